Context: an optimization exercise on an open-source flow, tuned for small area and few clock cycles. The choices shown serve that exercise and are no tape-out recipe.
Function was checked by simulation only, so behaviour that the tests miss may differ from the original.
The runs stand in the order in which they began. Some may have run side by side, so a run need not build on the results above it, and the first need not be the original design.
The series may have gaps, and a smaller design here may also do less where the tests do not look.
Power figures rest on the tool's default switching activity, not on a simulated workload.

[flow/config.mk]
export PLATFORM = sky130hd
export DESIGN_NAME = fsk_dem
export DESIGN_NICKNAME = fsk_dem
export VERILOG_FILES = /design/flow/design.v
export SDC_FILE = /design/flow/constraint.sdc
export NUM_CORES = 4
export LEC_CHECK = 0
export CAP_MARGIN = 20
export CORE_MARGIN = 2
export CORE_UTILIZATION = 40
export PLACE_DENSITY = 0.6
export SLEW_MARGIN = 20
[flow/constraint.sdc]
create_clock -name core_clock -period 10.0 [get_ports {clk}]
set_input_delay 2.0000 -clock core_clock [delete_from_list [all_inputs] [get_ports {clk}]]
set_output_delay 2.0000 -clock core_clock [all_outputs]
set_load 0.01 [all_outputs]
[flow/design.v]
module fsk_dem (
    input  wire        clk,
    input  wire        rst,           
    input  wire        cmd_valid,
    output wire        cmd_ready,
    input  wire [31:0] cmd_data,
    input  wire        det_space,
    input  wire        det_mark,
    output reg         out_valid,
    input  wire        out_ready,
    output reg  [7:0]  out_data,
    input  wire [11:0] rd_addr,
    output reg  [31:0] rd_data
);
    localparam [2:0] S_IDLE = 3'd0, S_PSPACE = 3'd1, S_PMARK = 3'd2,
                     S_DECODE = 3'd3, S_DONE = 3'd4, S_ERROR = 3'd5;
    localparam [7:0] E_ILLEGAL_CMD   = 8'h01, E_STATE        = 8'h02,
                     E_FRAME_LEN     = 8'h03, E_CFG_MISSING  = 8'h10,
                     E_CFG_SPF_ZERO  = 8'h11, E_CFG_SPF_RANGE = 8'h12,
                     E_PREAMBLE      = 8'h20;
    localparam [2:0] F_HDR = 3'd0, F_PAY = 3'd1, F_DIV_SPF = 3'd2,
                     F_CHK = 3'd3, F_DIV_K = 3'd4;
    reg        ill;
    reg [2:0]  d_state;
    reg [7:0]  d_cause;
    reg [31:0] d_fcmd;
    reg [31:0] d_baud, d_space, d_mark, d_sr, d_spf;
    reg [31:0] d_sr_eff, d_spf_eff, d_ksym;
    reg [31:0] d_clock, d_spaces, d_marks;
    reg [7:0]  d_acc;
    reg [3:0]  d_bitpos;
    reg [2:0]  phase;
    reg [31:0] hdr;           
    reg [15:0] remaining;     
    reg [31:0] pay0;          
    reg [31:0] st_sr;         
    reg [31:0] st_spf;        
    reg [31:0] dv_quo;        
    reg [47:0] dv_rem;
    reg [47:0] dv_div;
    reg [5:0]  dv_cnt;
    wire out_free  = !out_valid || out_ready;
    assign cmd_ready = (phase == F_HDR || phase == F_PAY) && out_free;
    wire take      = cmd_valid && cmd_ready;
    wire        in_hdr   = (phase == F_HDR);
    wire [31:0] h        = in_hdr ? cmd_data : hdr;
    wire [31:0] p0       = (phase == F_PAY && remaining == hdr[15:0]) ? cmd_data : pay0;
    wire        last     = take && (in_hdr ? (cmd_data[15:0] == 16'd0) : (remaining == 16'd1));
    wire [3:0]  h_u = h[31:28];
    wire [3:0]  h_o = h[27:24];
    wire [7:0]  h_a = h[23:16];
    wire [15:0] h_l = h[15:0];
    reg legal;
    always @(*) begin
        case (h_o)
            4'h1:    legal = (h_a <= 8'd4) && (h_l == 16'd1);
            4'h2:    legal = (h_a == 8'd0) && (h_l == 16'd0);
            4'h3:    legal = (h_a == 8'd0);
            4'h4:    legal = (h_a == 8'd0) && (h_l == 16'd0);
            4'h5:    legal = (h_a <= 8'd3) && (h_l == 16'd0);
            4'hF:    legal = (h_a == 8'd0) && (h_l == 16'd0);
            default: legal = 1'b0;
        endcase
    end
    wire running = (d_state == S_PSPACE) || (d_state == S_PMARK) || (d_state == S_DECODE);
    wire [1:0] cls     = (h_o == 4'h5) ? h_a[1:0] : {det_mark, det_space};
    wire       c_space = (cls == 2'b01);
    wire       c_mark  = (cls == 2'b10);
    wire [31:0] clk_inc    = d_clock + 32'd1;
    wire        boundary   = (clk_inc >= d_ksym);
    wire [31:0] spaces_nxt = d_spaces + {31'd0, c_space};
    wire [31:0] marks_nxt  = d_marks  + {31'd0, c_mark};
    wire        bit_dec    = (marks_nxt > spaces_nxt);
    wire [31:0] err_dec    = bit_dec ? spaces_nxt : marks_nxt;
    wire [7:0]  acc_nxt    = {bit_dec, d_acc[7:1]};
    wire [3:0]  bitpos_nxt = d_bitpos + 4'd1;
    wire [15:0] frame_len  = d_spf_eff[16:1] + {15'd0, d_spf_eff[0]};
    wire        cfg_missing = (d_baud == 32'd0) || (d_space == 32'd0) || (d_mark == 32'd0);
    wire [31:0] sr_sel      = (d_sr == 32'd0) ? 32'd8000 : d_sr;
    wire [34:0] baud_x5     = {3'd0, d_baud} + {1'd0, d_baud, 2'd0};
    wire [47:0] spf_x_baud  = st_spf[15:0] * d_baud;
    wire [48:0] dv_shift = {dv_rem[47:0], dv_quo[31]};
    wire        dv_ge    = (dv_shift >= {1'b0, dv_div});
    wire [47:0] dv_sub   = dv_shift[47:0] - dv_div;
    task automatic fault(input [7:0] cause);
        begin
            d_state <= S_ERROR;
            d_cause <= cause;
            d_fcmd  <= h;
        end
    endtask
    task automatic reset_unit;
        begin
            d_state   <= S_IDLE;
            d_cause   <= 8'd0;
            d_fcmd    <= 32'd0;
            d_baud    <= 32'd0;
            d_space   <= 32'd0;
            d_mark    <= 32'd0;
            d_sr      <= 32'd0;
            d_spf     <= 32'd0;
            d_sr_eff  <= 32'd0;
            d_spf_eff <= 32'd0;
            d_ksym    <= 32'd0;
            d_clock   <= 32'd0;
            d_spaces  <= 32'd0;
            d_marks   <= 32'd0;
            d_acc     <= 8'd0;
            d_bitpos  <= 4'd0;
        end
    endtask
    task automatic start_k_division;
        begin
            dv_quo <= st_sr - 32'd1;
            dv_rem <= 48'd0;
            dv_div <= spf_x_baud;
            dv_cnt <= 6'd0;
            phase  <= F_DIV_K;
        end
    endtask
    always @(posedge clk) begin
        if (rst) begin
            ill       <= 1'b0;
            reset_unit;
            phase     <= F_HDR;
            hdr       <= 32'd0;
            remaining <= 16'd0;
            pay0      <= 32'd0;
            out_valid <= 1'b0;
            out_data  <= 8'd0;
            st_sr     <= 32'd0;
            st_spf    <= 32'd0;
            dv_quo    <= 32'd0;
            dv_rem    <= 48'd0;
            dv_div    <= 48'd0;
            dv_cnt    <= 6'd0;
        end else begin
            if (out_valid && out_ready)
                out_valid <= 1'b0;
            case (phase)
            F_HDR, F_PAY: begin
                if (take) begin
                    if (in_hdr) begin
                        hdr       <= cmd_data;
                        remaining <= cmd_data[15:0];
                        if (cmd_data[15:0] != 16'd0)
                            phase <= F_PAY;
                    end else begin
                        if (remaining == hdr[15:0])
                            pay0 <= cmd_data;
                        remaining <= remaining - 16'd1;
                        if (remaining == 16'd1)
                            phase <= F_HDR;
                    end
                end
                if (last) begin
                    if (h_u == 4'd0) begin
                        if (h_o == 4'd0) begin
                        end else if (h_o == 4'd1 && h_a == 8'd0 && h_l == 16'd0) begin
                            reset_unit;              
                            ill <= 1'b0;
                        end else begin
                            ill <= 1'b1;
                        end
                    end else if (h_u == 4'd1) begin
                    end else if (h_u != 4'd2) begin
                        ill <= 1'b1;
                    end else if (!legal) begin
                        if (d_state != S_ERROR)
                            fault(E_ILLEGAL_CMD);
                    end else if (h_o == 4'hF) begin
                        reset_unit;                  
                    end else if (d_state == S_ERROR) begin
                    end else if ((h_o == 4'h1 || h_o == 4'h2) ? (d_state != S_IDLE) : !running) begin
                        fault(E_STATE);
                    end else begin
                        case (h_o)
                        4'h1: begin                  
                            case (h_a[2:0])
                                3'd0: d_baud  <= p0;
                                3'd1: d_space <= p0;
                                3'd2: d_mark  <= p0;
                                3'd3: d_sr    <= p0;
                                default: d_spf <= p0;
                            endcase
                        end
                        4'h2: begin                  
                            if (cfg_missing) begin
                                fault(E_CFG_MISSING);
                            end else begin
                                st_sr <= sr_sel;
                                if (d_spf == 32'd0) begin
                                    dv_quo <= sr_sel;
                                    dv_rem <= 48'd0;
                                    dv_div <= {13'd0, baud_x5};
                                    dv_cnt <= 6'd0;
                                    phase  <= F_DIV_SPF;
                                end else begin
                                    st_spf <= d_spf;
                                    phase  <= F_CHK;
                                end
                            end
                        end
                        4'h4: begin                  
                            d_state <= S_DONE;
                        end
                        default: begin               
                            if (h_o == 4'h3 && h_l != frame_len) begin
                                fault(E_FRAME_LEN);
                            end else begin
                                case (d_state)
                                S_PSPACE: begin
                                    if (c_mark) begin
                                        d_clock <= 32'd0;
                                        d_state <= S_PMARK;
                                    end
                                end
                                S_PMARK: begin
                                    if (!c_mark) begin
                                        fault(E_PREAMBLE);
                                    end else if (boundary) begin
                                        d_clock <= 32'd0;
                                        d_state <= S_DECODE;
                                    end else begin
                                        d_clock <= clk_inc;
                                    end
                                end
                                default: begin       
                                    if (boundary) begin
                                        d_spaces <= 32'd0;
                                        d_marks  <= 32'd0;
                                        d_clock  <= err_dec;
                                        if (bitpos_nxt == 4'd8) begin
                                            out_valid <= 1'b1;
                                            out_data  <= acc_nxt;
                                            d_acc     <= 8'd0;
                                            d_bitpos  <= 4'd0;
                                        end else begin
                                            d_acc     <= acc_nxt;
                                            d_bitpos  <= bitpos_nxt;
                                        end
                                    end else begin
                                        d_spaces <= spaces_nxt;
                                        d_marks  <= marks_nxt;
                                        d_clock  <= clk_inc;
                                    end
                                end
                                endcase
                            end
                        end
                        endcase
                    end
                end
            end
            F_DIV_SPF, F_DIV_K: begin
                dv_rem <= dv_ge ? dv_sub : dv_shift[47:0];
                dv_quo <= {dv_quo[30:0], dv_ge};
                dv_cnt <= dv_cnt + 6'd1;
                if (dv_cnt == 6'd31) begin
                    if (phase == F_DIV_SPF) begin
                        st_spf <= {dv_quo[30:0], dv_ge};
                        phase  <= F_CHK;
                    end else begin
                        d_sr_eff  <= st_sr;
                        d_spf_eff <= st_spf;
                        d_ksym    <= {dv_quo[30:0], dv_ge} + 32'd1;
                        d_clock   <= 32'd0;
                        d_spaces  <= 32'd0;
                        d_marks   <= 32'd0;
                        d_acc     <= 8'd0;
                        d_bitpos  <= 4'd0;
                        d_state   <= S_PSPACE;
                        phase     <= F_HDR;
                    end
                end
            end
            F_CHK: begin
                if (st_spf == 32'd0) begin
                    fault(E_CFG_SPF_ZERO);
                    phase <= F_HDR;
                end else if (st_spf > 32'd65535) begin
                    fault(E_CFG_SPF_RANGE);
                    phase <= F_HDR;
                end else begin
                    start_k_division;
                end
            end
            default: phase <= F_HDR;
            endcase
        end
    end
    always @(*) begin
        case (rd_addr)
            12'h000: rd_data = {29'd0, d_state == S_ERROR, 1'b0, ill};
            12'h200: rd_data = {16'd0, d_cause, 5'd0, d_state};
            12'h204: rd_data = d_fcmd;
            12'h210: rd_data = d_baud;
            12'h214: rd_data = d_space;
            12'h218: rd_data = d_mark;
            12'h21C: rd_data = d_sr;
            12'h220: rd_data = d_spf;
            12'h230: rd_data = d_sr_eff;
            12'h234: rd_data = d_spf_eff;
            12'h238: rd_data = d_ksym;
            12'h240: rd_data = d_clock;
            12'h244: rd_data = d_spaces;
            12'h248: rd_data = d_marks;
            12'h24C: rd_data = {24'd0, d_acc};
            12'h250: rd_data = {28'd0, d_bitpos};
            default: rd_data = 32'd0;
        endcase
    end
endmodule
[flow/run.sh]
#!/bin/bash
# synth_recipe.tcl (not shown) runs the flow's synth.tcl, then flattens the netlist and writes it again
# the make line also repeats each setting of config.mk as NAME=value (left out here)
make -C /OpenROAD-flow-scripts/flow DESIGN_CONFIG=/design/flow/config.mk WORK_HOME=/design/flow/orfs CLKGATE_MAP_FILE= SYNTH_SCRIPT=/design/flow/synth_recipe.tcl finish
==> results of run 1 <==
-- kinds of logic after synthesis --
family / share of synthesized area [%]
adder cells (fa/ha/maj): 20.7
multiplexers: 2.56
XOR/XNOR: 4.28
AO/OA/AOI/OAI: 17.7
AND/OR/NAND/NOR: 23.0
buffers and inverters: 7.54
flip-flops: 24.2
-- worst reg2reg max path: cells and delay by family (launching register included) --
family / cells / cell delay (ns)
AOI/OAI and AO/OA: 6 / 2.09
buffers and inverters: 6 / 0.73
and+or+nand+nor: 4 / 0.78
DFF: 1 / 0.75
adders and majority gates: 7 / 3.11
xor gates and xnor gates: 1 / 0.15
-- layout make-up --
cell class | instances | share of cell area, %
tap | 1890 | 3.77
multi-input combinational | 5549 | 62.7
inverter | 619 | 3.71
sequential | 694 | 22.2
clock inverter | 34 | 0.724
clock buffer | 119 | 3.90
timing repair buffer | 214 | 3.03
antenna | 1 | 0.00399
-- Yosys cell counts, types with 24 or more instances --
cell type and number:
and3_1 44, mux2i_1 89, a31oi_1 33, nand2b_1 34, a221oi_1 34, clkbuf_1 464, nor2_1 528, a21o_1 91
o21ai_0 206, and2_1 238, a211oi_1 93, a21oi_1 642, buf_1 25, ha_1 275, fa_1 420, mux2_2 48
or3_1 48, xnor2_1 182, or4_1 24, a31o_2 28, nor4_1 82, inv_1 617, xor2_1 93, dfxtp_1 694
nand4_1 107, a22o_1 27, nand2_1 1249, nor2b_1 56, a222oi_1 56, or2_2 25, nor3_1 98, a22oi_1 146
nand3_1 239
-- per-stage QoR --
| stage | utilization (%) | std cells | total power [mW] | setup slack, ns | instance area, um^2 |
|---|---|---|---|---|---|
| 6_report | 44.2 | 9120 | 6.42 | 1.81 | 62700 |
| 5_1_grt | 44.2 | 9119 | 6.58 | 1.34 | 62700 |
| 4_1_cts | 44.2 | 9119 | 6.44 | 1.96 | 62700 |
| 3_5_place_dp | 42.1 | 8966 | 3.20 | 1.22 | 59800 |
| 3_3_place_gp | 42.1 | 8966 | 3.20 | 1.27 | 59800 |
| 2_1_floorplan | - | 7380 | 3.07 | 2.81 | 57300 |
-- metal layers --
| layer | GRT usage, % | routed length (um) | vias up |
|---|---|---|---|
| met3 | 5.79 | 21100 | 486 |
| met1 | 41.6 | 96600 | 26700 |
| met4 | 15.2 | 12900 | 0 |
| met2 | 46.7 | 99200 | 2718 |
| li1 | - | - | 24700 |
| met5 | 0 | 0 | - |
-- power by group --
group / internal (mW) / switching (mW) / leakage, nW
Combinational: 0.110 / 0.234 / 18.3
Sequential: 2.78 / 0.0224 / 5.60
Clock: 1.90 / 1.38 / 1.40
Total: 4.79 / 1.63 / 25.3
-- how the worst max path moves through the flow --
stage,endpoint,cells after the start
floorplan,d_clock[13],26
global placement,d_clock[7],24
detailed placement,d_clock[7],24
CTS,d_clock[24],24
global route,d_clock[24],24
finish,d_clock[24],24
==> results_dict.tcl, run 1 <==
set metrics [dict create \
    crit_chain "clkdlybuf4s50_1, mux2i_1, nand3_1, o21ai_0, ha_1, ha_1, nand2_1, nor3_1, nand3_1, nor2_1, nand3_1, nor2_1, xnor2_1, ha_1, nand4_1, nor3_1, nand4_1, nor4_1, a31oi_4, buf_4, and2_1, o21ba_2, nor4_1, a31o_2" \
    synthTopCellsByArea "dfxtp_1, fa_1, nand2_1, ha_1, a21oi_1" \
    cts_resized 0 \
    worst-setup-path-type "in -> reg" \
    yosysTopAreaCellShare_pct 24.2 \
    synth-edff-count 0 \
    syn_area_um2 57300 \
    worst-path-buf-inv 2 \
    max_freq_mhz 122 \
    ir_worst_vdd_mv 0.121 \
    required_ns 10.65 \
    holdWs_ns 0.452 \
    num_vias 54500 \
    cts_root_buffer "clkbuf_16" \
    gr-total-overflow 0 \
    hold_violations 0 \
    drive_above_1_share_pct 5.98 \
    ys_seq_area_share_pct 24.2 \
    cp_data_arrival_time_ns 8.84 \
    fin_tns_setup_ns 0 \
    nets 7908 \
    rows 138 \
    r2r-start "d_baud[1]" \
    hpwl_mm 172 \
    cp-startpoint "cmd_data[27]" \
    syn_nets 8125 \
    synthArstFlopShare_pct 0 \
    drcViolationCount 0 \
    cts_hold_buf 0 \
    nFillCells 14300 \
    cts_tree "built" \
    path_delay_family "simple AND/OR/NAND/NOR gates" \
    core_um2 142000 \
    cts_buffers 85 \
    cpPeakStageDelay_ns 0.57 \
    insertion_delay_ns 0.74 \
    wl_per_cell_um 25.2 \
    clk_pin_slew_ns 0.06 \
    cp_max_fo 26 \
    worstSetupStartpointType "input port" \
    firstDrtPassIters 8 \
    clock_skew_ns 0.0574 \
    reg2reg_slack_ns 2.24 \
    outcome "finished clean" \
    top_regs "dv_div (48), dv_rem (48)" \
    clock_path_buffers 3 \
    mostFrequentLayoutCell "nand2_1" \
    globalRouteTotalUtil_pct 30.7 \
    hold_path.class "reg -> reg" \
    synth_seq_cells 694 \
    vias_per_cell 5.98 \
    reg2reg_to "dv_div[42]" \
    areaGrowthSynthToFinish_pct 9.35 \
    synth-warning-count 1 \
    syn_inst 7380 \
    design.die.area_um2 146000 \
    synth.largest_area_cell "dfxtp_1" \
    antenna_found_initial 3 \
    slew_headroom_pct 18.2 \
    setup_viol 0 \
    cp-end-kind "flop" \
    ys.flop_type "dfxtp_1" \
    synth_area_per_cell_um2 7.77 \
    ys_types 90 \
    wl_mm 230 \
    mostFrequentLayoutCells "nand2_1, dfxtp_1, a21oi_1" \
    ant_nets 0 \
    powerDensity_nw_per_um2 102 \
    place_congestion 1.01 \
    grt_pass1_vias 52200 \
    ios 92 \
    clkSinkCount 694 \
    die_height_um 383 \
    grt_max_degree 170 \
    crit_slowest_cell "nor3_1" \
    slew_viol_final 0 \
    maxCapViolCount 0 \
    rr_worst_depth 24 \
    period_share_pct 81.9 \
    multiInputGateArea_um2 39300 \
    holdPathEnd "pay0[14]" \
    hold_depth 2 \
    rsz0062_at_grt "false" \
    seqCellArea_um2 13900 \
    grt_pass1_wl_mm 341 \
    p_leak_nw 25.3 \
    start_util_pct 40.4 \
    io_buffers 91 \
    post-cts-setup-buffers 0 \
    drt_first_iter_violations 6474 \
    cts_htree_levels 3 \
    min-delay-start "pay0[14]" \
    die_w_um 383 \
    worst-slew-pin-transition_ns 1.23 \
    period_needed_ns 8.19 \
]
Testbench counts, summed over its fixed seeds: cycles 100,728.
==> run 2, diff against run 1 <==
==> flow/design.v (replaced) <==
module fsk_dem (
    input  wire        clk,
    input  wire        rst,           
    input  wire        cmd_valid,
    output wire        cmd_ready,
    input  wire [31:0] cmd_data,
    input  wire        det_space,
    input  wire        det_mark,
    output reg         out_valid,
    input  wire        out_ready,
    output reg  [7:0]  out_data,
    input  wire [11:0] rd_addr,
    output reg  [31:0] rd_data
);
    localparam [2:0] S_IDLE = 3'd0, S_PSPACE = 3'd1, S_PMARK = 3'd2,
                     S_DECODE = 3'd3, S_DONE = 3'd4, S_ERROR = 3'd5;
    localparam [2:0] C_ILLEGAL = 3'd1, C_STATE = 3'd2, C_FRAME_LEN = 3'd3,
                     C_CFG_MISSING = 3'd4, C_SPF_ZERO = 3'd5,
                     C_SPF_RANGE = 3'd6, C_PREAMBLE = 3'd7;
    localparam [2:0] X_NONE = 3'd0, X_ILL = 3'd1, X_FAULT = 3'd2, X_CFGW = 3'd3,
                     X_STEP = 3'd4, X_START = 3'd5, X_END = 3'd6, X_RST = 3'd7;
    localparam [2:0] P_IDLE = 3'd0, P_MUL = 3'd1, P_ALIGN = 3'd2, P_DIV = 3'd3,
                     P_FIN = 3'd4;
    reg        ill;
    reg [2:0]  d_state;
    reg [2:0]  d_cause;       
    reg [31:0] d_fcmd;        
    reg [31:0] d_baud, d_space, d_mark, d_sr, d_spf;
    reg        started;       
    reg [15:0] d_spf_eff;
    reg [31:0] d_ksym;
    reg [31:0] d_clock, d_spaces, d_marks;
    reg [7:0]  d_acc;
    reg [3:0]  d_bitpos;
    reg        inpay;         
    reg [15:0] remaining;     
    reg [2:0]  p_eff;         
    reg [2:0]  p_arg;         
    reg [2:0]  eph;
    reg        div1;          
    reg [4:0]  cnt;           
    reg        psat;          
    reg        bsat;          
    wire out_free  = !out_valid || out_ready;
    assign cmd_ready = (eph == P_IDLE) && out_free;
    wire take      = cmd_valid && cmd_ready;
    wire in_err    = (d_state == S_ERROR);
    wire [3:0]  h_u = cmd_data[31:28];
    wire [3:0]  h_o = cmd_data[27:24];
    wire [7:0]  h_a = cmd_data[23:16];
    wire [15:0] h_l = cmd_data[15:0];
    wire a_zero = (h_a == 8'd0);
    wire l_zero = (h_l == 16'd0);
    reg legal;
    always @(*) begin
        case (h_o)
            4'h1:    legal = (h_a[7:3] == 5'd0) && (h_a[2:0] <= 3'd4) && (h_l == 16'd1);
            4'h2:    legal = a_zero && l_zero;
            4'h3:    legal = a_zero;
            4'h4:    legal = a_zero && l_zero;
            4'h5:    legal = (h_a[7:2] == 6'd0) && l_zero;
            4'hF:    legal = a_zero && l_zero;
            default: legal = 1'b0;
        endcase
    end
    wire running   = (d_state == S_PSPACE) || (d_state == S_PMARK) || (d_state == S_DECODE);
    wire [15:0] frame_len = d_spf_eff[15:1] + {15'd0, d_spf_eff[0]};
    reg [2:0] h_eff, h_arg;
    always @(*) begin
        h_eff = X_NONE;
        h_arg = 3'd0;
        if (h_u == 4'd0) begin
            if (h_o == 4'd0)
                h_eff = X_NONE;
            else if (h_o == 4'd1 && a_zero && l_zero) begin
                h_eff = X_RST; h_arg = 3'd1;         
            end else
                h_eff = X_ILL;
        end else if (h_u == 4'd1) begin
            h_eff = X_NONE;
        end else if (h_u != 4'd2) begin
            h_eff = X_ILL;
        end else if (!legal) begin
            if (!in_err) begin h_eff = X_FAULT; h_arg = C_ILLEGAL; end
        end else if (h_o == 4'hF) begin
            h_eff = X_RST;
        end else if (in_err) begin
            h_eff = X_NONE;
        end else if ((h_o == 4'h1 || h_o == 4'h2) ? (d_state != S_IDLE) : !running) begin
            h_eff = X_FAULT; h_arg = C_STATE;
        end else begin
            case (h_o)
                4'h1: begin h_eff = X_CFGW; h_arg = h_a[2:0]; end
                4'h2: h_eff = X_START;
                4'h4: h_eff = X_END;
                4'h3: begin
                    if (h_l != frame_len) begin h_eff = X_FAULT; h_arg = C_FRAME_LEN; end
                    else h_eff = X_STEP;
                end
                default: h_eff = X_STEP;
            endcase
        end
    end
    wire       last  = take && (inpay ? (remaining == 16'd1) : l_zero);
    wire [2:0] x_eff = inpay ? p_eff : h_eff;
    wire [2:0] x_arg = inpay ? p_arg : h_arg;
    wire [1:0] cls     = inpay ? {det_mark, det_space} : h_a[1:0];
    wire       c_space = (cls == 2'b01);
    wire       c_mark  = (cls == 2'b10);
    wire [31:0] clk_inc    = d_clock + 32'd1;
    wire        boundary   = (clk_inc == d_ksym);
    wire [31:0] sm_inc     = (c_mark ? d_marks : d_spaces) + 32'd1;
    wire [31:0] spaces_nxt = c_space ? sm_inc : d_spaces;
    wire [31:0] marks_nxt  = c_mark  ? sm_inc : d_marks;
    wire        bit_dec    = (marks_nxt > spaces_nxt);
    wire [31:0] err_dec    = bit_dec ? spaces_nxt : marks_nxt;
    wire [7:0]  acc_nxt    = {bit_dec, d_acc[7:1]};
    wire        cfg_missing = (d_baud == 32'd0) || (d_space == 32'd0) || (d_mark == 32'd0);
    wire        sr_zero     = (d_sr == 32'd0);
    wire [31:0] sr_sel      = sr_zero ? 32'd8000 : d_sr;
    wire        e_sub = (eph != P_MUL);
    wire [31:0] e_b   = (eph == P_MUL) ? d_ksym : (eph == P_ALIGN) ? {d_marks[30:0], 1'b0} : d_marks;
    wire [32:0] e_sum = {1'b0, (eph == P_MUL) ? d_marks : d_spaces} + {1'b0, e_b ^ {32{e_sub}}} + {32'd0, e_sub};
    wire        e_ge  = e_sum[32];    
    wire        al_go  = !psat && !d_marks[31] && e_ge;
    wire        dv_ge  = !psat && e_ge;
    wire [31:0] q_nxt  = {d_clock[30:0], dv_ge};
    wire [15:0] s_nxt  = {1'b0, remaining[15:1]};
    task automatic fault(input [2:0] cause);
        begin
            d_state <= S_ERROR;
            d_cause <= cause;
        end
    endtask
    task automatic reset_unit;
        begin
            d_state   <= S_IDLE;
            d_baud    <= 32'd0;
            d_space   <= 32'd0;
            d_mark    <= 32'd0;
            d_sr      <= 32'd0;
            d_spf     <= 32'd0;
            started   <= 1'b0;
            d_spf_eff <= 16'd0;
            d_ksym    <= 32'd0;
            d_clock   <= 32'd0;
            d_spaces  <= 32'd0;
            d_marks   <= 32'd0;
            d_acc     <= 8'd0;
            d_bitpos  <= 4'd0;
        end
    endtask
    task automatic start_mul(input [15:0] s);
        begin
            remaining <= s;
            d_ksym    <= d_baud;
            bsat      <= 1'b0;
            d_marks   <= 32'd0;
            psat      <= 1'b0;
            d_spaces  <= sr_sel;
            d_clock   <= 32'd0;
            cnt       <= 5'd0;
            eph       <= P_MUL;
        end
    endtask
    always @(posedge clk) begin
        if (rst) begin
            ill       <= 1'b0;
            reset_unit;
            inpay     <= 1'b0;
            out_valid <= 1'b0;
            eph       <= P_IDLE;
        end else begin
            if (out_valid && out_ready)
                out_valid <= 1'b0;
            if (take) begin
                if (!inpay) begin
                    if (!in_err)
                        d_fcmd <= cmd_data;
                    remaining <= h_l;
                    p_eff     <= h_eff;
                    p_arg     <= h_arg;
                    if (!l_zero)
                        inpay <= 1'b1;
                end else begin
                    remaining <= remaining - 16'd1;
                    if (remaining == 16'd1)
                        inpay <= 1'b0;
                end
            end
            if (last) begin
                case (x_eff)
                X_ILL:   ill <= 1'b1;
                X_FAULT: fault(x_arg);
                X_RST: begin
                    reset_unit;
                    if (x_arg[0]) ill <= 1'b0;
                end
                X_CFGW: begin
                    case (x_arg)
                        3'd0: d_baud  <= cmd_data;
                        3'd1: d_space <= cmd_data;
                        3'd2: d_mark  <= cmd_data;
                        3'd3: d_sr    <= cmd_data;
                        default: d_spf <= cmd_data;
                    endcase
                end
                X_START: begin
                    if (cfg_missing) begin
                        fault(C_CFG_MISSING);
                    end else if (d_spf == 32'd0) begin
                        div1 <= 1'b1;
                        start_mul(16'd5);
                    end else if (d_spf[31:16] != 16'd0) begin
                        fault(C_SPF_RANGE);
                    end else begin
                        div1      <= 1'b0;
                        d_spf_eff <= d_spf[15:0];
                        start_mul(d_spf[15:0]);
                    end
                end
                X_END: d_state <= S_DONE;
                X_STEP: begin
                    case (d_state)
                    S_PSPACE: begin
                        if (c_mark)
                            d_state <= S_PMARK;    
                    end
                    S_PMARK: begin
                        if (!c_mark) begin
                            fault(C_PREAMBLE);
                        end else if (boundary) begin
                            d_clock <= 32'd0;
                            d_state <= S_DECODE;
                        end else begin
                            d_clock <= clk_inc;
                        end
                    end
                    default: begin       
                        if (boundary) begin
                            d_spaces <= 32'd0;
                            d_marks  <= 32'd0;
                            d_clock  <= err_dec;
                            if (d_bitpos == 4'd7) begin
                                out_valid <= 1'b1;
                                out_data  <= acc_nxt;
                                d_acc     <= 8'd0;
                                d_bitpos  <= 4'd0;
                            end else begin
                                d_acc     <= acc_nxt;
                                d_bitpos  <= d_bitpos + 4'd1;
                            end
                        end else begin
                            if (c_space) d_spaces <= sm_inc;
                            if (c_mark)  d_marks  <= sm_inc;
                            d_clock <= clk_inc;
                        end
                    end
                    endcase
                end
                default: ;
                endcase
            end
            case (eph)
            P_MUL: begin
                if (remaining[0]) begin
                    d_marks <= e_sum[31:0];
                    psat    <= psat | bsat | e_sum[32];
                end
                d_ksym    <= {d_ksym[30:0], 1'b0};
                bsat      <= bsat | d_ksym[31];
                remaining <= s_nxt;
                if (s_nxt == 16'd0)
                    eph <= P_ALIGN;
            end
            P_ALIGN: begin
                if (al_go) begin
                    d_marks <= {d_marks[30:0], 1'b0};
                    cnt     <= cnt + 5'd1;
                end else begin
                    eph <= P_DIV;
                end
            end
            P_DIV: begin
                if (dv_ge)
                    d_spaces <= e_sum[31:0];
                d_clock <= q_nxt;
                d_marks <= {1'b0, d_marks[31:1]};
                cnt     <= cnt - 5'd1;
                if (cnt == 5'd0) begin
                    if (div1) begin
                        if (q_nxt == 32'd0) begin
                            fault(C_SPF_ZERO);
                            d_clock  <= 32'd0;
                            d_spaces <= 32'd0;
                            d_marks  <= 32'd0;
                            d_ksym   <= 32'd0;
                            eph      <= P_IDLE;
                        end else if (q_nxt[31:16] != 16'd0) begin
                            fault(C_SPF_RANGE);
                            d_clock  <= 32'd0;
                            d_spaces <= 32'd0;
                            d_marks  <= 32'd0;
                            d_ksym   <= 32'd0;
                            eph      <= P_IDLE;
                        end else begin
                            div1      <= 1'b0;
                            d_spf_eff <= q_nxt[15:0];
                            start_mul(q_nxt[15:0]);
                        end
                    end else begin
                        eph <= P_FIN;
                    end
                end
            end
            P_FIN: begin
                d_ksym   <= (d_spaces != 32'd0) ? clk_inc : d_clock;
                d_clock  <= 32'd0;
                d_spaces <= 32'd0;
                d_marks  <= 32'd0;
                started  <= 1'b1;
                d_state  <= S_PSPACE;
                eph      <= P_IDLE;
            end
            default: ;
            endcase
        end
    end
    reg [7:0] cause8;
    always @(*) begin
        case (d_cause)
            C_ILLEGAL:     cause8 = 8'h01;
            C_STATE:       cause8 = 8'h02;
            C_FRAME_LEN:   cause8 = 8'h03;
            C_CFG_MISSING: cause8 = 8'h10;
            C_SPF_ZERO:    cause8 = 8'h11;
            C_SPF_RANGE:   cause8 = 8'h12;
            C_PREAMBLE:    cause8 = 8'h20;
            default:       cause8 = 8'h00;
        endcase
    end
    always @(*) begin
        case (rd_addr)
            12'h000: rd_data = {29'd0, in_err, 1'b0, ill};
            12'h200: rd_data = {16'd0, in_err ? cause8 : 8'd0, 5'd0, d_state};
            12'h204: rd_data = in_err ? d_fcmd : 32'd0;
            12'h210: rd_data = d_baud;
            12'h214: rd_data = d_space;
            12'h218: rd_data = d_mark;
            12'h21C: rd_data = d_sr;
            12'h220: rd_data = d_spf;
            12'h230: rd_data = started ? sr_sel : 32'd0;
            12'h234: rd_data = {16'd0, d_spf_eff};
            12'h238: rd_data = d_ksym;
            12'h240: rd_data = d_clock;
            12'h244: rd_data = d_spaces;
            12'h248: rd_data = d_marks;
            12'h24C: rd_data = {24'd0, d_acc};
            12'h250: rd_data = {28'd0, d_bitpos};
            default: rd_data = 32'd0;
        endcase
    end
endmodule
==> results_dict.tcl, run 2 <==
set metrics [dict create \
    slew_headroom_pct 15.2 \
    place_area_um2 32100 \
    met2_usage_pct 56.0 \
    insertion_delay_ns 0.63 \
    power.switching_mw 0.998 \
    setup_viol 0 \
    synth_area_per_cell_um2 7.69 \
    synth_common_cells "nand2_1, dfxtp_1, clkbuf_1, o21ai_0, nor2_1" \
    outcome "finished clean" \
    fin_tns_setup_ns 0 \
    ios 92 \
    synth-warning-count 1 \
    groute.layer.met1.usage_pct 53.9 \
    cts_buffers 47 \
    rows 101 \
    holdWs_ns 0.475 \
    globalRouteTotalUtil_pct 39.3 \
    grt-busiest-layer "met2" \
    synthArstFlopShare_pct 0 \
    worstSetupStartpointType "input port" \
    wl_per_cell_um 32.9 \
    ys_seq_area_share_pct 28.5 \
    fin_area_um2 33700 \
    cts_resized 0 \
    cts_tree "built" \
    crit_slowest_cell "or3b_2" \
    rsz0062_at_grt "false" \
    clock_skew_ns 0.0293 \
    num_vias 34500 \
    syn_inst 3974 \
    syn_nets 4097 \
    crit_top_cell "nand2_1" \
    syn_area_um2 30600 \
    synth.largest_area_cell "dfxtp_1" \
    firstDrtPassIters 10 \
    clock_path_buffers 3 \
    finish.utilization_pct 44.4 \
    cp-end-kind "flop" \
    period_needed_ns 8.50 \
    yosysTopAreaCellShare_pct 21.3 \
    period_share_pct 85.0 \
    synthTopCellsByArea "dfxtp_1, edfxtp_1, nand2_1, o21ai_0, a22oi_1" \
    core_um2 75800 \
    gr-total-overflow 0 \
    areaGrowthSynthToFinish_pct 10.2 \
    worst-path-buf-inv 3 \
    ir_worst_vdd_mv 0.123 \
    die_height_um 280 \
    power.share.clock_pct 48.6 \
    critPathCapture "d_clock[31]" \
    max_freq_mhz 118 \
    cts_root_buffer "clkbuf_16" \
    reg2reg_to "d_clock[31]" \
    ant_nets 0 \
    intPower_mw 2.82 \
    drcViolationCount 0 \
    wl_mm 160 \
    antenna_found_initial 5 \
    mostFrequentLayoutCell "nand2_1" \
    hold_violations 0 \
    place_congestion 1.05 \
    drive_above_1_share_pct 8.75 \
    slew_viol_final 0 \
    start_util_pct 40.3 \
    vias_per_cell 7.10 \
    worstSetupPathDepth 26 \
    synth-edff-count 73 \
    mostFrequentLayoutCells "nand2_1, dfxtp_1, o21ai_0" \
    ys.flop_type "dfxtp_1" \
    reg2reg_slack_ns 2.77 \
    drt_first_iter_violations 6036 \
    grt_pass1_wl_mm 228 \
    p_seq_share_pct 43.9 \
    pwr-share-comb_pct 7.5 \
    design.die.area_um2 78700 \
    r2r-start "inpay" \
    cp_max_fo 33 \
    worst-setup-path-type "in -> reg" \
    globalRouteMet3Util_pct 11.6 \
    maxCapViolCount 0 \
    nets 3960 \
    swShare_pct 26.1 \
    worst-slew-pin-transition_ns 1.27 \
    die_w_um 280 \
    required_ns 10.53 \
    synth_seq_cells 399 \
    powerDensity_nw_per_um2 113 \
    clkSinkCount 399 \
    io_buffers 91 \
    cts_hold_buf 0 \
    cpPeakStageDelay_ns 0.63 \
    grt_max_degree 145 \
    rr_worst_depth 25 \
    synth_most_common_cell "nand2_1" \
    cp_data_arrival_time_ns 9.02 \
    grt_pass1_vias 31100 \
    hpwl_mm 117 \
    cts_htree_levels 2 \
    hold_path.class "reg -> reg" \
    post-cts-setup-buffers 0 \
    cp-startpoint "cmd_data[17]" \
    path_delay_family "simple AND/OR/NAND/NOR gates" \
    p_leak_nw 11.2 \
    clk_pin_slew_ns 0.06 \
    ys_types 117 \
]
## run 2: changes by cell type after synthesis, moves of 78 or more
cell and delta:
nor2_1 -257, fa_1 -419, dfxtp_1 -368, xnor2_1 -78, inv_1 -530, a21oi_1 -424, nand2_1 -770, clkbuf_1 -176
ha_1 -203, and2_1 -218
## run 2: cell families (layout without fill, tap and decap cells)
logic type | Yosys count | count (layout) | synth area share, %
buf+inv | 474 | 374 | 6.32
fa+ha+maj | 73 | 73 | 3.01
other cells | 0 | 1 | 0
mux | 58 | 58 | 2.02
flops | 399 | 399 | 28.5
compound gates | 1335 | 1335 | 31.0
simple gates | 1456 | 1456 | 23.7
xor+xnor | 179 | 179 | 5.49
## run 2: cell type report
type	count	area (um^2)
clock buffers	62	1300
diodes	1	2.50
flip-flops and latches	399	8720
well taps	978	1220
repair buffers	196	1710
fillers	7677	42100
multi-input cells	3101	20100
clock inverters	24	325
inverters	92	349
## run 2: power groups by stage
stage | Combinational, mW | Clock, mW | Sequential (mW)
after global placement | 0.275 | 0 | 1.71
after CTS | 0.275 | 1.86 | 1.67
after detailed placement | 0.275 | 0 | 1.71
after floorplan | 0.167 | 0 | 1.70
final | 0.286 | 1.86 | 1.67
after global routing | 0.299 | 1.93 | 1.67
## run 2: stage by stage
| step | cells | setup slack (ns) | total power [mW] |
|---|---|---|---|
| 6_report | 4853 | 1.50 | 3.82 |
| 5_1_grt | 4852 | 1.05 | 3.90 |
| 4_1_cts | 4852 | 1.64 | 3.81 |
| 3_5_place_dp | 4766 | 1.04 | 1.98 |
| 3_3_place_gp | 4766 | 0.471 | 1.98 |
| 2_1_floorplan | 3974 | 2.18 | 1.87 |
## run 2: how the worst min path moves through the flow
| stage | from | end | slack [ns] | depth (start not counted) |
|---|---|---|---|---|
| global route | d_space[20] | d_space[20] | 0.50 | 2 |
| detailed placement | d_space[8] | d_space[8] | 0.47 | 2 |
| CTS | d_space[8] | d_space[8] | 0.48 | 2 |
| floorplan | d_acc[0] | d_acc[0] | 0.45 | 1 |
| finish | d_space[8] | d_space[8] | 0.48 | 2 |
| global placement | d_acc[0] | d_acc[0] | 0.46 | 1 |
## run 2: worst register-to-register path: stages (launching register included)
cell,delay (ns)
dfxtp_1,0.53
or3b_2,0.73
nand2_1,0.35
nand2_1,0.09
nand2_1,0.10
ha_1,0.35
and3_1,0.27
nand3_1,0.13
o22ai_1,0.45
nand4_1,0.39
nor2_1,0.25
o21ai_0,0.14
xor2_1,0.22
ha_1,0.37
nand4_1,0.16
nor4_1,0.44
a21oi_1,0.12
a31oi_1,0.20
a211o_1,0.16
nand2_1,0.25
clkinv_2,0.53
buf_4,0.24
mux2i_1,0.20
a22o_1,0.15
a22oi_1,0.08
a211oi_2,0.25
## run 2: routing by layer
metal  part of all wire (%)  vias to the layer above
li1                       -                    14800
met1                     40                    16500
met2                     40                     2663
met3                     14                      484
met4                    5.7                        4
met5                  0.014                        -
Testbench counts for the RTL of run 2, summed over its fixed seeds: cycles 89,361.
==> run 3, diff against run 2 <==
--- a/flow/design.v
+++ b/flow/design.v
@@ -26,5 +26,11 @@
     reg [2:0]  d_cause;       
     reg [31:0] d_fcmd;        
-    reg [31:0] d_baud, d_space, d_mark, d_sr, d_spf;
+    reg [31:0] r_baud, r_space, r_mark, r_sr, r_spf;
+    reg [4:0]  cfg_w;
+    wire [31:0] d_baud  = cfg_w[0] ? r_baud  : 32'd0;
+    wire [31:0] d_space = cfg_w[1] ? r_space : 32'd0;
+    wire [31:0] d_mark  = cfg_w[2] ? r_mark  : 32'd0;
+    wire [31:0] d_sr    = cfg_w[3] ? r_sr    : 32'd0;
+    wire [31:0] d_spf   = cfg_w[4] ? r_spf   : 32'd0;
     reg        started;       
     reg [15:0] d_spf_eff;
@@ -52,4 +58,5 @@
     wire a_zero = (h_a == 8'd0);
     wire l_zero = (h_l == 16'd0);
+    wire d_nz   = !(l_zero && a_zero && (cmd_data[31:24] == 8'd0));
     reg legal;
     always @(*) begin
@@ -110,5 +117,5 @@
     wire [31:0] clk_inc    = d_clock + 32'd1;
     wire        boundary   = (clk_inc == d_ksym);
-    wire [31:0] sm_inc     = (c_mark ? d_marks : d_spaces) + 32'd1;
+    wire [31:0] sm_inc     = e_sum[31:0];
     wire [31:0] spaces_nxt = c_space ? sm_inc : d_spaces;
     wire [31:0] marks_nxt  = c_mark  ? sm_inc : d_marks;
@@ -116,10 +123,12 @@
     wire [31:0] err_dec    = bit_dec ? spaces_nxt : marks_nxt;
     wire [7:0]  acc_nxt    = {bit_dec, d_acc[7:1]};
-    wire        cfg_missing = (d_baud == 32'd0) || (d_space == 32'd0) || (d_mark == 32'd0);
-    wire        sr_zero     = (d_sr == 32'd0);
-    wire [31:0] sr_sel      = sr_zero ? 32'd8000 : d_sr;
-    wire        e_sub = (eph != P_MUL);
-    wire [31:0] e_b   = (eph == P_MUL) ? d_ksym : (eph == P_ALIGN) ? {d_marks[30:0], 1'b0} : d_marks;
-    wire [32:0] e_sum = {1'b0, (eph == P_MUL) ? d_marks : d_spaces} + {1'b0, e_b ^ {32{e_sub}}} + {32'd0, e_sub};
+    wire        cfg_missing = !(cfg_w[0] && cfg_w[1] && cfg_w[2]);
+    wire [31:0] sr_sel      = cfg_w[3] ? r_sr : 32'd8000;
+    wire        e_mul = (eph == P_MUL);
+    wire        e_idl = (eph == P_IDLE);
+    wire        e_sub = !e_mul && !e_idl;
+    wire [31:0] e_a   = (e_mul || (e_idl && c_mark)) ? d_marks : d_spaces;
+    wire [31:0] e_b   = e_mul ? d_ksym : e_idl ? 32'd0 : (eph == P_ALIGN) ? ~{d_marks[30:0], 1'b0} : ~d_marks;
+    wire [32:0] e_sum = {1'b0, e_a} + {1'b0, e_b} + {32'd0, !e_mul};
     wire        e_ge  = e_sum[32];    
     wire        al_go  = !psat && !d_marks[31] && e_ge;
@@ -136,9 +145,5 @@
         begin
             d_state   <= S_IDLE;
-            d_baud    <= 32'd0;
-            d_space   <= 32'd0;
-            d_mark    <= 32'd0;
-            d_sr      <= 32'd0;
-            d_spf     <= 32'd0;
+            cfg_w     <= 5'd0;
             started   <= 1'b0;
             d_spf_eff <= 16'd0;
@@ -154,5 +159,5 @@
         begin
             remaining <= s;
-            d_ksym    <= d_baud;
+            d_ksym    <= r_baud;      
             bsat      <= 1'b0;
             d_marks   <= 32'd0;
@@ -199,9 +204,16 @@
                 X_CFGW: begin
                     case (x_arg)
-                        3'd0: d_baud  <= cmd_data;
-                        3'd1: d_space <= cmd_data;
-                        3'd2: d_mark  <= cmd_data;
-                        3'd3: d_sr    <= cmd_data;
-                        default: d_spf <= cmd_data;
+                        3'd0: r_baud  <= cmd_data;
+                        3'd1: r_space <= cmd_data;
+                        3'd2: r_mark  <= cmd_data;
+                        3'd3: r_sr    <= cmd_data;
+                        default: r_spf <= cmd_data;
+                    endcase
+                    case (x_arg)
+                        3'd0: cfg_w[0] <= d_nz;
+                        3'd1: cfg_w[1] <= d_nz;
+                        3'd2: cfg_w[2] <= d_nz;
+                        3'd3: cfg_w[3] <= d_nz;
+                        default: cfg_w[4] <= d_nz;
                     endcase
                 end
@@ -209,13 +221,13 @@
                     if (cfg_missing) begin
                         fault(C_CFG_MISSING);
-                    end else if (d_spf == 32'd0) begin
+                    end else if (!cfg_w[4]) begin
                         div1 <= 1'b1;
                         start_mul(16'd5);
-                    end else if (d_spf[31:16] != 16'd0) begin
+                    end else if (r_spf[31:16] != 16'd0) begin
                         fault(C_SPF_RANGE);
                     end else begin
                         div1      <= 1'b0;
-                        d_spf_eff <= d_spf[15:0];
-                        start_mul(d_spf[15:0]);
+                        d_spf_eff <= r_spf[15:0];
+                        start_mul(r_spf[15:0]);
                     end
                 end
==> results_dict.tcl, run 3 <==
set metrics [dict create \
    period_needed_ns 9.02 \
    synth_most_common_cell "nand2_1" \
    powerDensity_nw_per_um2 121 \
    cts_resized 0 \
    insertion_delay_ns 0.64 \
    die_w_um 270 \
    gr-total-overflow 0 \
    r2r-start "eph[2]" \
    cp-end-kind "flop" \
    crit_slowest_cell "o31ai_1" \
    clock_path_buffers 3 \
    slew_headroom_pct 15.3 \
    hpwl_mm 104 \
    rows 97 \
    worstSetupPathDepth 28 \
    ys.flop_type "edfxtp_1" \
    reg2reg_to "d_clock[29]" \
    ir_worst_vdd_mv 0.141 \
    grt_pass1_wl_mm 203 \
    ios 92 \
    cp-startpoint "det_mark" \
    drive_above_1_share_pct 8.32 \
    clkSinkCount 404 \
    outcome "finished clean" \
    synth_area_per_cell_um2 8.54 \
    grt_pass1_vias 27600 \
    core_um2 70100 \
    io_buffers 91 \
    mostFrequentLayoutCell "nand2_1" \
    drt_first_iter_violations 5616 \
    slew_viol_final 0 \
    multiInputGateArea_um2 16700 \
    seqCellArea_um2 10400 \
    place_congestion 1.04 \
    num_vias 30200 \
    synth_seq_cells 404 \
    syn_area_um2 28400 \
    start_util_pct 40.4 \
    syn_nets 3442 \
    crit_top_cell "a21oi_1" \
    hold_path.class "reg -> reg" \
    synth_common_cells "nand2_1, a21oi_1, nor2_1, clkbuf_1, edfxtp_1" \
    antenna_found_initial 6 \
    synthArstFlopShare_pct 0 \
    holdWs_ns 0.489 \
    cts_hold_buf 0 \
    cts_htree_levels 2 \
    placed_cells 4142 \
    design.die.area_um2 73000 \
    vias_per_cell 7.14 \
    critPathCapture "d_clock[29]" \
    hold_violations 0 \
    setup_viol 0 \
    path_delay_family "compound AO/OA/AOI/OAI gates" \
    ys_seq_area_share_pct 36.8 \
    worst-slew-pin-transition_ns 1.27 \
    nets 3375 \
    wl_mm 143 \
    rsz0062_at_grt "false" \
    worst-path-buf-inv 3 \
    fin_total_pwr_mw 3.85 \
    yosysTopAreaCellShare_pct 24.7 \
    ant_nets 0 \
    cp_max_fo 34 \
    rr_worst_depth 32 \
    mostFrequentLayoutCells "nand2_1, a21oi_1, nor2_1" \
    required_ns 10.55 \
    post-cts-setup-buffers 0 \
    die_height_um 270 \
    synth-warning-count 1 \
    cts_tree "built" \
    syn_inst 3319 \
    clk_pin_slew_ns 0.07 \
    p_leak_nw 10.6 \
    ys_types 97 \
    worst-setup-path-type "in -> reg" \
    drcViolationCount 0 \
    reg2reg_slack_ns 1.56 \
    fin_tns_setup_ns 0 \
    cpPeakStageDelay_ns 0.58 \
    clock_skew_ns 0.0356 \
    areaGrowthSynthToFinish_pct 11.9 \
    period_share_pct 90.2 \
    instances_no_fill 4235 \
    max_freq_mhz 111 \
    firstDrtPassIters 7 \
    grt_max_degree 129 \
    synthTopCellsByArea "edfxtp_1, dfxtp_1, a21oi_1, nand2_1, nor2_1" \
    synth-edff-count 233 \
    nFillCells 6912 \
    globalRouteTotalUtil_pct 37.6 \
    wl_per_cell_um 33.9 \
    worstSetupStartpointType "input port" \
    synth.largest_area_cell "edfxtp_1" \
    maxCapViolCount 0 \
    cts_root_buffer "clkbuf_16" \
    cts_buffers 48 \
    cp_data_arrival_time_ns 9.58 \
]
==> run 3: cell families (layout without fill, tap and decap cells) <==
family	count (synthesis)	count (layout)	synth area share (%)
other	0	3	0
and+or+nand+nor	1061	1061	18.2
DFF	404	404	36.8
adders and majority gates	74	74	3.31
muxes	89	89	3.30
xor gates and xnor gates	130	130	4.17
AOI/OAI and AO/OA	1187	1187	29.2
buffers and inverters	374	347	5.11
==> run 3: worst min path at each step <==
stage / from / end / slack, ns / depth (start not counted)
2_1_floorplan: d_acc[0] / d_acc[0] / 0.43 / 2
3_3_place_gp: ill / ill / 0.47 / 2
3_5_place_dp: ill / ill / 0.47 / 2
4_1_cts: ill / ill / 0.48 / 2
5_1_grt: d_acc[0] / d_acc[0] / 0.53 / 2
6_report: ill / ill / 0.49 / 2
==> run 3: per-stage QoR <==
| stage | worst slack, ns | instance area [um^2] | utilization (%) |
|---|---|---|---|
| after detailed placement | 0.565 | 30200 | 43.0 |
| after floorplan | 1.08 | 28400 | - |
| after global routing | 0.540 | 31700 | 45.2 |
| after global placement | 0.583 | 30200 | 43.0 |
| after CTS | 1.14 | 31700 | 45.2 |
| final | 0.977 | 31700 | 45.2 |
==> run 3: tightest hold or removal path: stages (launching register included) <==
cell and delay, ns:
dfxtp_1 0.31, o21ai_0 0.07, a21oi_1 0.06
==> run 3: final cells by class <==
type / instances / area share [%]
antenna: 3 / 0.0237
clock buffer: 62 / 4.14
clock inverter: 28 / 0.718
inverter: 71 / 0.840
multi-input combinational: 2541 / 52.5
sequential: 404 / 32.8
tap: 940 / 3.71
timing repair buffer: 186 / 5.19
==> run 3: power by group <==
group          internal [mW]  total [mW]  switching (mW)
Combinational          0.101       0.303           0.202
Clock                  0.962        1.76           0.794
Sequential              1.78        1.79          0.0149
==> run 3: layer usage <==
| metal | wire length, um | global-route usage [%] |
|---|---|---|
| met5 | 39 | 0 |
| met4 | 6870 | 16.1 |
| met3 | 21200 | 12.9 |
| met2 | 57500 | 52.5 |
| met1 | 57800 | 52.4 |
Testbench counts for the RTL of run 3, summed over its fixed seeds: cycles 89,361.
==> run 4, diff against run 3 <==
--- a/flow/config.mk
+++ b/flow/config.mk
@@ -6,7 +6,8 @@
 export NUM_CORES = 4
 export LEC_CHECK = 0
-export CAP_MARGIN = 20
+export CAP_MARGIN = 0
 export CORE_MARGIN = 2
 export CORE_UTILIZATION = 40
+export CTS_BUF_LIST = sky130_fd_sc_hd__clkbuf_4
 export PLACE_DENSITY = 0.6
-export SLEW_MARGIN = 20
+export SLEW_MARGIN = 0
==> results_dict.tcl, run 4 <==
set metrics [dict create \
    cts_hold_buf 0 \
    worst-slew-pin-transition_ns 1.40 \
    cts_htree_levels 3 \
    clk_pin_slew_ns 0.07 \
    wl_per_cell_um 33.0 \
    synth-warning-count 1 \
    grt_pass1_vias 28300 \
    cts_resized 0 \
    design.die.area_um2 73000 \
    period_share_pct 87.3 \
    min-delay-start "ill" \
    syn_area_um2 28400 \
    placed_cells 4142 \
    cp_max_fo 34 \
    place_congestion 1.04 \
    drive_above_1_share_pct 11.3 \
    required_ns 10.85 \
    maxCapViolCount 0 \
    cts_root_buffer "clkbuf_4" \
    max_freq_mhz 115 \
    nFillCells 6962 \
    grt_pass1_wl_mm 205 \
    fin_tns_setup_ns 0 \
    mostFrequentLayoutCells "nand2_1, a21oi_1, nor2_1" \
    cp_data_arrival_time_ns 9.58 \
    ys.flop_type "edfxtp_1" \
    fin_total_pwr_mw 3.71 \
    num_vias 30700 \
    syn_inst 3319 \
    holdWs_ns 0.489 \
    synth_area_per_cell_um2 8.54 \
    clkSinkCount 404 \
    synth.largest_area_cell "edfxtp_1" \
    die_w_um 270 \
    nets 3440 \
    rr_worst_depth 31 \
    seqCellArea_um2 10400 \
    hold_path.class "reg -> reg" \
    wl_mm 144 \
    yosysTopAreaCellShare_pct 24.7 \
    worstSetupStartpointType "input port" \
    r2r-start "eph[2]" \
    cts_tree "built" \
    reg2reg_slack_ns 1.64 \
    drt_first_iter_violations 5622 \
    ant_nets 0 \
    multiInputGateArea_um2 16700 \
    gr-total-overflow 0 \
    grt_max_degree 129 \
    synth_seq_cells 404 \
    firstDrtPassIters 9 \
    antenna_found_initial 8 \
    synth-edff-count 233 \
    period_needed_ns 8.73 \
    syn_nets 3442 \
    rows 97 \
    areaGrowthSynthToFinish_pct 11.8 \
    ir_worst_vdd_mv 0.0816 \
    clock_path_buffers 3 \
    drcViolationCount 0 \
    outcome "finished clean" \
    synthTopCellsByArea "edfxtp_1, dfxtp_1, a21oi_1, nand2_1, nor2_1" \
    cts_buffers 113 \
    hpwl_mm 104 \
    instances_no_fill 4357 \
    cp-end-kind "flop" \
    die_height_um 270 \
    ys_types 97 \
    io_buffers 91 \
    cp-startpoint "det_mark" \
    reg2reg_to "d_clock[29]" \
    rsz0062_at_grt "false" \
    hold_violations 0 \
    powerDensity_nw_per_um2 117 \
    mostFrequentLayoutCell "nand2_1" \
    slew_viol_final 0 \
    ys_seq_area_share_pct 36.8 \
    slew_headroom_pct 6.86 \
    synth_most_common_cell "nand2_1" \
    post-cts-setup-buffers 0 \
    p_leak_nw 10.8 \
    synth_common_cells "nand2_1, a21oi_1, nor2_1, clkbuf_1, edfxtp_1" \
    insertion_delay_ns 0.97 \
    critPathCapture "d_clock[29]" \
    ios 92 \
    worst-setup-path-type "in -> reg" \
    clock_skew_ns 0.112 \
    core_um2 70100 \
    synthArstFlopShare_pct 0 \
    vias_per_cell 7.04 \
    setup_viol 0 \
    start_util_pct 40.4 \
    globalRouteTotalUtil_pct 37.9 \
]
-- run 4: cell counts after synthesis --
No cell type changed its count.
-- run 4: where the power goes --
group | internal, mW | switching, mW
clock network | 0.800 | 0.817
logic | 0.101 | 0.201
registers | 1.77 | 0.0147
total | 2.67 | 1.03
-- run 4: layout make-up --
type                       instances  share of cell area, %
timing repair buffer             186                   5.20
tap                              940                   3.71
inverter                          71                  0.841
sequential                       404                   32.9
multi-input combinational       2541                   52.6
clock buffer                     172                   4.07
antenna                            4                 0.0316
clock inverter                    39                  0.671
-- run 4: how the worst min path moves through the flow --
stage	to	slack (ns)	cells after the start
6_report	ill	0.49	2
5_1_grt	d_acc[0]	0.53	2
4_1_cts	ill	0.48	2
3_5_place_dp	ill	0.47	2
3_3_place_gp	ill	0.47	2
2_1_floorplan	d_acc[0]	0.43	2
-- run 4: worst max-delay path, cell delays in order --
cell and delay [ns]:
clkdlybuf4s50_1 0.52, a32o_2 0.44, o21ai_2 0.19, buf_4 0.44, mux2_2 0.40, ha_1 0.38, and4_1 0.25, and2_1 0.15
a21bo_2 0.26, a21boi_0 0.40, o31ai_1 0.23, o31ai_1 0.57, a21oi_1 0.15, o21bai_1 0.17, xnor2_1 0.28, o21ai_0 0.15
ha_1 0.31, nand4_1 0.07, or2_2 0.30, nor4_1 0.41, o41a_1 0.23, o41a_2 0.20, mux2i_1 0.33, buf_4 0.20
o2111ai_1 0.10, a21oi_1 0.20, a21oi_1 0.06, a21oi_1 0.17
-- run 4: cells by family after synthesis --
group,Yosys count,synth area share (%)
compound gates,1187,29.2
xor+xnor,130,4.17
fa+ha+maj,74,3.31
buf+inv,374,5.11
flops,404,36.8
mux,89,3.30
simple gates,1061,18.2
-- run 4: routing by layer --
layer / vias up / global-route usage (%) / wire length, um
met5: - / 0.197 / 68
met4: 10 / 18.3 / 7320
met3: 404 / 12.4 / 21400
met2: 2492 / 52.6 / 57700
met1: 14800 / 52.6 / 57400
li1: 13000 / - / -
-- run 4: stage by stage --
stage / util, % / setup slack [ns] / cell area (um^2)
2_1_floorplan: - / 1.08 / 28400
3_3_place_gp: 43.0 / 0.583 / 30200
3_5_place_dp: 43.0 / 0.566 / 30200
4_1_cts: 45.2 / 1.49 / 31700
5_1_grt: 45.2 / 0.863 / 31700
6_report: 45.2 / 1.27 / 31700
==> run 5, diff against run 4 <==
--- a/flow/config.mk
+++ b/flow/config.mk
@@ -6,8 +6,10 @@
 export NUM_CORES = 4
 export LEC_CHECK = 0
-export CAP_MARGIN = 0
+export CAP_MARGIN = 20
 export CORE_MARGIN = 2
 export CORE_UTILIZATION = 40
-export CTS_BUF_LIST = sky130_fd_sc_hd__clkbuf_4
+export CTS_BUF_LIST = sky130_fd_sc_hd__clkbuf_16
+export CTS_CLUSTER_DIAMETER = 100
+export CTS_CLUSTER_SIZE = 20
 export PLACE_DENSITY = 0.6
-export SLEW_MARGIN = 0
+export SLEW_MARGIN = 20
==> results_dict.tcl, run 5 <==
set metrics [dict create \
    required_ns 10.55 \
    cp-startpoint "det_mark" \
    reg2reg_to "d_clock[29]" \
    rsz0062_at_grt "false" \
    synth-warning-count 1 \
    cp_max_fo 34 \
    cts_tree "built" \
    rows 97 \
    gr-total-overflow 0 \
    ios 92 \
    worst-setup-path-type "in -> reg" \
    place_ws_ns 0.565 \
    outcome "finished clean" \
    clock_skew_ns 0.0305 \
    slew_headroom_pct 13.8 \
    placed_cells 4142 \
    synthArstFlopShare_pct 0 \
    design.die.area_um2 73000 \
    synth.largest_area_cell "edfxtp_1" \
    areaGrowthSynthToFinish_pct 9.44 \
    clock_path_buffers 3 \
    wl_mm 143 \
    syn_inst 3319 \
    ir_worst_vdd_mv 0.132 \
    maxCapViolCount 0 \
    max_freq_mhz 111 \
    drt_first_iter_violations 5978 \
    hold_path.class "reg -> reg" \
    syn_area_um2 28400 \
    min-delay-start "ill" \
    fin_total_pwr_mw 3.29 \
    core_um2 70100 \
    grt_pass1_vias 27300 \
    hold_violations 0 \
    clk_pin_slew_ns 0.09 \
    reg2reg_slack_ns 1.56 \
    finish.utilization_pct 44.2 \
    rr_worst_depth 32 \
    io_buffers 91 \
    synth_common_cells "nand2_1, a21oi_1, nor2_1, clkbuf_1, edfxtp_1" \
    period_share_pct 89.7 \
    hpwl_mm 104 \
    synth_area_per_cell_um2 8.54 \
    powerDensity_nw_per_um2 106 \
    die_w_um 270 \
    cts_root_buffer "clkbuf_16" \
    cts_htree_levels 1 \
    synth_mux_area_share_pct 3.30 \
    period_needed_ns 8.97 \
    yosysTopAreaCellShare_pct 24.7 \
    cts_hold_buf 0 \
    synth-simple-area-share_pct 18.2 \
    yosys.area_share.adder_pct 3.31 \
    syn_nets 3442 \
    antenna_found_initial 7 \
    clkSinkCount 404 \
    die_height_um 270 \
    cpPeakStageDelay_ns 0.56 \
    num_vias 30000 \
    start_util_pct 40.4 \
    cts_resized 0 \
    insertion_delay_ns 0.62 \
    cts_buffers 27 \
    ys_types 97 \
    drive_above_1_share_pct 7.32 \
    post-cts-setup-buffers 0 \
    synth_seq_cells 404 \
    cp-end-kind "flop" \
    critPathCapture "d_clock[29]" \
    grt_max_degree 129 \
    r2r-start "eph[2]" \
    worst-slew-pin-transition_ns 1.28 \
    synth_xor_area_share_pct 4.17 \
    drcViolationCount 0 \
    ys_seq_area_share_pct 36.8 \
    wl_per_cell_um 34.0 \
    grt_pass1_wl_mm 202 \
    finalWorstSetupSlack_ns 1.03 \
    synth-edff-count 233 \
    instances_no_fill 4193 \
    mostFrequentLayoutCells "nand2_1, a21oi_1, nor2_1" \
    synthTopCellsByArea "edfxtp_1, dfxtp_1, a21oi_1, nand2_1, nor2_1" \
    place_congestion 1.04 \
    ant_nets 0 \
    synth_most_common_cell "nand2_1" \
    synth_comb_area_leader "compound AO/OA/AOI/OAI gates" \
    firstDrtPassIters 15 \
    crit_slowest_cell "o31ai_1" \
    synth_compound_area_share_pct 29.2 \
    setup_viol 0 \
    p_leak_nw 10.3 \
    mostFrequentLayoutCell "nand2_1" \
    cp_data_arrival_time_ns 9.52 \
    globalRouteTotalUtil_pct 37.4 \
    fin_tns_setup_ns 0 \
    ys.flop_type "edfxtp_1" \
    vias_per_cell 7.15 \
    worstSetupStartpointType "input port" \
    crit_top_cell "a21oi_1" \
    slew_viol_final 0 \
    nets 3354 \
]
==> run 5: cell count changes in the layout (fill, tap and decap cells not counted), sizes merged <==
cell / before / now
clkinv: 34 / 5
bufinv: 0 / 1
clkbuf: 172 / 27
diode: 4 / 2
inv: 76 / 87
==> run 5: per-stage QoR <==
step | hold slack (ns) | instance area, um^2
4_1_cts | 0.485 | 31000
6_report | 0.493 | 31000
3_3_place_gp | 0.474 | 30200
3_5_place_dp | 0.472 | 30200
5_1_grt | 0.532 | 31000
2_1_floorplan | 0.431 | 28400
==> run 5: metal layers <==
layer,GRT usage [%],routed length (um)
met5,0,40
met1,53.1,57400
met2,52.2,57100
met4,15.8,7000
met3,11.1,21100
==> run 5: power by group <==
part	internal [mW]	switching, mW
clock network	0.532	0.673
registers	1.77	0.0147
logic	0.101	0.201
==> run 5: cell type report <==
| cell class | count | area [um^2] |
|---|---|---|
| Antenna cell | 2 | 5.00 |
| Clock buffer | 27 | 676 |
| Clock inverter | 22 | 160 |
| Fill cell | 6970 | 39100 |
| Inverter | 71 | 267 |
| Multi-Input combinational cell | 2541 | 16700 |
| Sequential cell | 404 | 10400 |
| Tap cell | 940 | 1180 |
| Timing Repair Buffer | 186 | 1650 |
==> run 5: logic make-up after synthesis <==
group                    after synthesis
AO/OA/AOI/OAI                       1187
AND/OR/NAND/NOR                     1061
flip-flops                           404
buffers and inverters                374
XOR/XNOR                             130
multiplexers                          89
adder cells (fa/ha/maj)               74
==> run 5: worst min path at each step <==
stage	endpoint	slack [ns]	cells past startpoint
2_1_floorplan	d_acc[0]	0.43	2
3_3_place_gp	ill	0.47	2
3_5_place_dp	ill	0.47	2
4_1_cts	ill	0.48	2
5_1_grt	d_acc[0]	0.53	2
6_report	ill	0.49	2
==> run 5: critical path, delay by kind of cell <==
kind	cells	cell delay [ns]
AO/OA/AOI/OAI	15	3.47
XOR/XNOR	1	0.28
adder cells (fa/ha/maj)	2	0.70
buffers and inverters	3	1.16
multiplexers	2	0.73
AND/OR/NAND/NOR	5	1.17
==> run 6, diff against run 5 <==
--- a/flow/config.mk
+++ b/flow/config.mk
@@ -10,6 +10,6 @@
 export CORE_UTILIZATION = 40
 export CTS_BUF_LIST = sky130_fd_sc_hd__clkbuf_16
-export CTS_CLUSTER_DIAMETER = 100
-export CTS_CLUSTER_SIZE = 20
+export CTS_CLUSTER_DIAMETER = 105
+export CTS_CLUSTER_SIZE = 22
 export PLACE_DENSITY = 0.6
 export SLEW_MARGIN = 20
==> results_dict.tcl, run 6 <==
set metrics [dict create \
    slew_headroom_pct 16.7 \
    synth_seq_cells 404 \
    design.die.area_um2 73000 \
    syn_inst 3319 \
    synth_common_cells "nand2_1, a21oi_1, nor2_1, clkbuf_1, edfxtp_1" \
    grt_max_degree 129 \
    path_delay_family "compound AO/OA/AOI/OAI gates" \
    cts_hold_buf 0 \
    drcViolationCount 0 \
    powerDensity_nw_per_um2 105 \
    mostFrequentLayoutCells "nand2_1, a21oi_1, nor2_1" \
    clock_skew_ns 0.0304 \
    power.share.clock_pct 35.8 \
    syn_area_um2 28400 \
    grt_pass1_wl_mm 202 \
    ys_types 97 \
    synth-warning-count 1 \
    crit_slowest_cell "o31ai_1" \
    fin_tns_setup_ns 0 \
    drive_above_1_share_pct 7.30 \
    worst-path-buf-inv 3 \
    yosysTopAreaCellShare_pct 24.7 \
    setup_viol 0 \
    power.switching_mw 0.884 \
    antenna_found_initial 8 \
    insertion_delay_ns 0.62 \
    hold_path.class "reg -> reg" \
    worstSetupStartpointType "input port" \
    globalRouteTotalUtil_pct 37.4 \
    num_vias 30100 \
    place_area_um2 30200 \
    intPower_mw 2.37 \
    areaGrowthSynthToFinish_pct 9.36 \
    synth_area_per_cell_um2 8.54 \
    cp_max_fo 34 \
    ys.flop_type "edfxtp_1" \
    ios 92 \
    fin_area_um2 31000 \
    slew_viol_final 0 \
    cts_tree "built" \
    wl_per_cell_um 34.1 \
    rsz0062_at_grt "false" \
    cts_htree_levels 1 \
    r2r-start "eph[2]" \
    firstDrtPassIters 10 \
    outcome "finished clean" \
    place_congestion 1.04 \
    synth-edff-count 233 \
    min-delay-start "ill" \
    core_um2 70100 \
    cpPeakStageDelay_ns 0.58 \
    nets 3352 \
    start_util_pct 40.4 \
    cts_buffers 25 \
    worst-setup-path-type "in -> reg" \
    period_needed_ns 9.06 \
    synth.largest_area_cell "edfxtp_1" \
    rows 97 \
    clk_pin_slew_ns 0.11 \
    max_freq_mhz 110 \
    grt_pass1_vias 27300 \
    syn_nets 3442 \
    cp_data_arrival_time_ns 9.61 \
    pwr-share-comb_pct 9.3 \
    ys_seq_area_share_pct 36.8 \
    cts_root_buffer "clkbuf_16" \
    cts_resized 0 \
    hold_violations 0 \
    ir_worst_vdd_mv 0.143 \
    nFillCells 6975 \
    synth_most_common_cell "nand2_1" \
    mostFrequentLayoutCell "nand2_1" \
    vias_per_cell 7.18 \
    synthArstFlopShare_pct 0 \
    io_buffers 91 \
    synthTopCellsByArea "edfxtp_1, dfxtp_1, a21oi_1, nand2_1, nor2_1" \
    die_w_um 270 \
    cp-startpoint "det_mark" \
    swShare_pct 27.1 \
    crit_top_cell "a21oi_1" \
    cp-end-kind "flop" \
    clock_path_buffers 3 \
    post-cts-setup-buffers 0 \
    maxCapViolCount 0 \
    required_ns 10.55 \
    drt_first_iter_violations 5795 \
    period_share_pct 90.6 \
    worst-slew-pin-transition_ns 1.25 \
    wl_mm 143 \
    gr-total-overflow 0 \
    p_seq_share_pct 54.9 \
    p_leak_nw 10.3 \
    clkSinkCount 404 \
    hpwl_mm 104 \
    ant_nets 0 \
    die_height_um 270 \
]
-- run 6: cells by family (layout without fill, tap and decap cells) --
logic type	count (synthesis)	count (layout)	share of synthesized area [%]
xor gates and xnor gates	130	130	4.17
adders and majority gates	74	74	3.31
AOI/OAI and AO/OA	1187	1187	29.2
muxes	89	89	3.30
other	0	8	0
buffers and inverters	374	303	5.11
and+or+nand+nor	1061	1061	18.2
DFF	404	404	36.8
-- run 6: worst reg2reg max path: cells and delay by family, from the launching register on --
family	cells	cell delay, ns
and+or+nand+nor	6	1.01
adders and majority gates	3	1.01
DFF	1	0.38
buffers and inverters	6	1.72
xor gates and xnor gates	1	0.32
muxes	2	0.52
AOI/OAI and AO/OA	14	3.49
-- run 6: final timing paths --
| kind | end | slack [ns] | cells past startpoint |
|---|---|---|---|
| hold / removal | ill | 0.49 | 2 |
| setup reg to reg | d_clock[29] | 1.50 | 32 |
| setup / recovery | d_clock[29] | 0.94 | 28 |
| hold reg to reg | ill | 0.49 | 2 |
-- run 6: cell type report --
| type | count | area [um^2] | share of cell area, % |
|---|---|---|---|
| inverter | 71 | 267 | 0.860 |
| clock buffer | 25 | 626 | 2.02 |
| clock inverter | 21 | 166 | 0.537 |
| timing repair buffer | 186 | 1650 | 5.31 |
| sequential | 404 | 10400 | 33.6 |
| antenna | 8 | 20.0 | 0.0646 |
| multi-input combinational | 2541 | 16700 | 53.8 |
| tap | 940 | 1180 | 3.79 |
-- run 6: stage by stage --
step                total power [mW]  utilization (%)  cells  hold slack (ns)  setup slack (ns)
floorplan                       1.99                -   3319            0.431              1.08
global placement                2.11             43.0   4142            0.474             0.583
detailed placement              2.12             43.0   4142            0.472             0.565
CTS                             3.24             44.2   4188            0.485              1.14
global route                    3.33             44.2   4188            0.532             0.553
finish                          3.26             44.2   4196            0.486             0.940
-- run 6: metal layers --
| metal | global-route usage (%) | vias to the layer above | wire (um) |
|---|---|---|---|
| li1 | - | 12700 | - |
| met5 | 0 | - | 46 |
| met1 | 53.1 | 14600 | 57800 |
| met3 | 11.3 | 354 | 21100 |
| met2 | 52.3 | 2488 | 57200 |
| met4 | 15.6 | 8 | 6850 |
-- run 6: power groups by stage --
stage               clock, mW  sequential (mW)  combinational [mW]
floorplan                   0             1.82               0.167
global placement            0             1.82               0.288
detailed placement          0             1.83               0.291
CTS                      1.16             1.79               0.292
global route             1.22             1.79               0.315
finish                   1.17             1.79               0.304

==> re-timing with driven ports <==
In the flow no input, the clock included, has a driving cell. The finished layouts below were timed again as built, in two steps. Step 1, drivers: a clkbuf_16 drives clk and a buf_2 each remaining input, both assumed. Step 2 moves the port delays by t, midway between the first and last clock arrival at a register: inputs arrive t later, outputs are due t later. That takes back most of the time a late clock gives input paths. a / b / c = ideal / step 1 / step 2; a / b = the first two.
| run | shift t [ns] | slack for setup (ns) | hold slack, ns |
|---|---|---|---|
| run 1 | 0.790 | 1.808 / 1.871 / 1.080 | 0.452 / 0.452 / 0.452 |
| run 2 | 0.683 | 1.503 / 1.548 / 0.865 | 0.475 / 0.475 / 0.475 |
| run 3 | 0.680 | 0.977 / 1.015 / 0.335 | 0.489 / 0.489 / 0.489 |
| run 4 | 0.976 | 1.269 / 1.311 / 0.335 | 0.489 / 0.489 / 0.489 |
| run 5 | 0.672 | 1.030 / 1.072 / 0.399 | 0.493 / 0.493 / 0.493 |
| run 6 | 0.678 | 0.940 / 0.987 / 0.309 | 0.486 / 0.486 / 0.486 |
After both steps setup and hold are still met in every run listed. For run 4, which loses most, drivers alone change the setup slack by +0.042 ns; drivers and shift together by -0.934 ns.
